What follows belongs to an exercise in optimizing a design on an open flow for small area and a short achievable clock period; a production flow would make more cautious choices.
The RTL was checked by simulation tests, not by an equivalence proof against the original design.
The runs stand in the order in which they began. Some may have run side by side, so a run need not build on the results above it, and the first need not be the original design.
The series may have gaps, and a smaller design here may also do less where the tests do not look.
No activity file was given, so power comes from the tool's default toggle rates.

==> flow/config.mk <==
export PLATFORM = sky130hd
export DESIGN_NAME = hpma_frx
export DESIGN_NICKNAME = hpma_frx
export VERILOG_FILES = /design/flow/design.v
export SDC_FILE = /design/flow/constraint.sdc
export NUM_CORES = 4
export LEC_CHECK = 0
export CAP_MARGIN = 20
export CORE_MARGIN = 2
export CORE_UTILIZATION = 40
export PLACE_DENSITY = 0.6
export SLEW_MARGIN = 20
==> flow/run.sh <==
#!/bin/bash
# synth_recipe.tcl (not shown) runs the flow's synth.tcl, then flattens the netlist and writes it again
# the make line also repeats each setting of config.mk as NAME=value (left out here)
make -C /OpenROAD-flow-scripts/flow DESIGN_CONFIG=/design/flow/config.mk WORK_HOME=/design/flow/orfs CLKGATE_MAP_FILE= SYNTH_SCRIPT=/design/flow/synth_recipe.tcl finish
==> flow/constraint.sdc <==
create_clock -name core_clock -period 9.0 [get_ports {clk}]
set_input_delay 1.8000 -clock core_clock [delete_from_list [all_inputs] [get_ports {clk}]]
set_output_delay 1.8000 -clock core_clock [all_outputs]
set_load 0.01 [all_outputs]
==> flow/design.v <==
module hpma_frx (
    input  wire        clk,
    input  wire        rst,         
    input  wire        cmd_valid,
    input  wire [31:0] cmd_word,
    input  wire [8:0]  rd_addr,
    output reg  [15:0] rd_data,
    input  wire        rx_valid,
    input  wire [7:0]  rx_data,
    output wire        rx_ready,
    input  wire        tick,
    output wire        busy,
    output wire        fin
);
    localparam integer BUF_CAP   = 256;
    localparam [15:0]  T_SETTLE  = 16'd1;
    localparam [15:0]  T_LEN     = 16'd100;
    localparam [15:0]  T_BODY    = 16'd100;
    localparam         BODY_MODE = 1'b0;       
    localparam [2:0] S_IDLE    = 3'd0,
                     S_SYNC    = 3'd1,
                     S_SETTLE  = 3'd2,
                     S_LENWAIT = 3'd3,
                     S_BODY    = 3'd4,
                     S_DONE    = 3'd5,
                     S_ERROR   = 3'd6;
    localparam [2:0] E_NONE           = 3'd0,
                     E_SYNC_TIMEOUT   = 3'd1,
                     E_LENGTH_TIMEOUT = 3'd2,
                     E_INVALID_LENGTH = 3'd3,
                     E_SHORT_READ     = 3'd4;
    localparam [7:0] SENTINEL = 8'h40;
    reg [2:0]  st;
    reg [2:0]  err;
    reg        ign;
    reg        ill;
    reg [7:0]  len;
    reg [8:0]  idx;
    reg [7:0]  acc;
    reg [15:0] tmr;
    reg [15:0] tsync;
    reg [7:0]  maxpay;
    reg [7:0]  buffer [0:BUF_CAP-1];
    wire [3:0]  op          = cmd_word[31:28];
    wire        rsv_zero    = (cmd_word[27:16] == 12'd0);
    wire        imm_zero    = (cmd_word[15:0] == 16'd0);
    wire        imm_hi_zero = (cmd_word[15:8] == 8'd0);
    wire is_nop    = rsv_zero && (op == 4'h0) && imm_zero;
    wire is_start  = rsv_zero && (op == 4'h1) && imm_zero;
    wire is_tsync  = rsv_zero && (op == 4'h2);
    wire is_maxpay = rsv_zero && (op == 4'h3) && imm_hi_zero;
    wire is_rclr   = rsv_zero && (op == 4'h4) && imm_zero;
    wire is_radd   = rsv_zero && (op == 4'h5) && imm_hi_zero;
    wire is_legal  = is_nop || is_start || is_tsync || is_maxpay || is_rclr || is_radd;
    assign busy = (st == S_SYNC) || (st == S_SETTLE) || (st == S_LENWAIT) || (st == S_BODY);
    assign fin  = (st == S_DONE) || (st == S_ERROR);
    reg [15:0] limit;
    always @(*) begin
        case (st)
            S_SYNC:    limit = tsync;
            S_SETTLE:  limit = T_SETTLE;
            S_LENWAIT: limit = T_LEN;
            S_BODY:    limit = T_BODY;
            default:   limit = 16'd0;
        endcase
    end
    wire expired = busy && (tmr >= limit);
    assign rx_ready = !rst && !expired &&
                      ((st == S_SYNC) || (st == S_LENWAIT) || (st == S_BODY));
    wire [15:0] tinc = (tick && (tmr != 16'hFFFF)) ? tmr + 16'd1 : tmr;
    wire [9:0] len_ext = {2'b00, rx_data};
    wire lenok = (len_ext >= 10'd1) &&
                 (len_ext + 10'd3 <= BUF_CAP[9:0]) &&
                 (len_ext - 10'd1 <= {2'b00, maxpay});
    wire [9:0] body_end = {2'b00, len} + 10'd2;    
    reg       buf_we;
    reg [7:0] buf_wa;
    always @(*) begin
        buf_we = 1'b0;
        buf_wa = 8'd0;
        if (!rst && rx_valid && rx_ready) begin
            case (st)
                S_SYNC: begin
                    buf_we = (rx_data == SENTINEL);
                    buf_wa = 8'd0;
                end
                S_LENWAIT: begin
                    buf_we = lenok;
                    buf_wa = 8'd1;
                end
                S_BODY: begin
                    buf_we = 1'b1;
                    buf_wa = idx[7:0];
                end
                default: ;
            endcase
        end
    end
    always @(posedge clk) begin
        if (buf_we)
            buffer[buf_wa] <= rx_data;
    end
    always @(posedge clk) begin
        if (rst) begin
            st     <= S_IDLE;
            err    <= E_NONE;
            ign    <= 1'b0;
            ill    <= 1'b0;
            len    <= 8'd0;
            idx    <= 9'd0;
            acc    <= 8'd0;
            tmr    <= 16'd0;
            tsync  <= 16'd0;
            maxpay <= 8'd0;
        end else begin
            if (cmd_valid) begin
                if (!is_legal) begin
                    ill <= 1'b1;
                end else if (!is_nop) begin
                    if (busy) begin
                        ign <= 1'b1;
                    end else if (is_start) begin
                        st  <= S_SYNC;
                        err <= E_NONE;
                        ign <= 1'b0;
                        ill <= 1'b0;
                        len <= 8'd0;
                        idx <= 9'd0;
                        acc <= 8'd0;
                        tmr <= 16'd0;
                    end else if (is_tsync) begin
                        tsync <= cmd_word[15:0];
                    end else if (is_maxpay) begin
                        maxpay <= cmd_word[7:0];
                    end else if (is_rclr) begin
                        acc <= 8'd0;
                    end else if (is_radd) begin
                        acc <= acc + cmd_word[7:0];
                    end
                end
            end
            case (st)
                S_SYNC: begin
                    if (expired) begin
                        st  <= S_ERROR;
                        err <= E_SYNC_TIMEOUT;
                    end else if (rx_valid && (rx_data == SENTINEL)) begin
                        acc <= acc + SENTINEL;
                        idx <= 9'd1;
                        st  <= S_SETTLE;
                        tmr <= 16'd0;
                    end else begin
                        tmr <= tinc;
                    end
                end
                S_SETTLE: begin
                    if (expired) begin
                        st  <= S_LENWAIT;
                        tmr <= 16'd0;
                    end else begin
                        tmr <= tinc;
                    end
                end
                S_LENWAIT: begin
                    if (expired) begin
                        st  <= S_ERROR;
                        err <= E_LENGTH_TIMEOUT;
                    end else if (rx_valid) begin
                        len <= rx_data;
                        if (lenok) begin
                            acc <= acc + rx_data;
                            idx <= 9'd2;
                            st  <= S_BODY;
                            tmr <= 16'd0;
                        end else begin
                            st  <= S_ERROR;
                            err <= E_INVALID_LENGTH;
                        end
                    end else begin
                        tmr <= tinc;
                    end
                end
                S_BODY: begin
                    if (expired) begin
                        st  <= S_ERROR;
                        err <= E_SHORT_READ;
                    end else if (rx_valid) begin
                        idx <= idx + 9'd1;
                        if ({1'b0, idx} < body_end) begin
                            acc <= acc + rx_data;
                            tmr <= BODY_MODE ? 16'd0 : tinc;
                        end else begin
                            st <= S_DONE;
                        end
                    end else begin
                        tmr <= tinc;
                    end
                end
                default: ;
            endcase
        end
    end
    wire [15:0] status = {3'b000, fin, busy, (acc == 8'd0), ill, ign,
                          1'b0, err, 1'b0, st};
    always @(*) begin
        rd_data = 16'h0000;
        if (rd_addr[8]) begin
            if ({1'b0, rd_addr[7:0]} < BUF_CAP[8:0])
                rd_data = {8'h00, buffer[rd_addr[7:0]]};
        end else begin
            case (rd_addr[7:0])
                8'h00: rd_data = status;
                8'h01: rd_data = {8'h00, len};
                8'h02: rd_data = {7'h00, idx};
                8'h03: rd_data = {8'h00, acc};
                8'h04: rd_data = {8'h00, 8'h00 - acc};
                8'h05: rd_data = tmr;
                8'h06: rd_data = tsync;
                8'h07: rd_data = {8'h00, maxpay};
                8'h08: rd_data = BUF_CAP[15:0];
                8'h09: rd_data = T_SETTLE;
                8'h0A: rd_data = T_LEN;
                8'h0B: rd_data = T_BODY;
                8'h0C: rd_data = {15'h0000, BODY_MODE};
                default: rd_data = 16'h0000;
            endcase
        end
    end
endmodule
==> impl_metrics.py, run 1 <==
metrics = {
    "status": {
        "status": "timing/DRC/antenna clean",
    },
    "sta": {
        "slew-limit-headroom_pct": 18.7,
        "slew_viol_final": 0,
        "tightest_slew_ns": 1.22,
        "setup_viol": 0,
        "rsz0062_at_grt": "no",
        "post-route-period-util_pct": 90.2,
        "setup_slack_ns": 0.885,
        "hold_viol": 0,
        "finalCriticalPeriod_ns": 8.12,
        "worst_clock_skew_ns": 0.0583,
        "whs_ns": 0.477,
        "max_freq_mhz": 123,
        "setup-tns-final_ns": 0,
    },
    "cts": {
        "htreeDepth": 4,
        "cts_tree": "done",
        "cts.path.max_buffers": 3,
        "cts_root_buf": "clkbuf_16",
        "hold_buffers": 0,
        "worstSkewPairLatency_ns": 0.87,
        "cts_resized": 0,
        "cts_buffers": 206,
        "clk_pin_slew_ns": 0.06,
        "cts_post_setup_buffers_inserted": 0,
        "cts.sinks": 2121,
    },
    "logic_synthesis": {
        "netlist-cell-type-count": 88,
        "synth_seq_area_share_pct": 73.2,
        "synth_top_area_cell": "edfxtp_1",
        "synthesis.area_um2": 86000,
        "syn_inst": 4525,
        "synth.avg_cell_area_um2": 19.0,
        "synth-async-reset-ratio_pct": 0,
        "synthFlopType": "edfxtp_1",
        "ys_warn_count": 1,
        "synth_seq_cells": 2121,
        "synth_edf_count": 2048,
        "synth.area.top_cells": "edfxtp_1 72%, mux4_2 14%, dfxtp_1 1.7%, nor2_1 1.6%, a22oi_1 1.1%",
        "synth_top_area_share_pct": 71.5,
    },
    "die": {
        "row_count": 170,
        "ios": 73,
        "start_util_pct": 40.1,
        "die-width_um": 468,
        "core_area_um2": 214000,
        "die_y_um": 468,
        "dieArea_um2": 219000,
    },
    "placement": {
        "dpl.hpwl_um": 152000,
        "pre_cts_slack_ns": 0.841,
        "place.gp.congestion": 0.929,
        "numPortBuffers": 72,
    },
    "pwr": {
        "p_leak_nw": 29.8,
        "power-per-cell-area_nw_per_um2": 220,
        "irDropWorstVdd_mv": 0.215,
    },
    "critical_path": {
        "critical_path_class": "in2out",
        "r2r_cells": 13,
        "slowest_delay_ns": 0.65,
        "crit_required_ns": 7.20,
        "crit_path_cell_trace": "buf_8 -> buf_12 -> buf_12 -> buf_4 -> mux4_2 -> mux4_2 -> o21ai_0 -> nor3_1 -> a31oi_1 -> o21ai_1 -> clkdlybuf4s50_1",
        "crit_slowest_cell": "a31oi_1",
        "arrival_ns": 6.32,
        "path_max_fanout": 39,
        "cp-start-kind": "input port",
        "crit_path_end_kind": "output pin",
    },
    "min_path": {
        "hold_class": "reg2reg",
        "hold_depth": 2,
    },
    "cells_and_area": {
        "final_common_cell": "edfxtp_1",
        "area_growth_pct": 12.8,
        "final_layout_size_suffix_gt1_share_pct": 20.8,
        "nFillCells": 17976,
        "fin_nets": 4763,
        "final_cell_mix": "2048 x edfxtp_1, 529 x mux4_2, 355 x nor2_1",
    },
    "global_routing": {
        "grt_pass1_wl_um": 343000,
        "overflow": 0,
        "grt_max_degree": 200,
        "antenna_found_initial": 10,
        "grt_usage_pct": 22.0,
        "grt_pass1_vias": 45166,
    },
    "detailed_routing": {
        "drt-wirelength-per-cell_um": 31.7,
        "first_iter_violations": 6411,
        "routed_wl_um": 243000,
        "via_count": 46494,
        "first_pass_iters": 6,
        "ant_nets": 0,
        "drc": 0,
        "via_per_inst": 6.07,
    },
    "flow_run": {
        "drv_cap": 0,
    },
}
-- sequential cells by signal, indices dropped and copies added (netlist names) --
register and flops:
acc 8, buffer 2048, err 3, idx 9, ign 1, ill 1
len 8, maxpay 8, st 3, tmr 16, tsync 16
-- worst max-delay path, delay by kind of cell --
| family | cells | cell delay (ns) |
|---|---|---|
| simple gates | 1 | 0.12 |
| buf+inv | 5 | 1.81 |
| compound gates | 3 | 1.43 |
| mux | 2 | 0.99 |
-- report_power, final --
group	total (mW)	switching [mW]	internal, mW
Clock	8.80	3.81	4.98
Combinational	1.64	1.08	0.562
Sequential	10.9	0.0677	10.8
Total	21.3	4.96	16.4
-- metal layers --
| metal | vias up | global-route usage (%) | wire (um) |
|---|---|---|---|
| li1 | 18942 | - | - |
| met1 | 24619 | 31.3 | 99700 |
| met2 | 2480 | 33.7 | 112000 |
| met3 | 439 | 4.84 | 22900 |
| met4 | 14 | 7.04 | 8150 |
| met5 | - | 0 | 79 |
-- per-stage QoR --
step,utilization (%),power (mW),instances,cell area (um^2)
final,45.3,21.3,7662,97000
after global placement,42.1,12.7,7281,90100
after CTS,45.3,21.4,7658,97000
after global routing,45.3,21.9,7659,97000
after floorplan,-,12.0,4525,86000
after detailed placement,42.1,12.7,7282,90100
-- cells by family after synthesis --
logic type	count (synthesis)	share of synthesized area [%]
XOR/XNOR	38	0.396
adder cells (fa/ha/maj)	57	0.844
AO/OA/AOI/OAI	577	4.63
buffers and inverters	302	1.72
flip-flops	2121	73.2
multiplexers	619	14.9
AND/OR/NAND/NOR	811	4.26
-- path summary, 6_finish.rpt --
| check | from | endpoint | slack, ns |
|---|---|---|---|
| hold / removal | tsync[9] | tsync[9] | 0.48 |
| setup / recovery | rd_addr[0] | rd_data[4] | 0.88 |
| hold reg to reg | tsync[9] | tsync[9] | 0.48 |
| setup reg to reg | st[0] | buffer[116][0] | 2.42 |
-- layout make-up --
cell class	instances	area (um^2)	area share, %
inverters	32	120	0.124
well taps	2838	3550	3.66
multi-input cells	2102	21600	22.3
clock inverters	136	1550	1.60
flip-flops and latches	2121	63000	64.9
repair buffers	190	1910	1.97
diodes	3	7.51	0.00774
clock buffers	240	5300	5.47
-- synth_stat cells (all sizes together), types with 19 or more instances --
cell type  instances
ha                54
nand3             63
buf              145
nand4             26
a221oi            22
clkbuf           125
a22o              19
nor2             358
nor3              36
nor2b             21
mux4             529
nand2            203
inv               31
a21oi            146
a22oi            121
mux2i             86
edfxtp          2048
a211oi            30
dfxtp             73
xnor2             21
a31oi             20
o21ai             60
==> run 2: changes to the inputs <==
==> flow/design.v (replaced) <==
module hpma_frx (
    input  wire        clk,
    input  wire        rst,         
    input  wire        cmd_valid,
    input  wire [31:0] cmd_word,
    input  wire [8:0]  rd_addr,
    output reg  [15:0] rd_data,
    input  wire        rx_valid,
    input  wire [7:0]  rx_data,
    output wire        rx_ready,
    input  wire        tick,
    output wire        busy,
    output wire        fin
);
    localparam [2:0] S_IDLE    = 3'd0,
                     S_SYNC    = 3'd1,
                     S_SETTLE  = 3'd2,
                     S_LENWAIT = 3'd3,
                     S_BODY    = 3'd4,
                     S_DONE    = 3'd5,
                     S_ERROR   = 3'd6;
    localparam [2:0] E_NONE           = 3'd0,
                     E_SYNC_TIMEOUT   = 3'd1,
                     E_LENGTH_TIMEOUT = 3'd2,
                     E_INVALID_LENGTH = 3'd3,
                     E_SHORT_READ     = 3'd4;
    localparam [7:0] SENTINEL = 8'h40;
    reg [2:0]  st;
    reg [2:0]  err;
    reg        ign;
    reg        ill;
    reg [7:0]  len;
    reg [8:0]  idx;
    reg [7:0]  acc;
    reg [15:0] tmr;
    reg [15:0] tsync;
    reg [7:0]  maxpay;
    wire [3:0]  op          = cmd_word[31:28];
    wire        rsv_zero    = (cmd_word[27:16] == 12'd0);
    wire        imm_zero    = (cmd_word[15:0] == 16'd0);
    wire        imm_hi_zero = (cmd_word[15:8] == 8'd0);
    wire is_nop    = rsv_zero && (op == 4'h0) && imm_zero;
    wire is_start  = rsv_zero && (op == 4'h1) && imm_zero;
    wire is_tsync  = rsv_zero && (op == 4'h2);
    wire is_maxpay = rsv_zero && (op == 4'h3) && imm_hi_zero;
    wire is_rclr   = rsv_zero && (op == 4'h4) && imm_zero;
    wire is_radd   = rsv_zero && (op == 4'h5) && imm_hi_zero;
    wire is_legal  = is_nop || is_start || is_tsync || is_maxpay || is_rclr || is_radd;
    wire st_sync    = (st == S_SYNC);
    wire st_settle  = (st == S_SETTLE);
    wire st_lenwait = (st == S_LENWAIT);
    wire st_body    = (st == S_BODY);
    assign busy = st_sync | st_settle | st_lenwait | st_body;
    assign fin  = (st == S_DONE) || (st == S_ERROR);
    reg exp_r;
    reg rdy_r;       
    reg rdyb_r;      
    reg rdyl_r;      
    wire expired = exp_r;
    assign rx_ready = !rst && rdy_r;
    wire [15:0] tinc = (tick && (tmr != 16'hFFFF)) ? tmr + 16'd1 : tmr;
    wire [9:0] len_ext = {2'b00, rx_data};
    wire lenok = (len_ext >= 10'd1) &&
                 (len_ext + 10'd3 <= 10'd256) &&
                 (len_ext - 10'd1 <= {2'b00, maxpay});
    wire [9:0] body_end = {2'b00, len} + 10'd2;
    wire we_len    = !rst && rx_valid && rdyl_r && lenok;
    wire we_body   = !rst && rx_valid && rdyb_r;
    wire [15:0] wlo;
    wire [15:0] whi;
    genvar gi;
    generate
        for (gi = 0; gi < 16; gi = gi + 1) begin : g_wpre
            assign wlo[gi] = (idx[3:0] == gi);
            assign whi[gi] = we_body && (idx[7:4] == gi);
        end
    endgenerate
    wire [15:0] rlo;
    wire [15:0] rhi;
    generate
        for (gi = 0; gi < 16; gi = gi + 1) begin : g_rpre
            assign rlo[gi] = (rd_addr[3:0] == gi);
            assign rhi[gi] = rd_addr[8] && (rd_addr[7:4] == gi);
        end
    endgenerate
    wire [255:0] rsel;
    wire [7:0]   row [0:255];
    assign rsel[0] = rlo[0] & rhi[0];
    assign row[0]  = SENTINEL;
    generate
        for (gi = 1; gi < 256; gi = gi + 1) begin : g_buf
            reg [7:0] q;
            wire we = (gi == 1) ? we_len : (wlo[gi % 16] & whi[gi / 16]);
            always @(posedge clk)
                if (we) q <= rx_data;
            assign rsel[gi] = rlo[gi % 16] & rhi[gi / 16];
            assign row[gi]  = q;
        end
    endgenerate
    wire [7:0] rd_lo;
    wire [7:0] reg_lo;       
    genvar gb, gl;
    generate
        for (gb = 0; gb < 8; gb = gb + 1) begin : g_rbit
            wire [31:0] leaf_n;
            wire [7:0]  l1;
            wire [3:0]  l2_n;
            for (gl = 0; gl < 32; gl = gl + 1) begin : g_leaf
                wire [7:0] d;
                for (gi = 0; gi < 8; gi = gi + 1) begin : g_d
                    assign d[gi] = row[gl * 8 + gi][gb];
                end
                hpma_frx_ao8n u_leaf (.s(rsel[gl * 8 + 7 : gl * 8]), .d(d), .yn(leaf_n[gl]));
            end
            for (gl = 0; gl < 8; gl = gl + 1) begin : g_l1
                hpma_frx_nand4 u_n (.a(leaf_n[gl * 4 + 3 : gl * 4]), .y(l1[gl]));
            end
            hpma_frx_nor3 u_o0 (.a({reg_lo[gb], l1[1:0]}), .y(l2_n[0]));
            hpma_frx_nor2 u_o1 (.a(l1[3:2]), .y(l2_n[1]));
            hpma_frx_nor2 u_o2 (.a(l1[5:4]), .y(l2_n[2]));
            hpma_frx_nor2 u_o3 (.a(l1[7:6]), .y(l2_n[3]));
            hpma_frx_nand4 u_r (.a(l2_n), .y(rd_lo[gb]));
        end
    endgenerate
    reg [2:0]  st_n;
    reg [2:0]  err_n;
    reg        ign_n;
    reg        ill_n;
    reg [7:0]  len_n;
    reg [8:0]  idx_n;
    reg [7:0]  acc_n;
    reg [15:0] tmr_n;
    reg [15:0] tsync_n;
    reg [7:0]  maxpay_n;
    always @(*) begin
        st_n = st; err_n = err; ign_n = ign; ill_n = ill; len_n = len;
        idx_n = idx; acc_n = acc; tmr_n = tmr; tsync_n = tsync; maxpay_n = maxpay;
        if (rst) begin
            st_n     = S_IDLE;
            err_n    = E_NONE;
            ign_n    = 1'b0;
            ill_n    = 1'b0;
            len_n    = 8'd0;
            idx_n    = 9'd0;
            acc_n    = 8'd0;
            tmr_n    = 16'd0;
            tsync_n  = 16'd0;
            maxpay_n = 8'd0;
        end else begin
            if (cmd_valid) begin
                if (!is_legal) begin
                    ill_n = 1'b1;
                end else if (!is_nop) begin
                    if (busy) begin
                        ign_n = 1'b1;
                    end else if (is_start) begin
                        st_n  = S_SYNC;
                        err_n = E_NONE;
                        ign_n = 1'b0;
                        ill_n = 1'b0;
                        len_n = 8'd0;
                        idx_n = 9'd0;
                        acc_n = 8'd0;
                        tmr_n = 16'd0;
                    end else if (is_tsync) begin
                        tsync_n = cmd_word[15:0];
                    end else if (is_maxpay) begin
                        maxpay_n = cmd_word[7:0];
                    end else if (is_rclr) begin
                        acc_n = 8'd0;
                    end else if (is_radd) begin
                        acc_n = acc + cmd_word[7:0];
                    end
                end
            end
            case (st)
                S_SYNC: begin
                    if (expired) begin
                        st_n  = S_ERROR;
                        err_n = E_SYNC_TIMEOUT;
                    end else if (rx_valid && (rx_data == SENTINEL)) begin
                        acc_n = acc + SENTINEL;
                        idx_n = 9'd1;
                        st_n  = S_SETTLE;
                        tmr_n = 16'd0;
                    end else begin
                        tmr_n = tinc;
                    end
                end
                S_SETTLE: begin
                    if (expired) begin
                        st_n  = S_LENWAIT;
                        tmr_n = 16'd0;
                    end else begin
                        tmr_n = tinc;
                    end
                end
                S_LENWAIT: begin
                    if (expired) begin
                        st_n  = S_ERROR;
                        err_n = E_LENGTH_TIMEOUT;
                    end else if (rx_valid) begin
                        len_n = rx_data;
                        if (lenok) begin
                            acc_n = acc + rx_data;
                            idx_n = 9'd2;
                            st_n  = S_BODY;
                            tmr_n = 16'd0;
                        end else begin
                            st_n  = S_ERROR;
                            err_n = E_INVALID_LENGTH;
                        end
                    end else begin
                        tmr_n = tinc;
                    end
                end
                S_BODY: begin
                    if (expired) begin
                        st_n  = S_ERROR;
                        err_n = E_SHORT_READ;
                    end else if (rx_valid) begin
                        idx_n = idx + 9'd1;
                        if ({1'b0, idx} < body_end) begin
                            acc_n = acc + rx_data;
                            tmr_n = tinc;
                        end else begin
                            st_n = S_DONE;
                        end
                    end else begin
                        tmr_n = tinc;
                    end
                end
                default: ;
            endcase
        end
    end
    wire exp_n  = ((st_n == S_SYNC)    && (tmr_n >= tsync_n)) ||
                  ((st_n == S_SETTLE)  && (tmr_n >= 16'd1))   ||
                  (((st_n == S_LENWAIT) || (st_n == S_BODY)) && (tmr_n >= 16'd100));
    always @(posedge clk) begin
        st     <= st_n;
        err    <= err_n;
        ign    <= ign_n;
        ill    <= ill_n;
        len    <= len_n;
        idx    <= idx_n;
        acc    <= acc_n;
        tmr    <= tmr_n;
        tsync  <= tsync_n;
        maxpay <= maxpay_n;
        exp_r  <= exp_n;
        rdy_r  <= !exp_n && ((st_n == S_SYNC) || (st_n == S_LENWAIT) || (st_n == S_BODY));
        rdyb_r <= !exp_n && (st_n == S_BODY);
        rdyl_r <= !exp_n && (st_n == S_LENWAIT);
    end
    wire [15:0] status = {3'b000, fin, busy, (acc == 8'd0), ill, ign,
                          1'b0, err, 1'b0, st};
    reg [15:0] reg_rd;
    always @(*) begin
        case (rd_addr[7:0])
            8'h00: reg_rd = status;
            8'h01: reg_rd = {8'h00, len};
            8'h02: reg_rd = {7'h00, idx};
            8'h03: reg_rd = {8'h00, acc};
            8'h04: reg_rd = {8'h00, 8'h00 - acc};
            8'h05: reg_rd = tmr;
            8'h06: reg_rd = tsync;
            8'h07: reg_rd = {8'h00, maxpay};
            8'h08: reg_rd = 16'd256;
            8'h09: reg_rd = 16'd1;
            8'h0A: reg_rd = 16'd100;
            8'h0B: reg_rd = 16'd100;
            default: reg_rd = 16'h0000;
        endcase
    end
    wire [15:0] reg_part = rd_addr[8] ? 16'h0000 : reg_rd;
    assign reg_lo = reg_part[7:0];
    always @(*) begin
        rd_data = {reg_part[15:8], rd_lo};
    end
endmodule
module hpma_frx_ao8n (
    input  wire [7:0] s,
    input  wire [7:0] d,
    output wire       yn
);
    assign yn = ~|(s & d);
endmodule
module hpma_frx_nand4 (
    input  wire [3:0] a,
    output wire       y
);
    assign y = ~&a;
endmodule
module hpma_frx_nor2 (
    input  wire [1:0] a,
    output wire       y
);
    assign y = ~|a;
endmodule
module hpma_frx_nor3 (
    input  wire [2:0] a,
    output wire       y
);
    assign y = ~|a;
endmodule
--- a/flow/config.mk
+++ b/flow/config.mk
@@ -7,6 +7,10 @@
 export LEC_CHECK = 0
 export CAP_MARGIN = 20
 export CORE_MARGIN = 2
-export CORE_UTILIZATION = 40
-export PLACE_DENSITY = 0.6
+export CORE_UTILIZATION = 60
+export CTS_CLUSTER_DIAMETER = 100
+export CTS_CLUSTER_SIZE = 30
+export PLACE_DENSITY = 0.7
+export SETUP_SLACK_MARGIN = 4
 export SLEW_MARGIN = 20
+export SYNTH_HIERARCHICAL = 1
==> run 2 against run 1 <==
Critical path depth is 3 higher. Non-clock buffer count is 127 higher. Setup slack better by 1.7 ns. Die area is 37% lower. Critical endpoint is now rd_data[7]. Cell count is 7.7% lower. Global-route usage is 12 points higher. Critical path type unchanged. Total power is 25% lower. Sequential power hardly changed. Combinational power is 62% lower. Flip-flop and latch count is 4 lower. Final area is 5.1% lower. Clock-buffer cell count is 150 lower.
==> impl_metrics.py, run 2 <==
metrics = {
    "critical_path": {
        "r2r_cells": 20,
        "crit_slowest_cell": "nor3_4",
        "slowest_delay_ns": 0.52,
        "worst-path-stages": 14,
        "critical_path_class": "in2out",
        "arrival_ns": 4.65,
        "crit_path_end_kind": "output pin",
        "crit_buf_inv": 5,
        "cp-start-kind": "input port",
        "crit_required_ns": 7.20,
        "critical-path-top-delay-family": "simple AND/OR/NAND/NOR gates",
        "crit_path_cell_trace": "buf_16 -> nor2b_4 -> nor2b_4 -> buf_12 -> buf_12 -> nand2_8 -> nor2_4 -> buf_4 -> a22oi_1 -> and4_1 -> nand4_1 -> nor3_4 -> nand4_1 -> buf_2",
        "path_max_fanout": 8,
    },
    "global_routing": {
        "overflow": 0,
        "grt_pass1_wl_um": 336000,
        "antenna_found_initial": 6,
        "grt_usage_pct": 34.2,
        "grt_pass1_vias": 47338,
        "grt_max_degree": 185,
    },
    "logic_synthesis": {
        "synth_edf_count": 2040,
        "synth.avg_cell_area_um2": 16.3,
        "synthMuxAreaShare_pct": 0.346,
        "synth.area.top_cells": "edfxtp_1 75%, a22oi_1 9.6%, nor2_1 2.8%, and4_1 2.8%, dfxtp_1 1.9%",
        "synthFlopType": "edfxtp_1",
        "synth_seq_area_share_pct": 77.3,
        "synth-async-reset-ratio_pct": 0,
        "syn_inst": 4986,
        "synth_top_area_share_pct": 75.4,
        "synthesis.area_um2": 81200,
        "netlist-cell-type-count": 91,
        "synthXorXnorAreaFrac_pct": 0.345,
        "synth_compound_area_share_pct": 11.8,
        "synthAdderAreaFrac_pct": 0.912,
        "synth_simple_gate_area_share_pct": 8.46,
        "synth_top_area_cell": "edfxtp_1",
        "synth_comb_area_leader": "compound AO/OA/AOI/OAI gates",
        "synth.most_common_cell": "edfxtp_1",
        "ys_warn_count": 7,
        "synth_seq_cells": 2117,
        "synthTopCellsByCount": "2040 x edfxtp_1, 1041 x a22oi_1, 616 x nor2_1",
    },
    "cts": {
        "cts.path.max_buffers": 3,
        "cts_root_buf": "clkbuf_16",
        "cts_tree": "done",
        "cts.sinks": 2117,
        "clk_pin_slew_ns": 0.11,
        "hold_buffers": 0,
        "cts_buffers": 81,
        "worstSkewPairLatency_ns": 0.74,
        "htreeDepth": 3,
    },
    "die": {
        "core_area_um2": 135000,
        "ios": 73,
        "die_y_um": 372,
        "die-width_um": 372,
        "dieArea_um2": 138000,
        "row_count": 135,
        "start_util_pct": 60.2,
    },
    "detailed_routing": {
        "ant_nets": 0,
        "first_iter_violations": 8444,
        "routed_wl_um": 238000,
        "first_pass_iters": 9,
        "drc": 0,
        "via_count": 50196,
        "drt-wirelength-per-cell_um": 33.6,
        "via_per_inst": 7.10,
    },
    "cells_and_area": {
        "max_flop_register": "g_buf.q",
        "final_common_cell": "edfxtp_1",
        "final_cell_mix": "2040 x edfxtp_1, 954 x a22oi_1, 277 x nor2_2",
        "area_growth_pct": 13.2,
        "instances_no_fill": 7073,
        "fin_area_um2": 92000,
        "final_layout_size_suffix_gt1_share_pct": 19.9,
        "top_regs": "g_buf.q (2040), tmr (16), tsync (16)",
        "largest_reg_flops": 2040,
        "fin_nets": 5387,
        "fin_util_pct": 68.2,
    },
    "sta": {
        "worst_clock_skew_ns": 0.0291,
        "setup_viol": 0,
        "slew_viol_final": 0,
        "whs_ns": 0.535,
        "hold_viol": 0,
        "post-route-period-util_pct": 71.7,
        "slew-limit-headroom_pct": 11.7,
        "tightest_slew_ns": 1.32,
        "max_freq_mhz": 155,
        "rsz0062_at_grt": "yes",
        "setup_slack_ns": 2.55,
        "setup-tns-final_ns": 0,
        "finalCriticalPeriod_ns": 6.45,
    },
    "placement": {
        "pre_cts_slack_ns": 0.687,
        "numPortBuffers": 72,
        "place.gp.congestion": 0.955,
        "place_area_um2": 85200,
        "dp_cells": 6802,
        "dpl.hpwl_um": 146000,
    },
    "min_path": {
        "hold_depth": 2,
        "hold_class": "reg2reg",
    },
    "pwr": {
        "power-per-cell-area_nw_per_um2": 173,
        "irDropWorstVdd_mv": 0.213,
        "power.total_mw": 15.9,
        "p_leak_nw": 26.4,
    },
    "flow_run": {
        "drv_cap": 0,
    },
    "status": {
        "status": "timing/DRC/antenna clean",
    },
}
-- run 2: changes by cell type in the layout (fill, tap and decap cells not counted), sizes merged, moves of 59 or more --
cell / previous run / this run
a22oi: 121 / 1041
mux4: 529 / 0
nor2: 358 / 618
and4: 1 / 259
clkbuf: 248 / 94
buf: 126 / 274
clkinv: 102 / 2
a21oi: 146 / 63
nand2: 203 / 130
nand4: 26 / 89
mux2i: 86 / 27
-- run 2: kinds of logic (layout without fill, tap and decap cells) --
| group | count (synthesis) | after routing |
|---|---|---|
| other | 2 | 10 |
| AO/OA/AOI/OAI | 1287 | 1287 |
| XOR/XNOR | 32 | 32 |
| multiplexers | 28 | 28 |
| flip-flops | 2117 | 2117 |
| buffers and inverters | 174 | 469 |
| AND/OR/NAND/NOR | 1288 | 1291 |
| adder cells (fa/ha/maj) | 58 | 58 |
-- run 2: modules after synthesis, one instance, submodules excluded --
module          flops+latches  cell area [um^2]
hpma_frx                 2117             70700
hpma_frx_ao8n               0              38.8
hpma_frx_nand4              0              6.26
hpma_frx_nor2               0              3.75
hpma_frx_nor3               0              10.0
-- run 2: what timing repair did --
item                                    4_1_cts  5_1_grt
hold endpoints to repair                      0        0
pin swaps                                   146       62
cloned                                       12        0
resized for setup                           692      189
endpoints found under the setup margin      907     1137
setup buffers                               138       19
-- run 2: final timing paths --
check	start	endpoint	slack, ns
worst max-delay path	rd_addr[4]	rd_data[7]	2.55
worst min-delay path	len[5]	len[5]	0.53
worst min register to register	len[5]	len[5]	0.53
worst max register to register	len[4]	exp_r	3.95
-- run 2: power by group --
| part | switching [mW] | internal [mW] | total, mW |
|---|---|---|---|
| clock network | 2.80 | 1.70 | 4.50 |
| logic | 0.448 | 0.175 | 0.622 |
| registers | 0.00544 | 10.8 | 10.8 |
| total | 3.26 | 12.7 | 15.9 |
-- run 2: final cells by class --
cell class                      count  area [um^2]
Sequential cell                  2117        62800
Clock inverter                      8          113
Inverter                           54          215
Tap cell                         1781         2230
Multi-Input combinational cell   2704        20800
Timing Repair Buffer              317         3820
Clock buffer                       90         2060
Antenna cell                        2         5.00
Fill cell                        8867        43000
-- run 2: metal layers --
metal	global-route usage, %	wire (um)	vias to the layer above
met5	0	46	-
met4	12.7	10300	8
met3	8.56	29000	475
met2	51.7	108000	3302
met1	48.6	90500	25377
li1	-	-	21034
-- run 2: worst min-delay path, delay by kind of cell, from the launching register on --
| family | cells | cell delay, ns |
|---|---|---|
| flip-flops | 1 | 0.36 |
| AND/OR/NAND/NOR | 1 | 0.08 |
| AO/OA/AOI/OAI | 1 | 0.06 |
==> run 3: changes to the inputs <==
--- a/flow/design.v
+++ b/flow/design.v
@@ -234,9 +234,24 @@
             endcase
         end
     end
-    wire exp_n  = ((st_n == S_SYNC)    && (tmr_n >= tsync_n)) ||
-                  ((st_n == S_SETTLE)  && (tmr_n >= 16'd1))   ||
-                  (((st_n == S_LENWAIT) || (st_n == S_BODY)) && (tmr_n >= 16'd100));
+    wire ge_t   = (tmr >= tsync);                               
+    wire ge_i   = ({1'b0, tmr} + 17'd1 >= {1'b0, tsync});       
+    wire tinc_ge_tsync = tick ? ge_i : ge_t;
+    wire tinc_ge_1     = tick | (tmr != 16'd0);
+    wire tinc_ge_100   = tick ? (tmr >= 16'd99) : (tmr >= 16'd100);
+    wire sent          = (rx_data == SENTINEL);
+    wire last          = !({1'b0, idx} < body_end);
+    wire start_ok      = cmd_valid && is_start && !busy;
+    wire exp_n = !rst && (
+        (start_ok && (tsync == 16'd0)) ||
+        (st_sync    && !exp_r && !(rx_valid && sent) && tinc_ge_tsync) ||
+        (st_settle  && !exp_r && tinc_ge_1) ||
+        (st_lenwait && !exp_r && !rx_valid && tinc_ge_100) ||
+        (st_body    && !exp_r && !(rx_valid && last) && tinc_ge_100));
+    wire nxt_sync = start_ok || (st_sync && !exp_r && !(rx_valid && sent));
+    wire nxt_len  = (st_settle && exp_r) || (st_lenwait && !exp_r && !rx_valid);
+    wire nxt_body = (st_lenwait && !exp_r && rx_valid && lenok) ||
+                    (st_body && !exp_r && !(rx_valid && last));
     always @(posedge clk) begin
         st     <= st_n;
         err    <= err_n;
@@ -249,9 +264,9 @@
         tsync  <= tsync_n;
         maxpay <= maxpay_n;
         exp_r  <= exp_n;
-        rdy_r  <= !exp_n && ((st_n == S_SYNC) || (st_n == S_LENWAIT) || (st_n == S_BODY));
-        rdyb_r <= !exp_n && (st_n == S_BODY);
-        rdyl_r <= !exp_n && (st_n == S_LENWAIT);
+        rdy_r  <= !rst && !exp_n && (nxt_sync || nxt_len || nxt_body);
+        rdyb_r <= !rst && !exp_n && nxt_body;
+        rdyl_r <= !rst && !exp_n && nxt_len;
     end
     wire [15:0] status = {3'b000, fin, busy, (acc == 8'd0), ill, ign,
                           1'b0, err, 1'b0, st};
==> run 3 against run 2 <==
Still clean. Clock power rose by 2%. Area after synthesis up 0.16%. Sequential power is essentially flat. Synthesized cell count is 0.12% lower. Non-clock buffer count shrank 66. Via count fell by 0.72%. Clock-buffer cell count is 5 higher. Setup slack worse by 0.019 ns. Combinational power shrank 19%. Critical path type unchanged.
==> impl_metrics.py, run 3 <==
metrics = {
    "cells_and_area": {
        "fin_nets": 5344,
        "fin_util_pct": 67.2,
        "top_regs": "g_buf.q (2040), tmr (16), tsync (16)",
        "final_common_cell": "edfxtp_1",
        "max_flop_register": "g_buf.q",
        "largest_reg_flops": 2040,
        "fin_area_um2": 90700,
        "final_layout_size_suffix_gt1_share_pct": 16.0,
        "area_growth_pct": 11.5,
        "final_cell_mix": "2040 x edfxtp_1, 949 x a22oi_1, 357 x nor2_1",
    },
    "sta": {
        "slew-limit-headroom_pct": 17.2,
        "setup-tns-final_ns": 0,
        "slew_viol_final": 0,
        "max_freq_mhz": 154,
        "hold_viol": 0,
        "post-route-period-util_pct": 71.9,
        "worst_clock_skew_ns": 0.0396,
        "finalCriticalPeriod_ns": 6.47,
        "setup_viol": 0,
        "tightest_slew_ns": 1.24,
        "rsz0062_at_grt": "yes",
    },
    "flow_run": {
        "drv_cap": 0,
    },
    "cts": {
        "cts_buffers": 82,
        "cts.path.max_buffers": 3,
        "hold_buffers": 0,
        "worstSkewPairLatency_ns": 0.74,
        "htreeDepth": 3,
        "cts.sinks": 2117,
        "cts_root_buf": "clkbuf_16",
        "cts_tree": "done",
        "clk_pin_slew_ns": 0.10,
    },
    "critical_path": {
        "cp-start-kind": "input port",
        "critical_path_class": "in2out",
        "r2r_cells": 13,
        "crit_path_cell_trace": "buf_12 -> nor2b_4 -> buf_12 -> nand2_8 -> nor2_2 -> a22oi_1 -> and4_1 -> nand4_1 -> nor3_4 -> nand4_1 -> buf_2",
        "crit_slowest_cell": "nor3_4",
        "r2r_start": "tmr[0]",
        "crit_path_end_kind": "output pin",
        "slowest_delay_ns": 0.50,
        "path_max_fanout": 8,
        "r2r-end": "rdy_r",
        "r2r_setup_slack_ns": 4.98,
        "critical-path-top-delay-family": "simple AND/OR/NAND/NOR gates",
        "arrival_ns": 4.67,
        "crit_buf_inv": 3,
        "crit_required_ns": 7.20,
    },
    "die": {
        "ios": 73,
        "core_area_um2": 135000,
        "start_util_pct": 60.3,
        "die_y_um": 372,
        "dieArea_um2": 139000,
        "row_count": 135,
        "die-width_um": 372,
    },
    "logic_synthesis": {
        "synthFlopType": "edfxtp_1",
        "synth.most_common_cell": "edfxtp_1",
        "ys_warn_count": 7,
        "synthAdderAreaFrac_pct": 1.19,
        "synth_edf_count": 2040,
        "synthXorXnorAreaFrac_pct": 0.484,
        "synth.avg_cell_area_um2": 16.3,
        "synthesis.area_um2": 81400,
        "synth_top_area_cell": "edfxtp_1",
        "synth_comb_area_leader": "compound AO/OA/AOI/OAI gates",
        "synth_top_area_share_pct": 75.3,
        "synthMuxAreaShare_pct": 0.308,
        "synth-async-reset-ratio_pct": 0,
        "synth_seq_area_share_pct": 77.2,
        "synth_compound_area_share_pct": 11.6,
        "synth_simple_gate_area_share_pct": 8.41,
        "netlist-cell-type-count": 81,
        "syn_inst": 4980,
        "synth.area.top_cells": "edfxtp_1 75%, a22oi_1 9.7%, nor2_1 2.9%, and4_1 2.8%, dfxtp_1 1.9%",
        "synthTopCellsByCount": "2040 x edfxtp_1, 1052 x a22oi_1, 618 x nor2_1",
        "synth_seq_cells": 2117,
    },
    "global_routing": {
        "grt_max_degree": 179,
        "overflow": 0,
        "antenna_found_initial": 6,
        "grt_usage_pct": 33.5,
        "grt_pass1_vias": 47376,
        "grt_pass1_wl_um": 332000,
    },
    "pwr": {
        "p_leak_nw": 25.7,
        "power-per-cell-area_nw_per_um2": 175,
        "irDropWorstVdd_mv": 0.167,
    },
    "placement": {
        "place.gp.congestion": 0.993,
        "place_area_um2": 85400,
        "numPortBuffers": 72,
        "dpl.hpwl_um": 148000,
    },
    "detailed_routing": {
        "routed_wl_um": 233000,
        "ant_nets": 0,
        "first_pass_iters": 6,
        "first_iter_violations": 7582,
        "drt-wirelength-per-cell_um": 33.2,
        "via_count": 49834,
        "drc": 0,
        "via_per_inst": 7.10,
    },
    "min_path": {
        "min_to": "ill",
        "hold_class": "reg2reg",
        "hold_depth": 2,
        "hp-start": "ill",
    },
    "status": {
        "status": "timing/DRC/antenna clean",
    },
}
run 3: cell count changes in the layout (fill, tap and decap cells not counted), sizes merged, moves of 14 or more:
cell,change
buf,-63
clkdlybuf4s50,+16
ha,+18
nand3,+18
o221ai,+14
or2,-16
xnor2,+14
run 3: how the worst max path moves through the flow:
| stage | to | cells past startpoint | start |
|---|---|---|---|
| floorplan | rd_data[1] | 12 | rd_addr[2] |
| global placement | rd_data[4] | 10 | rd_addr[0] |
| detailed placement | rd_data[5] | 9 | rd_addr[7] |
| CTS | rd_data[2] | 11 | rd_addr[1] |
| global route | rd_data[6] | 12 | rd_addr[3] |
| finish | rd_data[6] | 11 | rd_addr[2] |
run 3: worst register-to-register path: stages (launching register included):
cell	delay, ns
dfxtp_1	0.51
ha_1	0.31
and3_1	0.27
nand3_1	0.23
nor3_1	0.28
xnor2_1	0.21
ha_1	0.30
a21oi_1	0.17
o21ai_0	0.12
a2111oi_0	0.43
a21oi_1	0.12
o211ai_1	0.17
a211oi_1	0.17
a311oi_1	0.53
run 3: repair_timing:
| action | 4_1_cts | 5_1_grt |
|---|---|---|
| setup buffers | 92 | 13 |
| gates resized for setup | 546 | 34 |
| endpoints found under the setup margin | 666 | 34 |
| cloned | 6 | 0 |
| endpoints found under the hold margin | 0 | 0 |
| pin swaps | 146 | 49 |
run 3: Yosys stat by module (local to each module, per instance):
| module | flip-flops and latches | cell area (um^2) | cells | times used |
|---|---|---|---|---|
| hpma_frx | 2117 | 70800 | 3596 | 1 |
| hpma_frx_ao8n | 0 | 38.8 | 5 | 256 |
| hpma_frx_nor3 | 0 | 10.0 | 1 | 8 |
| hpma_frx_nand4 | 0 | 6.26 | 1 | 72 |
| hpma_frx_nor2 | 0 | 3.75 | 1 | 24 |
run 3: stage by stage:
stage	cells	hold slack [ns]	setup slack (ns)	power, mW
after floorplan	4986	0.432	3.77	11.1
after global placement	6800	0.452	1.05	11.4
after detailed placement	6800	0.478	1.01	11.4
after CTS	7003	0.492	2.79	15.9
after global routing	7016	0.510	2.52	16.3
final	7017	0.492	2.53	15.9
run 3: metal layers:
metal	part of all wire, %	wire (um)	track usage (%)	up-vias
met2	45	105000	50.5	3153
met4	5.1	11800	15.2	6
met3	11	26700	7.35	493
met5	0.015	35	0	-
met1	38	89400	47.4	25270
li1	-	-	-	20912
run 3: cells by family after synthesis:
family | count (synthesis)
adder cells (fa/ha/maj) | 76
multiplexers | 25
flip-flops | 2117
AND/OR/NAND/NOR | 1278
XOR/XNOR | 45
AO/OA/AOI/OAI | 1263
other | 2
buffers and inverters | 174
run 3: area by class of cell:
cell class	instances	area, um^2
inverters	63	239
multi-input cells	2699	20400
clock buffers	95	2140
well taps	1781	2230
repair buffers	251	2810
clock inverters	10	148
flip-flops and latches	2117	62800
diodes	1	2.50
fillers	8941	44200
run 3: power by group:
part	total, mW	internal (mW)	switching, mW	leakage, nW
clock	4.59	1.74	2.84	1.12
combinational	0.503	0.120	0.383	5.63
sequential	10.8	10.8	0.00128	18.9
total	15.9	12.6	3.23	25.7
==> run 4: changes to the inputs <==
--- a/flow/design.v
+++ b/flow/design.v
@@ -83,43 +83,51 @@
             assign rhi[gi] = rd_addr[8] && (rd_addr[7:4] == gi);
         end
     endgenerate
-    wire [255:0] rsel;
-    wire [7:0]   row [0:255];
-    assign rsel[0] = rlo[0] & rhi[0];
-    assign row[0]  = SENTINEL;
+    wire [255:0] rsel_n;
+    wire [7:0]   row_n [0:255];
+    assign rsel_n[0] = ~(rlo[0] & rhi[0]);
+    assign row_n[0]  = ~SENTINEL;
+    wire [7:0] wdata_n = ~rx_data;
     generate
         for (gi = 1; gi < 256; gi = gi + 1) begin : g_buf
-            reg [7:0] q;
+            reg [7:0] qn;
             wire we = (gi == 1) ? we_len : (wlo[gi % 16] & whi[gi / 16]);
             always @(posedge clk)
-                if (we) q <= rx_data;
-            assign rsel[gi] = rlo[gi % 16] & rhi[gi / 16];
-            assign row[gi]  = q;
+                if (we) qn <= wdata_n;
+            assign rsel_n[gi] = ~(rlo[gi % 16] & rhi[gi / 16]);
+            assign row_n[gi]  = qn;
         end
     endgenerate
     wire [7:0] rd_lo;
     wire [7:0] reg_lo;       
+    wire       rsel0 = ~rsel_n[0];
     genvar gb, gl;
     generate
         for (gb = 0; gb < 8; gb = gb + 1) begin : g_rbit
-            wire [31:0] leaf_n;
-            wire [7:0]  l1;
-            wire [3:0]  l2_n;
+            wire [31:0] leaf;
+            wire [15:0] l1_n;
+            wire [3:0]  l2;
+            wire [1:0]  l3_n;
             for (gl = 0; gl < 32; gl = gl + 1) begin : g_leaf
-                wire [7:0] d;
+                wire [7:0] dn;
                 for (gi = 0; gi < 8; gi = gi + 1) begin : g_d
-                    assign d[gi] = row[gl * 8 + gi][gb];
+                    assign dn[gi] = row_n[gl * 8 + gi][gb];
                 end
-                hpma_frx_ao8n u_leaf (.s(rsel[gl * 8 + 7 : gl * 8]), .d(d), .yn(leaf_n[gl]));
+                if (gl == 0) begin : g_l0
+                    hpma_frx_leaf7 u_leaf (.sn(rsel_n[7:1]), .dn(dn[7:1]), .y(leaf[gl]));
+                end else begin : g_ln
+                    hpma_frx_leaf8 u_leaf (.sn(rsel_n[gl * 8 + 7 : gl * 8]), .dn(dn), .y(leaf[gl]));
+                end
+            end
+            for (gl = 0; gl < 16; gl = gl + 1) begin : g_l1
+                hpma_frx_nor2 u_g (.a(leaf[gl * 2 + 1 : gl * 2]), .y(l1_n[gl]));
             end
-            for (gl = 0; gl < 8; gl = gl + 1) begin : g_l1
-                hpma_frx_nand4 u_n (.a(leaf_n[gl * 4 + 3 : gl * 4]), .y(l1[gl]));
+            for (gl = 0; gl < 4; gl = gl + 1) begin : g_l2
+                hpma_frx_nand4 u_g (.a(l1_n[gl * 4 + 3 : gl * 4]), .y(l2[gl]));
             end
-            hpma_frx_nor3 u_o0 (.a({reg_lo[gb], l1[1:0]}), .y(l2_n[0]));
-            hpma_frx_nor2 u_o1 (.a(l1[3:2]), .y(l2_n[1]));
-            hpma_frx_nor2 u_o2 (.a(l1[5:4]), .y(l2_n[2]));
-            hpma_frx_nor2 u_o3 (.a(l1[7:6]), .y(l2_n[3]));
-            hpma_frx_nand4 u_r (.a(l2_n), .y(rd_lo[gb]));
+            hpma_frx_nor3 u_o0 (.a({reg_lo[gb] | (rsel0 & SENTINEL[gb]), l2[1:0]}), .y(l3_n[0]));
+            hpma_frx_nor2 u_o1 (.a(l2[3:2]), .y(l3_n[1]));
+            hpma_frx_nand2 u_r (.a(l3_n), .y(rd_lo[gb]));
         end
     endgenerate
     reg [2:0]  st_n;
@@ -294,12 +302,51 @@
         rd_data = {reg_part[15:8], rd_lo};
     end
 endmodule
-module hpma_frx_ao8n (
-    input  wire [7:0] s,
-    input  wire [7:0] d,
-    output wire       yn
+module hpma_frx_oai22 (
+    input  wire a0,
+    input  wire a1,
+    input  wire b0,
+    input  wire b1,
+    output wire y
+);
+    assign y = ~((a0 | a1) & (b0 | b1));
+endmodule
+module hpma_frx_leaf8 (
+    input  wire [7:0] sn,
+    input  wire [7:0] dn,
+    output wire       y
 );
-    assign yn = ~|(s & d);
+    wire [3:0] p;
+    wire [1:0] q_n;
+    genvar i;
+    generate
+        for (i = 0; i < 4; i = i + 1) begin : g_p
+            hpma_frx_oai22 u_p (.a0(sn[2 * i]), .a1(dn[2 * i]),
+                                .b0(sn[2 * i + 1]), .b1(dn[2 * i + 1]), .y(p[i]));
+        end
+    endgenerate
+    hpma_frx_nor2  u_q0 (.a(p[1:0]), .y(q_n[0]));
+    hpma_frx_nor2  u_q1 (.a(p[3:2]), .y(q_n[1]));
+    hpma_frx_nand2 u_y  (.a(q_n), .y(y));
+endmodule
+module hpma_frx_leaf7 (
+    input  wire [6:0] sn,
+    input  wire [6:0] dn,
+    output wire       y
+);
+    wire [3:0] p;
+    wire [1:0] q_n;
+    genvar i;
+    generate
+        for (i = 0; i < 3; i = i + 1) begin : g_p
+            hpma_frx_oai22 u_p (.a0(sn[2 * i]), .a1(dn[2 * i]),
+                                .b0(sn[2 * i + 1]), .b1(dn[2 * i + 1]), .y(p[i]));
+        end
+    endgenerate
+    hpma_frx_nor2  u_p3 (.a({sn[6], dn[6]}), .y(p[3]));
+    hpma_frx_nor2  u_q0 (.a(p[1:0]), .y(q_n[0]));
+    hpma_frx_nor2  u_q1 (.a(p[3:2]), .y(q_n[1]));
+    hpma_frx_nand2 u_y  (.a(q_n), .y(y));
 endmodule
 module hpma_frx_nand4 (
     input  wire [3:0] a,
@@ -319,3 +366,9 @@
 );
     assign y = ~|a;
 endmodule
+module hpma_frx_nand2 (
+    input  wire [1:0] a,
+    output wire       y
+);
+    assign y = ~&a;
+endmodule
--- a/flow/config.mk
+++ b/flow/config.mk
@@ -9,7 +9,7 @@
 export CORE_MARGIN = 2
 export CORE_UTILIZATION = 60
 export CTS_CLUSTER_DIAMETER = 100
-export CTS_CLUSTER_SIZE = 30
+export CTS_CLUSTER_SIZE = 25
 export PLACE_DENSITY = 0.7
 export SETUP_SLACK_MARGIN = 4
 export SLEW_MARGIN = 20
==> run 4 against run 3 <==
Total power up 1.8%. Setup slack better by 0.28 ns. Synthesized cell count up 13%. Clock skew down 0.0039 ns. Critical path type unchanged. Highest routed layer unchanged. Hold slack better by 0.018 ns. Fmax up 4.5%. Flip-flop and latch count unchanged. Still clean on timing, DRC and antenna. Critical path depth up 3. Routed wire length about the same. Global-route usage down 0.061 points. Non-clock buffer count up 18. Sequential power about the same.
==> impl_metrics.py, run 4 <==
metrics = {
    "logic_synthesis": {
        "synthTopCellsByCount": "2040 x edfxtp_1, 1022 x o22ai_1, 1003 x nor2_1",
        "synth-async-reset-ratio_pct": 0,
        "synth.avg_cell_area_um2": 14.4,
        "syn_inst": 5611,
        "netlist-cell-type-count": 71,
        "synth_edf_count": 2040,
        "synth_top_area_cell": "edfxtp_1",
        "synth_top_area_share_pct": 75.7,
        "synth.area.top_cells": "edfxtp_1 76%, o22ai_1 7.9%, nor2_1 4.7%, nand2_1 3.0%, dfxtp_1 1.9%",
        "synth_seq_area_share_pct": 77.6,
        "synth.most_common_cell": "edfxtp_1",
        "synth_seq_cells": 2117,
        "synthesis.area_um2": 80900,
        "synthFlopType": "edfxtp_1",
        "ys_warn_count": 7,
    },
    "sta": {
        "tightest_slew_ns": 1.24,
        "rsz0062_at_grt": "yes",
        "slew_viol_final": 0,
        "finalCriticalPeriod_ns": 6.20,
        "setup_viol": 0,
        "slew-limit-headroom_pct": 17.1,
        "worst_clock_skew_ns": 0.0357,
        "setup-tns-final_ns": 0,
        "hold_viol": 0,
        "max_freq_mhz": 161,
        "post-route-period-util_pct": 68.9,
    },
    "critical_path": {
        "worst_path_most_repeated_cell": "buf_6",
        "path_max_fanout": 9,
        "critical_path_class": "in2out",
        "critical-path-top-delay-family": "compound AO/OA/AOI/OAI gates",
        "r2r_start": "idx[4]",
        "crit_required_ns": 7.20,
        "crit_slowest_cell": "a222oi_1",
        "crit_path_end_kind": "output pin",
        "slowest_delay_ns": 0.50,
        "crit_buf_inv": 6,
        "cp-start-kind": "input port",
        "crit_path_cell_trace": "buf_12 -> nand2b_4 -> buf_8 -> buf_6 -> nor3_4 -> buf_6 -> buf_12 -> a222oi_1 -> o21ai_1 -> a21oi_2 -> o21ai_4 -> nor3_4 -> nand2_2 -> buf_6",
        "cp-startpoint": "rd_addr[3]",
        "arrival_ns": 4.40,
    },
    "die": {
        "row_count": 134,
        "ios": 73,
        "die_y_um": 371,
        "die-width_um": 371,
        "core_area_um2": 134000,
        "start_util_pct": 60.5,
        "dieArea_um2": 138000,
    },
    "global_routing": {
        "grt_pass1_vias": 49201,
        "antenna_found_initial": 5,
        "grt_pass1_wl_um": 332000,
        "grt_max_degree": 188,
        "grt_usage_pct": 33.5,
        "overflow": 0,
    },
    "cells_and_area": {
        "final_layout_size_suffix_gt1_share_pct": 12.8,
        "nFillCells": 9149,
        "seqCellArea_um2": 62800,
        "final_common_cell": "edfxtp_1",
        "top_regs": "g_buf.qn (2040), tmr (16), tsync (16)",
        "fin_area_um2": 90300,
        "area_growth_pct": 11.7,
        "final_cell_mix": "2040 x edfxtp_1, 1002 x o22ai_1, 898 x nor2_1",
        "multi_input_area_um2": 19600,
        "largest_reg_flops": 2040,
        "max_flop_register": "g_buf.qn",
        "fin_nets": 5990,
        "fin_util_pct": 67.6,
    },
    "pwr": {
        "p_int_mw": 12.9,
        "combinationalPowerShare_pct": 3.5,
        "pwr-share-clk_pct": 29.8,
        "irDropWorstVdd_mv": 0.180,
        "power-per-cell-area_nw_per_um2": 179,
        "switching_share_pct": 20.4,
        "seqPwrFrac_pct": 66.8,
        "p_leak_nw": 29.0,
        "switchingPower_mw": 3.29,
    },
    "placement": {
        "place.gp.congestion": 0.984,
        "numPortBuffers": 72,
        "dpl.hpwl_um": 145000,
        "place_area_um2": 84600,
    },
    "flow_run": {
        "drv_cap": 0,
    },
    "cts": {
        "cts_root_buf": "clkbuf_16",
        "clk_pin_slew_ns": 0.10,
        "cts_tree": "done",
        "cts.sinks": 2117,
        "cts_buffers": 95,
        "htreeDepth": 3,
        "cts.path.max_buffers": 3,
        "worstSkewPairLatency_ns": 0.75,
    },
    "detailed_routing": {
        "routed_wl_um": 233000,
        "drt-wirelength-per-cell_um": 30.5,
        "ant_nets": 0,
        "first_pass_iters": 6,
        "first_iter_violations": 7603,
        "via_per_inst": 6.80,
        "via_count": 51989,
        "drc": 0,
    },
    "min_path": {
        "hp-start": "tsync[12]",
        "hold_class": "reg2reg",
    },
    "status": {
        "status": "timing/DRC/antenna clean",
    },
}
==> run 4: changes by cell type in the layout (fill, tap and decap cells not counted), moves of 19 or more <==
cell,previous run,this run
nor2_2,165,68
nand2_2,18,121
a22oi_1,949,23
nor2_4,98,38
nor2_1,357,898
buf_6,21,40
a22oi_2,103,6
nand2_1,78,452
and4_4,29,0
nand2_4,4,56
o22ai_1,9,1002
nand4_1,88,46
and4_1,218,5
==> run 4: power groups by stage <==
stage	clock network (mW)	logic [mW]	registers (mW)
finish	4.81	0.559	10.8
global placement	0	0.450	11.0
CTS	4.84	0.530	10.8
floorplan	0	0.206	11.0
detailed placement	0	0.460	11.0
global route	5.13	0.579	10.8
==> run 4: final timing paths <==
path | endpoint | slack, ns | cells past startpoint
worst min-delay path | tsync[12] | 0.51 | 2
worst min register to register | tsync[12] | 0.51 | 2
worst max-delay path | rd_data[6] | 2.80 | 14
worst max register to register | g_buf[80].qn[0] | 5.39 | 3
==> run 4: cell families (layout without fill, tap and decap cells) <==
group                      after synthesis  in the layout  share of synthesized area [%]
AOI/OAI and AO/OA                     1289           1289                           10.1
adders and majority gates               76             76                           1.19
buffers and inverters                  178            438                          0.837
other                                    0              2                              0
and+or+nand+nor                       1894           1895                           9.56
DFF                                   2117           2117                           77.6
muxes                                   11             11                          0.138
xor gates and xnor gates                46             46                          0.498
==> run 4: per-module statistics from Yosys (local to each module, per instance), excerpt <==
module | area, um^2 | cells inside
hpma_frx_oai22 | 6.26 | 1
hpma_frx_nand2 | 3.75 | 1
hpma_frx_nor3 | 10.0 | 1
hpma_frx | 70800 | 3635
hpma_frx_nand4 | 6.26 | 1
hpma_frx_nor2 | 3.75 | 1
==> run 4: metrics by stage <==
stage	hold WS (ns)	worst slack [ns]	cells	power, mW
after global routing	0.528	2.82	7641	16.5
after CTS	0.512	2.93	7630	16.2
final	0.510	2.80	7642	16.2
after global placement	0.494	0.741	7417	11.5
after floorplan	0.453	2.85	5611	11.2
after detailed placement	0.493	0.795	7420	11.5
==> run 4: worst min-delay path: cells and delay by family, from the launching register on <==
family / cells / cell delay (ns)
AO/OA/AOI/OAI: 1 / 0.05
flip-flops: 1 / 0.35
AND/OR/NAND/NOR: 1 / 0.07
==> run 4: layout make-up <==
cell class / instances / area share [%]
Antenna cell: 2 / 0.00554
Clock buffer: 99 / 2.67
Clock inverter: 10 / 0.145
Inverter: 56 / 0.269
Multi-Input combinational cell: 3317 / 21.7
Sequential cell: 2117 / 69.5
Tap cell: 1768 / 2.45
Timing Repair Buffer: 269 / 3.20
Timing Repair inverter: 4 / 0.0277
==> run 4: per-layer routing <==
layer | part of all wire [%] | GRT usage (%)
met5 | 0.0047 | 0
met1 | 37 | 46.7
met4 | 5.0 | 14.8
met3 | 12 | 7.17
met2 | 46 | 51.5
==> run 4: timing repair <==
action                     in CTS  in global routing
hold buffers                    0                  0
pin swaps                     108                 33
setup buffers                  95                  9
gates cloned                    6                  1
gates resized for setup       517                159
setup endpoints to repair     638                558
==> run 5: changes to the inputs <==
--- a/flow/design.v
+++ b/flow/design.v
@@ -75,17 +75,28 @@
             assign whi[gi] = we_body && (idx[7:4] == gi);
         end
     endgenerate
-    wire [15:0] rlo;
-    wire [15:0] rhi;
+    wire [15:0] rlo;         
+    wire [15:0] rhi;         
+    wire [8:0]  ra_n;
+    wire [3:0]  plo_n, qlo_n, phi_n, qhi_n;
     generate
+        for (gi = 0; gi < 9; gi = gi + 1) begin : g_rinv
+            hpma_frx_inv u_i (.a(rd_addr[gi]), .y(ra_n[gi]));
+        end
+        for (gi = 0; gi < 4; gi = gi + 1) begin : g_rp
+            hpma_frx_nand2 u_plo (.a({gi[1] ? rd_addr[1] : ra_n[1], gi[0] ? rd_addr[0] : ra_n[0]}), .y(plo_n[gi]));
+            hpma_frx_nand2 u_qlo (.a({gi[1] ? rd_addr[3] : ra_n[3], gi[0] ? rd_addr[2] : ra_n[2]}), .y(qlo_n[gi]));
+            hpma_frx_nand2 u_phi (.a({gi[1] ? rd_addr[5] : ra_n[5], gi[0] ? rd_addr[4] : ra_n[4]}), .y(phi_n[gi]));
+            hpma_frx_nand3 u_qhi (.a({rd_addr[8], gi[1] ? rd_addr[7] : ra_n[7], gi[0] ? rd_addr[6] : ra_n[6]}), .y(qhi_n[gi]));
+        end
         for (gi = 0; gi < 16; gi = gi + 1) begin : g_rpre
-            assign rlo[gi] = (rd_addr[3:0] == gi);
-            assign rhi[gi] = rd_addr[8] && (rd_addr[7:4] == gi);
+            hpma_frx_nor2 u_lo (.a({qlo_n[gi / 4], plo_n[gi % 4]}), .y(rlo[gi]));
+            hpma_frx_nor2 u_hi (.a({qhi_n[gi / 4], phi_n[gi % 4]}), .y(rhi[gi]));
         end
     endgenerate
     wire [255:0] rsel_n;
     wire [7:0]   row_n [0:255];
-    assign rsel_n[0] = ~(rlo[0] & rhi[0]);
+    hpma_frx_nand2 u_rsel0 (.a({rlo[0], rhi[0]}), .y(rsel_n[0]));
     assign row_n[0]  = ~SENTINEL;
     wire [7:0] wdata_n = ~rx_data;
     generate
@@ -94,7 +105,7 @@
             wire we = (gi == 1) ? we_len : (wlo[gi % 16] & whi[gi / 16]);
             always @(posedge clk)
                 if (we) qn <= wdata_n;
-            assign rsel_n[gi] = ~(rlo[gi % 16] & rhi[gi / 16]);
+            hpma_frx_nand2 u_rsel (.a({rlo[gi % 16], rhi[gi / 16]}), .y(rsel_n[gi]));
             assign row_n[gi]  = qn;
         end
     endgenerate
@@ -125,9 +136,9 @@
             for (gl = 0; gl < 4; gl = gl + 1) begin : g_l2
                 hpma_frx_nand4 u_g (.a(l1_n[gl * 4 + 3 : gl * 4]), .y(l2[gl]));
             end
-            hpma_frx_nor3 u_o0 (.a({reg_lo[gb] | (rsel0 & SENTINEL[gb]), l2[1:0]}), .y(l3_n[0]));
+            hpma_frx_nor2 u_o0 (.a(l2[1:0]), .y(l3_n[0]));
             hpma_frx_nor2 u_o1 (.a(l2[3:2]), .y(l3_n[1]));
-            hpma_frx_nand2 u_r (.a(l3_n), .y(rd_lo[gb]));
+            hpma_frx_nand3 u_r (.a({~(reg_lo[gb] | (rsel0 & SENTINEL[gb])), l3_n}), .y(rd_lo[gb]));
         end
     endgenerate
     reg [2:0]  st_n;
@@ -360,11 +371,11 @@
 );
     assign y = ~|a;
 endmodule
-module hpma_frx_nor3 (
+module hpma_frx_nand3 (
     input  wire [2:0] a,
     output wire       y
 );
-    assign y = ~|a;
+    assign y = ~&a;
 endmodule
 module hpma_frx_nand2 (
     input  wire [1:0] a,
@@ -372,3 +383,9 @@
 );
     assign y = ~&a;
 endmodule
+module hpma_frx_inv (
+    input  wire a,
+    output wire y
+);
+    assign y = ~a;
+endmodule
==> run 5 against run 4 <==
Critical endpoint is now rd_data[7]. Fmax down 0.52%. Sequential share of layout area down 1.2 points. Non-clock buffer count shrank 4.
==> impl_metrics.py, run 5 <==
metrics = {
    "logic_synthesis": {
        "synth_top_area_cell": "edfxtp_1",
        "synth_simple_gate_area_share_pct": 9.60,
        "synthAdderAreaFrac_pct": 1.20,
        "ys_warn_count": 7,
        "netlist-cell-type-count": 66,
        "synthFlopType": "edfxtp_1",
        "syn_inst": 5602,
        "synth_edf_count": 2040,
        "synthesis.area_um2": 80700,
        "synth-async-reset-ratio_pct": 0,
        "synth_top_area_share_pct": 75.9,
        "synth.most_common_cell": "edfxtp_1",
        "synth_comb_area_leader": "compound AO/OA/AOI/OAI gates",
        "synthTopCellsByCount": "2040 x edfxtp_1, 1027 x o22ai_1, 1026 x nor2_1",
        "synthXorXnorAreaFrac_pct": 0.466,
        "synth_seq_area_share_pct": 77.8,
        "synth_seq_cells": 2117,
        "synth_compound_area_share_pct": 9.98,
        "synth.area.top_cells": "edfxtp_1 76%, o22ai_1 8.0%, nor2_1 4.8%, nand2_1 3.1%, dfxtp_1 1.9%",
        "synthMuxAreaShare_pct": 0.246,
        "synth.avg_cell_area_um2": 14.4,
    },
    "global_routing": {
        "overflow": 0,
        "grt_pass1_wl_um": 332000,
        "antenna_found_initial": 8,
        "grt_usage_pct": 33.4,
        "grt_max_degree": 212,
        "grt_pass1_vias": 49579,
    },
    "die": {
        "row_count": 134,
        "core_area_um2": 133000,
        "ios": 73,
        "die_y_um": 371,
        "dieArea_um2": 138000,
        "die-width_um": 371,
        "start_util_pct": 60.5,
    },
    "status": {
        "status": "timing/DRC/antenna clean",
    },
    "detailed_routing": {
        "first_iter_violations": 8015,
        "drc": 0,
        "via_count": 52420,
        "drt-wirelength-per-cell_um": 30.0,
        "ant_nets": 0,
        "routed_wl_um": 231000,
        "via_per_inst": 6.82,
        "first_pass_iters": 6,
    },
    "critical_path": {
        "r2r-end": "tmr[11]",
        "slowest_delay_ns": 0.58,
        "arrival_ns": 4.43,
        "critPathCapture": "rd_data[7]",
        "crit_required_ns": 7.20,
        "r2r_cells": 12,
        "r2r_start": "len[1]",
        "critical-path-top-delay-family": "simple AND/OR/NAND/NOR gates",
        "crit_slowest_cell": "nand4_1",
        "critical_path_class": "in2out",
        "crit_buf_inv": 5,
        "crit_path_cell_trace": "buf_12 -> inv_8 -> nand2_8 -> nor2_4 -> buf_12 -> buf_16 -> nand2_4 -> o22ai_1 -> nor2_1 -> nand2_1 -> nor2_2 -> nand4_1 -> nor2_1 -> nand3_2 -> buf_6",
        "cp-startpoint": "rd_addr[2]",
        "cp-start-kind": "input port",
        "crit_path_end_kind": "output pin",
        "worst-path-stages": 15,
        "path_max_fanout": 8,
        "r2r_setup_slack_ns": 5.10,
    },
    "min_path": {
        "hold_class": "reg2reg",
    },
    "cells_and_area": {
        "largest_reg_flops": 2040,
        "max_flop_register": "g_buf.qn",
        "final_common_cell": "edfxtp_1",
        "top_regs": "g_buf.qn (2040), tmr (16), tsync (16)",
        "area_growth_pct": 13.8,
        "final_layout_size_suffix_gt1_share_pct": 15.6,
        "final_cell_mix": "2040 x edfxtp_1, 1007 x o22ai_1, 825 x nor2_1",
        "fin_nets": 6024,
    },
    "sta": {
        "max_freq_mhz": 161,
        "finalCriticalPeriod_ns": 6.23,
        "slew-limit-headroom_pct": 14.6,
        "worst_clock_skew_ns": 0.0367,
        "hold_viol": 0,
        "setup-tns-final_ns": 0,
        "setup_viol": 0,
        "post-route-period-util_pct": 69.2,
        "tightest_slew_ns": 1.28,
        "rsz0062_at_grt": "yes",
        "slew_viol_final": 0,
    },
    "cts": {
        "htreeDepth": 3,
        "cts_buffers": 96,
        "cts_root_buf": "clkbuf_16",
        "cts.path.max_buffers": 3,
        "clk_pin_slew_ns": 0.09,
        "cts.sinks": 2117,
        "worstSkewPairLatency_ns": 0.75,
        "cts_tree": "done",
    },
    "pwr": {
        "p_leak_nw": 29.9,
        "irDropWorstVdd_mv": 0.153,
        "power.total_mw": 16.3,
        "power-per-cell-area_nw_per_um2": 177,
    },
    "placement": {
        "numPortBuffers": 72,
        "place.gp.congestion": 0.911,
        "dpl.hpwl_um": 140000,
    },
    "flow_run": {
        "drv_cap": 0,
    },
}
[run 5: worst min path at each step]
stage / from / end / slack (ns) / cells after the start
floorplan: ill / ill / 0.43 / 2
global placement: ill / ill / 0.44 / 2
detailed placement: ill / ill / 0.45 / 2
CTS: ill / ill / 0.47 / 2
global route: ill / ill / 0.49 / 2
finish: ign / ign / 0.48 / 2
[run 5: timing repair]
item | CTS | global route
endpoints found under the setup margin | 1162 | 610
hold buffers | 0 | 0
gates resized for setup | 844 | 128
setup buffers | 105 | 25
cloned | 13 | 1
pin swaps | 185 | 97
[run 5: worst min-delay path: stages (launching register included)]
cell	delay (ns)
dfxtp_1	0.33
inv_1	0.04
a21boi_0	0.06
[run 5: cell families (layout without fill, tap and decap cells)]
group                      after synthesis  count (layout)
DFF                                   2117            2117
and+or+nand+nor                       1918            1921
AOI/OAI and AO/OA                     1276            1276
buffers and inverters                  155             465
adders and majority gates               76              76
xor gates and xnor gates                43              43
muxes                                   17              17
other                                    0               5
[run 5: area by class of cell]
cell class / count / area, um^2
tap: 1768 / 2210
fill: 8939 / 41500
timing repair inverter: 5 / 27.5
antenna: 5 / 12.5
sequential: 2117 / 62800
inverter: 76 / 348
clock inverter: 8 / 106
clock buffer: 111 / 2480
timing repair buffer: 265 / 3290
multi-input combinational: 3333 / 20700
[run 5: layer usage]
metal / vias to the layer above / wire length [um] / global-route usage [%]
met1: 26228 / 86000 / 47.6
met4: 6 / 9220 / 12.5
li1: 22368 / - / -
met5: - / 44 / 0
met2: 3312 / 108000 / 52.2
met3: 506 / 27600 / 6.01
[run 5: Yosys stat by module (local to each module, per instance), excerpt]
| module | cells inside | flops+latches | area, um^2 | times used |
|---|---|---|---|---|
| hpma_frx_nand3 | 1 | 0 | 5.00 | 12 |
| hpma_frx_oai22 | 1 | 0 | 6.26 | 1016 |
| hpma_frx_inv | 1 | 0 | 3.75 | 8 |
| hpma_frx | 3314 | 2117 | 69500 | 1 |
| hpma_frx_nor2 | 1 | 0 | 3.75 | 696 |
| hpma_frx_nand2 | 1 | 0 | 3.75 | 524 |
| hpma_frx_nand4 | 1 | 0 | 6.26 | 32 |
[run 5: power by group]
group	internal (mW)	switching (mW)	total, mW
Combinational	0.162	0.438	0.601
Clock	1.98	2.89	4.87
Sequential	10.8	0.00943	10.8
[run 5: metrics by stage]
| step | utilization [%] | area [um^2] | hold WS (ns) | setup WS, ns | instances |
|---|---|---|---|---|---|
| global route | 68.9 | 91900 | 0.485 | 2.84 | 7683 |
| global placement | 63.2 | 84300 | 0.443 | 1.11 | 7419 |
| finish | 68.9 | 91900 | 0.477 | 2.77 | 7688 |
| CTS | 68.3 | 91100 | 0.470 | 2.94 | 7657 |
| detailed placement | 63.2 | 84400 | 0.454 | 1.12 | 7420 |
| floorplan | - | 81100 | 0.431 | 2.78 | 5602 |
==> run 6: changes to the inputs <==
--- a/flow/design.v
+++ b/flow/design.v
@@ -117,8 +117,10 @@
         for (gb = 0; gb < 8; gb = gb + 1) begin : g_rbit
             wire [31:0] leaf;
             wire [15:0] l1_n;
-            wire [3:0]  l2;
-            wire [1:0]  l3_n;
+            wire [7:0]  l2;
+            wire [3:0]  l3_n;
+            wire [1:0]  l4;
+            wire        l5_n;
             for (gl = 0; gl < 32; gl = gl + 1) begin : g_leaf
                 wire [7:0] dn;
                 for (gi = 0; gi < 8; gi = gi + 1) begin : g_d
@@ -133,12 +135,17 @@
             for (gl = 0; gl < 16; gl = gl + 1) begin : g_l1
                 hpma_frx_nor2 u_g (.a(leaf[gl * 2 + 1 : gl * 2]), .y(l1_n[gl]));
             end
-            for (gl = 0; gl < 4; gl = gl + 1) begin : g_l2
-                hpma_frx_nand4 u_g (.a(l1_n[gl * 4 + 3 : gl * 4]), .y(l2[gl]));
+            for (gl = 0; gl < 8; gl = gl + 1) begin : g_l2
+                hpma_frx_nand2 u_g (.a(l1_n[gl * 2 + 1 : gl * 2]), .y(l2[gl]));
             end
-            hpma_frx_nor2 u_o0 (.a(l2[1:0]), .y(l3_n[0]));
-            hpma_frx_nor2 u_o1 (.a(l2[3:2]), .y(l3_n[1]));
-            hpma_frx_nand3 u_r (.a({~(reg_lo[gb] | (rsel0 & SENTINEL[gb])), l3_n}), .y(rd_lo[gb]));
+            for (gl = 0; gl < 4; gl = gl + 1) begin : g_l3
+                hpma_frx_nor2 u_g (.a(l2[gl * 2 + 1 : gl * 2]), .y(l3_n[gl]));
+            end
+            for (gl = 0; gl < 2; gl = gl + 1) begin : g_l4
+                hpma_frx_nand2 u_g (.a(l3_n[gl * 2 + 1 : gl * 2]), .y(l4[gl]));
+            end
+            hpma_frx_nor2  u_o (.a(l4), .y(l5_n));
+            hpma_frx_nand2 u_r (.a({~(reg_lo[gb] | (rsel0 & SENTINEL[gb])), l5_n}), .y(rd_lo[gb]));
         end
     endgenerate
     reg [2:0]  st_n;
==> run 6 against run 5 <==
Routed wire length increased by 0.28%. Core utilization grew 0.43 points. Global-route usage hardly changed. Largest power group unchanged. Highest routed layer unchanged.
==> impl_metrics.py, run 6 <==
metrics = {
    "status": {
        "status": "timing/DRC/antenna clean",
    },
    "critical_path": {
        "crit_path_end_kind": "output pin",
        "slowest_delay_ns": 0.24,
        "arrival_ns": 4.15,
        "critical_path_class": "in2out",
        "cp-start-kind": "input port",
        "crit_required_ns": 7.20,
        "path_max_fanout": 8,
        "crit_path_cell_trace": "buf_12 -> inv_8 -> nand2_8 -> nor2_4 -> buf_12 -> buf_16 -> buf_16 -> nand2_8 -> buf_6 -> o22ai_2 -> nor2_2 -> nand2_2 -> nor2_4 -> nand2_2 -> nor2_4 -> nand2_2 -> nor2_4 -> nand2_2 -> buf_6",
        "crit_slowest_cell": "nor2_4",
    },
    "global_routing": {
        "grt_pass1_wl_um": 334000,
        "antenna_found_initial": 3,
        "grt_pass1_vias": 49584,
        "overflow": 0,
        "grt_usage_pct": 33.4,
        "grt_max_degree": 200,
    },
    "detailed_routing": {
        "ant_nets": 0,
        "drt-wirelength-per-cell_um": 29.8,
        "via_count": 52471,
        "drc": 0,
        "via_per_inst": 6.75,
        "first_pass_iters": 8,
        "routed_wl_um": 231000,
        "first_iter_violations": 7673,
    },
    "cells_and_area": {
        "nFillCells": 8780,
        "final_cell_mix": "2040 x edfxtp_1, 1001 x o22ai_1, 800 x nor2_1",
        "largest_reg_flops": 2040,
        "final_layout_size_suffix_gt1_share_pct": 17.6,
        "fin_nets": 6115,
        "top_regs": "g_buf.qn (2040), tmr (16), tsync (16)",
        "area_growth_pct": 14.4,
        "max_flop_register": "g_buf.qn",
        "final_common_cell": "edfxtp_1",
    },
    "logic_synthesis": {
        "synth.avg_cell_area_um2": 14.3,
        "synth.most_common_cell": "edfxtp_1",
        "synthAdderAreaFrac_pct": 1.19,
        "ys_warn_count": 7,
        "netlist-cell-type-count": 66,
        "synthTopCellsByCount": "2040 x edfxtp_1, 1050 x nor2_1, 1027 x o22ai_1",
        "synth_compound_area_share_pct": 9.96,
        "synthFlopType": "edfxtp_1",
        "synth.area.top_cells": "edfxtp_1 76%, o22ai_1 7.9%, nor2_1 4.9%, nand2_1 3.5%, dfxtp_1 1.9%",
        "synth_seq_area_share_pct": 77.6,
        "synth_comb_area_leader": "compound AO/OA/AOI/OAI gates",
        "synth_top_area_share_pct": 75.7,
        "synth_simple_gate_area_share_pct": 9.81,
        "synth_edf_count": 2040,
        "synth-async-reset-ratio_pct": 0,
        "synthesis.area_um2": 80900,
        "synthMuxAreaShare_pct": 0.246,
        "synth_top_area_cell": "edfxtp_1",
        "synthXorXnorAreaFrac_pct": 0.465,
        "synth_seq_cells": 2117,
        "syn_inst": 5674,
    },
    "cts": {
        "worstSkewPairLatency_ns": 0.77,
        "cts_tree": "done",
        "clk_pin_slew_ns": 0.10,
        "cts_buffers": 95,
        "cts.path.max_buffers": 3,
        "cts_root_buf": "clkbuf_16",
        "cts.sinks": 2117,
        "htreeDepth": 3,
    },
    "placement": {
        "dpl.hpwl_um": 141000,
        "numPortBuffers": 72,
        "place.gp.congestion": 0.940,
    },
    "die": {
        "start_util_pct": 60.6,
        "dieArea_um2": 138000,
        "core_area_um2": 134000,
        "die_y_um": 371,
        "die-width_um": 371,
        "row_count": 134,
        "ios": 73,
    },
    "sta": {
        "worst_clock_skew_ns": 0.0392,
        "slew_viol_final": 0,
        "hold_viol": 0,
        "setup-tns-final_ns": 0,
        "slew-limit-headroom_pct": 19.6,
        "max_freq_mhz": 168,
        "tightest_slew_ns": 1.20,
        "setup_viol": 0,
        "finalCriticalPeriod_ns": 5.95,
        "rsz0062_at_grt": "yes",
        "post-route-period-util_pct": 66.1,
    },
    "flow_run": {
        "drv_cap": 0,
    },
    "pwr": {
        "irDropWorstVdd_mv": 0.198,
        "power.total_mw": 16.3,
        "p_leak_nw": 30.7,
        "power-per-cell-area_nw_per_um2": 176,
    },
    "min_path": {
        "hold_class": "reg2reg",
    },
}
-- run 6: path summary, 6_finish.rpt --
| kind | startpoint | end | slack [ns] | cells past startpoint |
|---|---|---|---|---|
| setup / recovery | rd_addr[0] | rd_data[2] | 3.05 | 19 |
| hold / removal | ill | ill | 0.46 | 2 |
| setup reg to reg | len[1] | tmr[2] | 5.19 | 12 |
| hold reg to reg | ill | ill | 0.46 | 2 |
-- run 6: Yosys stat by module, one instance, submodules excluded, a selection --
module,flip-flops and latches,cell area (um^2),times used
hpma_frx,2117,69500,1
hpma_frx_oai22,0,6.26,1016
hpma_frx_nand3,0,5.00,4
hpma_frx_inv,0,3.75,8
hpma_frx_nand2,0,3.75,612
hpma_frx_nor2,0,3.75,720
-- run 6: what timing repair did --
action	CTS	global route
pin swaps	214	117
cloned	6	0
gates resized for setup	935	180
endpoints found under the setup margin	1395	510
hold buffers	0	0
setup buffers	128	27
-- run 6: area by class of cell --
class	count	area, um^2	share of cell area (%)
diodes	1	2.50	0.00270
clock buffers	112	2500	2.70
clock inverters	8	129	0.139
inverters	76	345	0.373
multi-input cells	3404	21300	23.0
flip-flops and latches	2117	62800	67.8
well taps	1768	2210	2.39
repair buffers	289	3350	3.62
repair inverters	2	10.0	0.0108
-- run 6: report_power, final --
part	internal (mW)	switching (mW)	leakage [nW]	total, mW
logic	0.167	0.448	10.4	0.615
registers	10.8	0.00868	18.9	10.8
clock network	2.00	2.90	1.27	4.89
-- run 6: logic make-up after synthesis --
kind of cell,Yosys count
and+or+nand+nor,1990
AOI/OAI and AO/OA,1276
xor gates and xnor gates,43
buffers and inverters,155
DFF,2117
adders and majority gates,76
muxes,17
-- run 6: per-stage QoR --
step | std cells | area (um^2) | hold WS (ns) | worst slack, ns | util (%)
final | 7777 | 92600 | 0.459 | 3.05 | 69.3
after global routing | 7776 | 92600 | 0.488 | 3.05 | 69.3
after CTS | 7748 | 91600 | 0.462 | 3.12 | 68.6
after detailed placement | 7494 | 84500 | 0.447 | 0.596 | 63.3
after global placement | 7493 | 84500 | 0.442 | 0.467 | 63.2
after floorplan | 5674 | 81300 | 0.431 | 2.78 | -
-- run 6: critical path: cells and delay by family --
family / cells / cell delay (ns)
simple gates: 11 / 1.34
buf+inv: 7 / 0.90
compound gates: 1 / 0.08
-- run 6: metal layers --
metal	vias to the layer above	GRT usage [%]	share of wire (%)
li1	22511	-	-
met1	26186	48.2	38
met2	3288	50.4	45
met3	480	6.77	12
met4	6	14.0	5.0
met5	-	0	0.013
==> run 7: changes to the inputs <==
--- a/flow/config.mk
+++ b/flow/config.mk
@@ -7,10 +7,10 @@
 export LEC_CHECK = 0
 export CAP_MARGIN = 20
 export CORE_MARGIN = 2
-export CORE_UTILIZATION = 60
+export CORE_UTILIZATION = 65
 export CTS_CLUSTER_DIAMETER = 100
 export CTS_CLUSTER_SIZE = 25
-export PLACE_DENSITY = 0.7
+export PLACE_DENSITY = 0.75
 export SETUP_SLACK_MARGIN = 4
 export SLEW_MARGIN = 20
 export SYNTH_HIERARCHICAL = 1
==> run 7 against run 6 <==
First-iteration DRC count is 7.3% higher. Via count is 0.75% higher. Synthesized cell count stayed put. Critical path type unchanged. Largest power group unchanged. Die area is 7.6% lower. Area after synthesis stayed put. Non-clock buffer count is 14 lower. Global-route usage is 1.7 points higher. Fmax is 3.2% lower. Clock power is 1% lower. Combinational power hardly changed. Sequential power hardly changed.
==> impl_metrics.py, run 7 <==
metrics = {
    "logic_synthesis": {
        "netlist-cell-type-count": 66,
        "synth_seq_cells": 2117,
        "syn_inst": 5674,
        "synth_top_area_share_pct": 75.7,
        "ys_warn_count": 7,
        "synthesis.area_um2": 80900,
        "synth-async-reset-ratio_pct": 0,
        "synthFlopType": "edfxtp_1",
        "synth.area.top_cells": "edfxtp_1 76%, o22ai_1 7.9%, nor2_1 4.9%, nand2_1 3.5%, dfxtp_1 1.9%",
        "synth.avg_cell_area_um2": 14.3,
        "synth.most_common_cell": "edfxtp_1",
        "synth_seq_area_share_pct": 77.6,
        "synth_top_area_cell": "edfxtp_1",
        "synthTopCellsByCount": "2040 x edfxtp_1, 1050 x nor2_1, 1027 x o22ai_1",
        "synth_edf_count": 2040,
    },
    "critical_path": {
        "slowest_delay_ns": 0.27,
        "critical-path-top-delay-family": "simple AND/OR/NAND/NOR gates",
        "critical_path_class": "in2out",
        "crit_path_cell_trace": "buf_2 -> buf_8 -> inv_8 -> nand2_8 -> nor2_4 -> buf_12 -> buf_12 -> nand2_8 -> o22ai_1 -> nor2_1 -> nand2_1 -> nor2_1 -> nand2_2 -> nor2_2 -> nand2_2 -> nor2_4 -> nand2_2 -> buf_6",
        "crit_path_end_kind": "output pin",
        "crit_buf_inv": 6,
        "worst_path_most_repeated_cell": "nand2_2",
        "crit_required_ns": 7.20,
        "path_max_fanout": 8,
        "crit_slowest_cell": "nor2_4",
        "arrival_ns": 4.35,
        "cp-start-kind": "input port",
    },
    "cts": {
        "cts_tree": "done",
        "cts.path.max_buffers": 3,
        "htreeDepth": 3,
        "cts_buffers": 95,
        "clk_pin_slew_ns": 0.10,
        "cts.sinks": 2117,
        "cts_root_buf": "clkbuf_16",
        "worstSkewPairLatency_ns": 0.76,
    },
    "sta": {
        "worst_clock_skew_ns": 0.0387,
        "finalCriticalPeriod_ns": 6.15,
        "whs_ns": 0.466,
        "slew-limit-headroom_pct": 15.5,
        "setup_slack_ns": 2.85,
        "max_freq_mhz": 163,
        "post-route-period-util_pct": 68.3,
        "hold_viol": 0,
        "setup-tns-final_ns": 0,
        "tightest_slew_ns": 1.26,
        "setup_viol": 0,
        "rsz0062_at_grt": "yes",
        "slew_viol_final": 0,
    },
    "detailed_routing": {
        "routed_wl_um": 228000,
        "via_count": 52864,
        "first_iter_violations": 8235,
        "drc": 0,
        "ant_nets": 0,
        "first_pass_iters": 8,
        "via_per_inst": 6.94,
        "drt-wirelength-per-cell_um": 29.9,
    },
    "placement": {
        "dpl.hpwl_um": 137000,
        "place.gp.congestion": 0.926,
        "pre_cts_slack_ns": 0.625,
        "dp_cells": 7361,
        "place_area_um2": 84400,
        "numPortBuffers": 72,
    },
    "global_routing": {
        "grt_pass1_vias": 49494,
        "grt_max_degree": 194,
        "grt_usage_pct": 35.1,
        "grt_pass1_wl_um": 325000,
        "overflow": 0,
        "antenna_found_initial": 3,
    },
    "die": {
        "die-width_um": 357,
        "ios": 73,
        "die_y_um": 357,
        "dieArea_um2": 127000,
        "start_util_pct": 65.5,
        "core_area_um2": 124000,
        "row_count": 129,
    },
    "pwr": {
        "seqPwrFrac_pct": 66.4,
        "p_int_mw": 12.9,
        "switching_share_pct": 20.4,
        "pwr-share-clk_pct": 29.8,
        "combinationalPowerShare_pct": 3.8,
        "p_leak_nw": 30.2,
        "power-per-cell-area_nw_per_um2": 177,
        "irDropWorstVdd_mv": 0.216,
        "switchingPower_mw": 3.31,
    },
    "cells_and_area": {
        "max_flop_register": "g_buf.qn",
        "instances_no_fill": 7622,
        "largest_reg_flops": 2040,
        "fin_nets": 6102,
        "nFillCells": 7425,
        "top_regs": "g_buf.qn (2040), tmr (16), tsync (16)",
        "final_common_cell": "edfxtp_1",
        "fin_area_um2": 91900,
        "area_growth_pct": 13.6,
        "final_layout_size_suffix_gt1_share_pct": 17.8,
        "final_cell_mix": "2040 x edfxtp_1, 1016 x o22ai_1, 755 x nor2_1",
    },
    "status": {
        "status": "timing/DRC/antenna clean",
    },
    "min_path": {
        "hold_class": "reg2reg",
    },
    "flow_run": {
        "drv_cap": 0,
    },
}
[run 7: cells by family (layout without fill, tap and decap cells)]
| group | count (synthesis) | count (layout) | synth area share, % |
|---|---|---|---|
| adder cells (fa/ha/maj) | 76 | 76 | 1.19 |
| AO/OA/AOI/OAI | 1276 | 1276 | 9.96 |
| AND/OR/NAND/NOR | 1990 | 1992 | 9.81 |
| buffers and inverters | 155 | 463 | 0.733 |
| XOR/XNOR | 43 | 43 | 0.465 |
| other | 0 | 1 | 0 |
| multiplexers | 17 | 17 | 0.246 |
| flip-flops | 2117 | 2117 | 77.6 |
[run 7: repair_timing]
action | CTS | global route
setup endpoints to repair | 1161 | 902
setup buffers | 111 | 30
gates cloned | 6 | 3
gates resized for setup | 824 | 264
pin swaps | 169 | 150
hold buffers | 0 | 0
[run 7: modules after synthesis (local to each module, per instance), a selection]
module,cells,cell area [um^2],times used,flip-flops and latches
hpma_frx,3314,69500,1,2117
hpma_frx_oai22,1,6.26,1016,0
hpma_frx_inv,1,3.75,8,0
hpma_frx_nand3,1,5.00,4,0
hpma_frx_nand2,1,3.75,612,0
hpma_frx_nor2,1,3.75,720,0
[run 7: worst paths after layout]
check / from / endpoint / slack (ns) / depth (start not counted)
min: ign / ign / 0.47 / 2
min reg2reg: ign / ign / 0.47 / 2
max reg2reg: tmr[0] / rdy_r / 5.09 / 14
max: rd_addr[3] / rd_data[4] / 2.85 / 18
[run 7: per-layer routing]
| layer | track usage (%) | up-vias | share of wire (%) |
|---|---|---|---|
| li1 | - | 22502 | - |
| met1 | 48.9 | 25969 | 36 |
| met2 | 53.7 | 3769 | 46 |
| met3 | 7.74 | 620 | 13 |
| met4 | 16.5 | 4 | 5.5 |
| met5 | 0 | - | 0.014 |
[run 7: layout make-up]
| cell class | instances | area [um^2] | share of cell area, % |
|---|---|---|---|
| inverters | 76 | 333 | 0.362 |
| repair inverters | 3 | 15.0 | 0.0163 |
| diodes | 1 | 2.50 | 0.00272 |
| clock buffers | 102 | 2450 | 2.66 |
| flip-flops and latches | 2117 | 62800 | 68.3 |
| repair buffers | 275 | 3130 | 3.41 |
| well taps | 1637 | 2050 | 2.23 |
| multi-input cells | 3404 | 21100 | 22.9 |
| clock inverters | 7 | 100 | 0.109 |
[run 7: power groups by stage]
stage | registers [mW] | logic (mW) | clock network, mW
6_report | 10.8 | 0.616 | 4.83
5_1_grt | 10.8 | 0.631 | 5.15
4_1_cts | 10.8 | 0.571 | 4.83
3_5_place_dp | 11.0 | 0.483 | 0
3_3_place_gp | 11.0 | 0.475 | 0
2_1_floorplan | 11.0 | 0.213 | 0
[run 7: worst reg2reg max path: stages (launching register included)]
cell	delay, ns
dfxtp_1	0.58
ha_1	0.33
nand2_1	0.13
nor2_1	0.28
nand3_1	0.14
xnor2_1	0.30
ha_1	0.31
a21o_1	0.18
a21o_1	0.17
a21oi_1	0.14
o211ai_1	0.12
o2111a_1	0.27
nor4_1	0.47
nor3_1	0.14
a311oi_1	0.25
[run 7: per-stage QoR]
stage	power, mW	utilization, %
final	16.2	74.4
after global routing	16.6	74.4
after CTS	16.2	73.3
after detailed placement	11.5	68.2
after global placement	11.5	68.2
after floorplan	11.2	-

-- afterwards: timing with drivers on the ports --
Ports are ideal in the flow. The routed layouts listed here were re-timed in OpenROAD.
Step 1: set_driving_cell puts a clkbuf_16 on clk and a buf_2 on each other input, an assumption about the parent block.
Step 2 moves the port delays by t, midway between the first and last clock arrival at a register: inputs arrive t later, outputs are due t later. That takes back most of the time a late clock gives input paths.
Slacks: ideal ports / drivers / drivers and shift; pairs: ideal ports / drivers.
| run | t, ns | setup WS [ns] | slew at the worst register clock pin (ns) | worst data-port slew with drivers (ns) | cell pins on the clock port's net |
|---|---|---|---|---|---|
| run 1 | 0.936 | 0.885 / 0.833 / 0.833 | 0.07 / 0.07 | 0.10 | 1 |
| run 2 | 0.810 | 2.545 / 2.383 / 2.154 | 0.12 / 0.12 | 0.43 | 1 |
| run 3 | 0.819 | 2.527 / 2.408 / 2.408 | 0.12 / 0.12 | 0.13 | 1 |
| run 4 | 0.815 | 2.802 / 2.704 / 2.704 | 0.11 / 0.11 | 0.17 | 1 |
| run 5 | 0.828 | 2.770 / 2.658 / 2.658 | 0.11 / 0.11 | 0.11 | 1 |
| run 6 | 0.828 | 3.048 / 2.965 / 2.965 | 0.11 / 0.11 | 0.11 | 1 |
| run 7 | 0.816 | 2.851 / 2.809 / 2.809 | 0.11 / 0.11 | 0.08 | 1 |
After both steps every run listed still meets setup and hold. For run 2, which loses most, drivers alone change the setup slack by -0.162 ns; drivers and shift together by -0.391 ns.
